Context: an optimization exercise on an open-source flow, tuned for small area. The choices shown serve that exercise and are no tape-out recipe.
The RTL was checked by simulation tests, not by an equivalence proof against the original design.
Order is by start time. A run may have started before the one above it ended, and the first run may already hold edits.
The series may have gaps, and a smaller design here may also do less where the tests do not look.
Power and IR drop assume default switching activity.

===== design.v =====
module rtc_eqk (
    input  wire        clk,
    input  wire        rst,
    input  wire        c_valid,
    input  wire [39:0] c_cmd,
    output wire        c_ready,
    output reg         c_rvalid,
    output reg  [31:0] c_rdata,
    input  wire        p_valid,
    input  wire [39:0] p_cmd,
    output reg         p_rvalid,
    output reg  [31:0] p_rdata,
    input  wire        t_valid,
    input  wire [39:0] t_cmd,
    input  wire        x_valid,
    input  wire [39:0] x_cmd
);
    localparam [7:0] OP_INIT     = 8'h01;
    localparam [7:0] OP_SETIVL   = 8'h02;
    localparam [7:0] OP_NOW8     = 8'h03;
    localparam [7:0] OP_NOW16    = 8'h04;
    localparam [7:0] OP_NOW32    = 8'h05;
    localparam [7:0] OP_EL8      = 8'h06;
    localparam [7:0] OP_EL16     = 8'h07;
    localparam [7:0] OP_EL32     = 8'h08;
    localparam [7:0] OP_WAIT     = 8'h09;
    localparam [7:0] OP_PUT      = 8'h10;
    localparam [7:0] OP_GET      = 8'h11;
    localparam [7:0] OP_FLUSH    = 8'h12;
    localparam [7:0] OP_KEYINIT  = 8'h20;
    localparam [7:0] OP_KEYSTEP  = 8'h21;
    localparam [7:0] OP_KEYPR    = 8'h22;
    localparam [7:0] OP_STATUS   = 8'h30;
    localparam [7:0] OP_TICK     = 8'h40;
    localparam [7:0] OP_WAKE     = 8'h41;
    localparam [1:0] PORT_C = 2'd0;
    localparam [1:0] PORT_P = 2'd1;
    localparam [2:0] KS_UP     = 3'd0;
    localparam [2:0] KS_DOWN   = 3'd1;
    localparam [2:0] KS_READY  = 3'd2;
    localparam [2:0] KS_PRESS  = 3'd3;
    localparam [2:0] KS_REPEAT = 3'd4;
    function [2:0] fault_code;
        input [1:0]  port;
        input [39:0] w;
        reg          legal_op;
        reg          port_ok;
        reg   [31:0] rmask;
        begin
            legal_op = 1'b1;
            port_ok  = 1'b0;
            rmask    = 32'h0;
            case (w[39:32])
                OP_INIT, OP_SETIVL: begin
                    port_ok = (port == PORT_C);
                    rmask   = 32'hFFFF0000;
                end
                OP_NOW8, OP_NOW16, OP_NOW32, OP_STATUS: begin
                    port_ok = 1'b1;
                    rmask   = 32'hFFFFFFFF;
                end
                OP_EL8: begin
                    port_ok = 1'b1;
                    rmask   = 32'hFFFFFF00;
                end
                OP_EL16: begin
                    port_ok = 1'b1;
                    rmask   = 32'hFFFF0000;
                end
                OP_EL32: begin
                    port_ok = 1'b1;
                    rmask   = 32'h00000000;
                end
                OP_WAIT: begin
                    port_ok = (port == PORT_C);
                    rmask   = 32'hFFFE0000;
                end
                OP_PUT: begin
                    port_ok = (port == PORT_P);
                    rmask   = 32'hFFFF0000;
                end
                OP_GET, OP_FLUSH: begin
                    port_ok = (port == PORT_C);
                    rmask   = 32'hFFFFFFFF;
                end
                OP_KEYINIT, OP_KEYSTEP: begin
                    port_ok = (port == PORT_C);
                    rmask   = 32'hFFFFFF00;
                end
                OP_KEYPR: begin
                    port_ok = (port == PORT_C);
                    rmask   = 32'hFFFF0000;
                end
                OP_TICK, OP_WAKE: begin
                    port_ok = 1'b0;
                end
                default: legal_op = 1'b0;
            endcase
            if (!legal_op)
                fault_code = 3'd1;
            else if (!port_ok)
                fault_code = 3'd2;
            else if ((w[31:0] & rmask) != 32'h0)
                fault_code = 3'd3;
            else if (w[39:32] == OP_PUT && w[15:8] == 8'h00)
                fault_code = 3'd4;
            else
                fault_code = 3'd0;
        end
    endfunction
    function [2:0] fault_tx;
        input [7:0]  own;
        input [39:0] w;
        begin
            case (w[39:32])
                8'h01, 8'h02, 8'h03, 8'h04, 8'h05, 8'h06, 8'h07, 8'h08, 8'h09,
                8'h10, 8'h11, 8'h12, 8'h20, 8'h21, 8'h22, 8'h30, 8'h40, 8'h41:
                    fault_tx = (w[39:32] != own) ? 3'd2 :
                               (w[31:0] != 32'h0) ? 3'd3 : 3'd0;
                default: fault_tx = 3'd1;
            endcase
        end
    endfunction
    function [2:0] ctz8;
        input [7:0] v;
        integer k;
        begin
            ctz8 = 3'd0;
            for (k = 7; k >= 0; k = k - 1)
                if (v[k])
                    ctz8 = k[2:0];
        end
    endfunction
    reg [31:0] cnt;
    reg        ten;
    reg [15:0] ivl;
    reg [15:0] sub;
    reg [15:0] buf_q [0:31];
    reg [4:0]  gi;
    reg [5:0]  cntq;
    reg [7:0]  ovf;
    reg [7:0]  care;
    reg [7:0]  last;
    reg [2:0]  kst;
    reg        kv;
    reg [2:0]  kidx;
    reg [7:0]  rpt;
    reg [15:0] age;
    reg [2:0]  fault;
    reg        wpend;
    reg [15:0] wrem;
    reg        wmode;
    reg        sleep;
    assign c_ready = !wpend;
    wire [2:0] c_fc = fault_code(PORT_C, c_cmd);
    wire [2:0] p_fc = fault_code(PORT_P, p_cmd);
    wire [2:0] t_fc = fault_tx(OP_TICK, t_cmd);
    wire [2:0] x_fc = fault_tx(OP_WAKE, x_cmd);
    wire [7:0]  c_op  = c_cmd[39:32];
    wire [31:0] c_arg = c_cmd[31:0];
    wire [7:0]  p_op  = p_cmd[39:32];
    wire [31:0] p_arg = p_cmd[31:0];
    wire c_act = c_valid && !wpend;
    wire c_ok  = c_act && (c_fc == 3'd0);
    wire p_ok  = p_valid && (p_fc == 3'd0);
    wire t_ok  = t_valid && (t_fc == 3'd0);
    wire x_ok  = x_valid && (x_fc == 3'd0);
    wire c_init    = c_ok && (c_op == OP_INIT);
    wire c_setivl  = c_ok && (c_op == OP_SETIVL);
    wire c_wait    = c_ok && (c_op == OP_WAIT);
    wire c_get     = c_ok && (c_op == OP_GET);
    wire c_flush   = c_ok && (c_op == OP_FLUSH);
    wire c_keyinit = c_ok && (c_op == OP_KEYINIT);
    wire c_keystep = c_ok && (c_op == OP_KEYSTEP);
    wire p_put     = p_ok && (p_op == OP_PUT);
    wire [2:0] fault_c = (fault != 3'd0) ? fault :
                         (c_act ? c_fc : 3'd0);
    wire [2:0] n_fault = (fault_c != 3'd0) ? fault_c :
                         (p_valid && p_fc != 3'd0) ? p_fc :
                         (t_valid && t_fc != 3'd0) ? t_fc :
                         (x_valid ? x_fc : 3'd0);
    wire        ten_c  = ten | c_init;
    wire        ivl_wr = c_init | c_setivl;
    wire [15:0] ivl_c  = ivl_wr ? c_arg[15:0] : ivl;
    wire [15:0] sub_c  = ivl_wr ? 16'h0 : sub;
    wire        tick   = t_ok && ten_c;
    wire [31:0] cnt_i  = cnt + 32'h1;
    wire [15:0] sub_i  = sub_c + 16'h1;
    wire        ivl_nz = (ivl_c != 16'h0);
    wire        t_hit  = (sub_i == ivl_c);
    wire        tev    = tick && ivl_nz && t_hit;
    wire       get_ovf = c_get && (ovf != 8'h00);
    wire       get_pop = c_get && (ovf == 8'h00) && (cntq != 6'd0);
    wire [7:0] ovf_c   = (c_flush || get_ovf) ? 8'h00 : ovf;
    wire [5:0] cntq_c  = c_flush ? 6'd0 : (cntq - {5'd0, get_pop});
    wire [4:0] pi_c    = gi + cntq[4:0];      
    wire [4:0] gi_n    = (c_flush ? pi_c : gi) + {4'd0, get_pop};
    wire       full_p  = cntq_c[5];
    wire       w0      = p_put && !full_p;
    wire       full_t  = cntq_c[5] || (w0 && cntq_c[4:0] == 5'h1F);
    wire       w1      = tev && !full_t;
    reg [7:0] ovf_n;
    always @* begin
        ovf_n = ovf_c;
        if (p_put && full_p && ovf_n == 8'h00)
            ovf_n = p_arg[15:8];
        if (tev && full_t && ovf_n == 8'h00)
            ovf_n = 8'h02;
    end
    wire [5:0] cntq_n = cntq_c + {5'd0, w0} + {5'd0, w1};
    wire [15:0] put_d  = p_arg[15:0];
    wire [15:0] tick_d = {8'h02, cnt_i[7:0]};
    wire        any_w  = w0 | w1;
    wire        both_w = w0 & w1;
    wire [15:0] bus_e  = (!pi_c[0] && w0) ? put_d : tick_d;
    wire [15:0] bus_o  = ( pi_c[0] && w0) ? put_d : tick_d;
    reg [31:0] dec;
    integer s;
    always @* begin
        for (s = 0; s < 32; s = s + 1)
            dec[s] = (pi_c == s);
    end
    wire [31:0] wen = ({32{any_w}} & dec) | ({32{both_w}} & {dec[30:0], dec[31]});
    always @(posedge clk) begin
        for (s = 0; s < 32; s = s + 2) begin
            if (wen[s])   buf_q[s]   <= bus_e;
            if (wen[s+1]) buf_q[s+1] <= bus_o;
        end
    end
    wire [15:0] head = buf_q[gi];
    wire [7:0] k_cur = c_arg[7:0] & care;
    wire [7:0] k_chg = last ^ k_cur;
    wire [2:0] k_i   = ctz8(k_chg);
    wire       k_any = (k_chg != 8'h00);
    wire       k_dn  = !k_cur[k_i];
    wire       k_own = kv && (kidx == k_i);
    wire [7:0] rpt_i = (rpt == 8'hFF) ? 8'hFF : rpt + 8'h01;
    reg  [2:0]  kst_n;
    reg         kv_n;
    reg  [2:0]  kidx_n;
    reg  [7:0]  rpt_n;
    reg  [7:0]  last_n;
    reg         kref;       
    reg  [15:0] k_ev;
    always @* begin
        kst_n  = kst;
        kv_n   = kv;
        kidx_n = kidx;
        rpt_n  = rpt;
        last_n = last;
        kref   = 1'b0;
        k_ev   = 16'h0;
        if (c_keyinit) begin
            last_n = c_arg[7:0];
            kst_n  = KS_UP;
            kv_n   = 1'b0;
        end else if (c_keystep) begin
            if (k_any) begin
                last_n = last ^ (8'h01 << k_i);
                if (k_dn) begin
                    kv_n   = 1'b1;
                    kidx_n = k_i;
                    kst_n  = KS_DOWN;
                    kref   = 1'b1;
                    k_ev   = {8'h03, 5'b0, k_i};
                end else if (k_own) begin
                    case (kst)
                        KS_DOWN: begin
                            kst_n = KS_UP;
                            kref  = 1'b1;
                            k_ev  = {8'h07, 5'b0, k_i};
                        end
                        KS_READY, KS_REPEAT: begin
                            kst_n = KS_PRESS;
                            kref  = 1'b1;
                            k_ev  = {8'h05, 5'b0, k_i};
                        end
                        default: ;
                    endcase
                end
            end else begin
                case (kst)
                    KS_DOWN: if (age >= 16'd3) begin
                        kst_n = KS_READY;
                        k_ev  = {8'h04, 5'b0, kidx};
                    end
                    KS_READY: if (age >= 16'd30) begin
                        kst_n = KS_REPEAT;
                        rpt_n = 8'h01;
                        kref  = 1'b1;
                        k_ev  = 16'h0601;
                    end
                    KS_REPEAT: if (age >= 16'd6) begin
                        rpt_n = rpt_i;
                        kref  = 1'b1;
                        k_ev  = {8'h06, rpt_i};
                    end
                    KS_PRESS: kst_n = KS_UP;
                    KS_UP: if (kv && age >= 16'd12) begin
                        kv_n = 1'b0;
                        k_ev = {8'h08, 5'b0, kidx};
                    end
                    default: ;
                endcase
            end
        end
    end
    wire [15:0] age_n = (kref ? 16'h0 : age) + {15'd0, tick};
    wire        recheck = wpend && !sleep;
    wire        w_done  = recheck && (wrem == 16'h0);
    wire [15:0] wrem_c  = c_wait ? c_arg[15:0] : wrem;
    wire        wrem_nz = (wrem_c != 16'h0);
    wire [15:0] wrem_n  = wrem_c - {15'd0, tick && wrem_nz};
    wire        wake    = p_valid || tick || x_ok;
    reg wpend_n, wmode_n, sleep_n;
    always @* begin
        wpend_n = wpend;
        wmode_n = wmode;
        sleep_n = sleep;
        if (c_wait) begin
            wpend_n = 1'b1;
            wmode_n = c_arg[16];
            sleep_n = c_arg[16];
        end else if (recheck) begin
            if (wrem == 16'h0)
                wpend_n = 1'b0;
            else if (wmode)
                sleep_n = 1'b1;
        end
        if (wake)
            sleep_n = 1'b0;
    end
    wire [31:0] c_diff = cnt - c_arg;
    wire [31:0] p_diff = cnt - p_arg;
    reg [31:0] c_resp;
    always @* begin
        c_resp = 32'h0;
        if (c_ok) begin
            case (c_op)
                OP_SETIVL: c_resp = {16'h0, ivl};
                OP_NOW8, OP_EL8:   c_resp = {24'h0, c_diff[7:0]};
                OP_NOW16, OP_EL16: c_resp = {16'h0, c_diff[15:0]};
                OP_NOW32, OP_EL32: c_resp = c_diff;
                OP_GET: begin
                    if (ovf != 8'h00)
                        c_resp = {16'h0, 8'h01, ovf};
                    else if (cntq != 6'd0)
                        c_resp = {16'h0, head};
                end
                OP_KEYSTEP: c_resp = {16'h0, k_ev};
                OP_KEYPR:   c_resp = {31'h0, (c_arg[15:8] & c_arg[7:0]) == 8'h00};
                OP_STATUS:  c_resp = {7'h0, ten, ovf, 2'b0, cntq, 5'b0, fault};
                default: ;
            endcase
        end
    end
    reg [31:0] p_resp;
    always @* begin
        p_resp = 32'h0;
        if (p_ok) begin
            case (p_op)
                OP_NOW8, OP_EL8:   p_resp = {24'h0, p_diff[7:0]};
                OP_NOW16, OP_EL16: p_resp = {16'h0, p_diff[15:0]};
                OP_NOW32, OP_EL32: p_resp = p_diff;
                OP_STATUS:         p_resp = {7'h0, ten_c, ovf_c, 2'b0, cntq_c, 5'b0, fault_c};
                default: ;
            endcase
        end
    end
    always @(posedge clk) begin
        if (rst) begin
            cnt      <= 32'h0;
            ten      <= 1'b0;
            ivl      <= 16'h0;
            gi       <= 5'd0;
            cntq     <= 6'd0;
            ovf      <= 8'h00;
            care     <= 8'h00;
            last     <= 8'h00;
            kst      <= KS_UP;
            kv       <= 1'b0;
            fault    <= 3'd0;
            wpend    <= 1'b0;
            wmode    <= 1'b0;
            sleep    <= 1'b0;
            c_rvalid <= 1'b0;
            p_rvalid <= 1'b0;
        end else begin
            cnt      <= tick ? cnt_i : cnt;
            ten      <= ten_c;
            ivl      <= ivl_c;
            gi       <= gi_n;
            cntq     <= cntq_n;
            ovf      <= ovf_n;
            if (c_keyinit)
                care <= c_arg[7:0];
            last     <= last_n;
            kst      <= kst_n;
            kv       <= kv_n;
            fault    <= n_fault;
            wpend    <= wpend_n;
            wmode    <= wmode_n;
            sleep    <= sleep_n;
            c_rvalid <= (c_act && !c_wait) || w_done;
            p_rvalid <= p_valid;
        end
    end
    always @(posedge clk) begin
        sub     <= (tick && ivl_nz) ? (t_hit ? 16'h0 : sub_i) : sub_c;
        kidx    <= kidx_n;
        rpt     <= rpt_n;
        age     <= age_n;
        wrem    <= wrem_n;
        c_rdata <= c_resp;
        p_rdata <= p_resp;
    end
endmodule

===== run.sh =====
#!/bin/bash
# synth_recipe.tcl (not shown) runs the flow's synth.tcl, then flattens the netlist and writes it again
# the make line also repeats each setting of config.mk as NAME=value (left out here)
make -C /OpenROAD-flow-scripts/flow DESIGN_CONFIG=/design/flow/config.mk WORK_HOME=/design/flow/orfs CLKGATE_MAP_FILE= SYNTH_SCRIPT=/design/flow/synth_recipe.tcl finish

===== config.mk =====
export PLATFORM = sky130hd
export DESIGN_NAME = rtc_eqk
export DESIGN_NICKNAME = rtc_eqk
export VERILOG_FILES = /design/flow/design.v
export SDC_FILE = /design/flow/constraint.sdc
export NUM_CORES = 4
export LEC_CHECK = 0
export CAP_MARGIN = 40
export CORE_MARGIN = 2
export CORE_UTILIZATION = 40
export SLEW_MARGIN = 30

===== constraint.sdc =====
create_clock -name core_clock -period 12.0 [get_ports {clk}]
set_input_delay 2.4000 -clock core_clock [delete_from_list [all_inputs] [get_ports {clk}]]
set_output_delay 2.4000 -clock core_clock [all_outputs]
set_load 0.01 [all_outputs]

==> summary.txt, run 1 <==
Timing
  • Minimum hold slack: about 460 ps
  • Worst-Margin Slew: 996 ps
  • Unrepaired setup endpoints after global routing: false
  • Final period util: 81.9%
  • Final hold violations: 0
  • Max_slew headroom: 33.6%
  • Skew final: between 70 and 80 ps
  • Setup TNS: 0 ps
  • Minimum clock period: roughly 9800 ps
  • Final setup fails: 0
  • Max Slew Vio Count: 0
  • Fmax: just over 100 MHz
  • Setup ws final: between 2000 and 2500 ps

Worst setup path
  • Critical-path cell list: clkdlybuf4s50_1 -> or3_1 -> or3_1 -> a21bo_2 -> nand3_1 -> and2_1 -> ha_1 -> nand4_1 -> nor2_1 -> nand3_1 -> xnor2_1 -> a2111o_1 -> a2111oi_0 -> a41oi_1 -> or3_1 -> maj3_2 -> nor3_2 -> buf_4
  • R2R Path End: buf_q[9][15]
  • CP Launch Type: primary input
  • CP max stage delay: a little over 700 ps
  • R2R Path Start: wpend
  • Reg2Reg Depth: 17
  • Worst Path Max Fanout: 16
  • Worst reg-to-reg setup slack: 5360 ps
  • Worst endpoint required time: roughly 12000 ps
  • Slowest-stage cell, CP: nor3_2
  • CP delay by family, top: simple AND/OR/NAND/NOR gates
  • Crit Path Class: primary input to flip-flop
  • Top cell by count, worst path: or3_1
  • Number of buffers and inverters on the critical path: 2
  • Crit path DAT: between 10000 and 15000 ps
  • Setup crit end kind: flip-flop

Global route
  • Largest net degree at the start of global routing: 44
  • Global Route Usage Sum: roughly 30%
  • Number of antenna violations at the first check in global routing: 8
  • First-pass GRT wire length: 192000 um
  • Grt total ovfl: 0
  • Number of global-route vias before repair: about 27000

Placed design
  • Placed Area: slightly below 0.04 sq mm
  • Pre-CTS setup slack: approximately 1600 ps
  • Hpwl dp: ~98000 um
  • Port Buffers: 232
  • GPL Wtd Cong: just under 1
  • Placed Cells incl. Taps: 4575

Min path
  • HP Class: flip-flop to flip-flop
  • Min-Delay Path Depth: 2
  • Hold Path Sink: wmode
  • Worst Hold Launch: wmode

Clock tree
  • Num CTS Buffers: 80
  • Clk sinks: around 730
  • Clock transition at the registers of the reported paths: approximately 70 ps
  • Hold_buf cts: 0
  • Clk buf depth: 3
  • Worst-Skew Late Latency: approximately 700 ps
  • Post-CTS Setup Inserts: 0
  • H-tree level count: 3
  • Clock root cell: clkbuf_16
  • CTS tree: done
  • Count of cells resized by post-cts repair: 0

Synthesis
  • Syn Std Cell Area: around 0.035 sq mm
  • Synth Flop Type: edfxtp_1
  • Asr flop ratio synth: 0%
  • Flops & latches, synth: 731
  • Number of flops mapped to enable cells by yosys: around 520
  • Seq/Total Area, Yosys: ~57%
  • Post-synth cell types: 95
  • Yosys warns: 2
  • Synth Instances: approximately 3200
  • Mapped Avg Cell Area: roughly 11 sq um
  • Post-synth net total: 3453

Drt
  • DR vias/cell: ~6.1
  • Initial DRT Pass Iterations: 8
  • Wirelength per Cell: ~29 um
  • Routed Antenna Nets: 0
  • First-iteration detailed-routing DRC count: between 4000 and 5000
  • Via count: slightly below 30000
  • Post-Route WL: between 100000 and 150000 um
  • DRC viols: 0

Floorplan
  • Die X-Extent: between 200 and 300 um
  • Die Y: 299 um
  • Row count: approximately 110
  • Io pins: roughly 230
  • Starting Density: between 40 and 50%
  • Die Footprint: between 0.08 and 0.09 sq mm
  • CORE AREA: approximately 0.086 sq mm

Power
  • Leakage: between 15 and 20 nW
  • Sequential power share: between 40% and 50%
  • Sw frac: between 20 and 25%
  • Combinational Power Share: 3.6%
  • Pwr/cell area: around 130 mW/mm^2
  • Int Power: roughly 4.2 mW
  • Final Power: about 5.4 mW
  • Net Sw Power: 1.21 mW
  • Clk pwr share: between 40 and 50%
  • Peak supply drop: 122 uV

Final layout
  • Share of post-route cells with drive strength above 1: a little under 10%
  • # nets final: about 3800
  • Design Area, Final: 0.0420 sq mm
  • Fin util: 48.6%
  • Post-Layout Cell Count: between 4000 and 5000
  • Layout area overhead: 21.0%

Job
  • Max Cap Violations: 0

Run status
  • Outcome: no timing/DRC/antenna violations
-- sequential cells by signal (all words and copies together), names as in the netlist, 16 cells and up --
signal and flops:
c_rdata 32, buf_q 512, cnt 32, ivl 16, p_rdata 32, age 16, wrem 16, sub 16
-- area by class of cell --
type                    count  area, sq um
fillers                  7909        44500
flip-flops and latches    731        19900
multi-input cells        2239        14400
repair buffers            341         3190
clock buffers             100         2120
well taps                1155         1450
clock inverters            47          587
inverters                 118          443
diodes                      2         5.00
-- cells in the final DEF, fill, tap and decap left out, types with 32 or more instances in the layout --
master | netlist | layout
nand2b_1 | 32 | 32
o21ai_0 | 103 | 102
nor4_1 | 74 | 70
nand2_1 | 317 | 317
dfxtp_1 | 208 | 208
buf_4 | 1 | 94
xnor2_1 | 107 | 107
clkdlybuf4s50_1 | 0 | 231
ha_1 | 78 | 78
clkbuf_16 | 0 | 81
nand3_1 | 71 | 70
xor2_1 | 62 | 62
or3_1 | 36 | 36
nor3_1 | 112 | 88
a22oi_1 | 263 | 263
and3_1 | 34 | 34
a21oi_1 | 203 | 187
nor2_1 | 294 | 278
nand4_1 | 52 | 52
inv_1 | 115 | 115
edfxtp_1 | 523 | 523
-- power groups by stage --
stage               Clock, mW  Combinational, mW  Sequential, mW
finish                   2.53              0.195            2.67
CTS                      2.54              0.191            2.67
global route             2.65              0.209            2.67
global placement            0              0.190            2.73
floorplan                   0             0.0908            2.73
detailed placement          0              0.190            2.73
-- worst register-to-register path: stages (launching register included) --
cell and delay [ps]:
dfxtp_1 340, nor2b_1 270, nand3_1 140, a21oi_1 260, nand3_1 250, and2_1 270
ha_1 310, nand4_1 260, nor2_1 160, nand3_1 160, xnor2_1 110, a2111o_1 360
a2111oi_0 680, a41oi_1 540, or3_1 550, maj3_2 630, nor3_2 730, buf_4 310
-- worst max path at each step --
stage | from | end | slack (ps) | cells past startpoint
2_1_floorplan | c_cmd[39] | buf_q[19][0] | 2670 | 22
3_3_place_gp | c_cmd[33] | buf_q[25][0] | 1650 | 19
3_5_place_dp | c_cmd[33] | buf_q[9][10] | 1600 | 20
4_1_cts | c_cmd[33] | buf_q[9][15] | 2250 | 20
5_1_grt | c_cmd[37] | buf_q[9][15] | 1790 | 18
6_report | c_cmd[37] | buf_q[9][15] | 2170 | 18
-- cells in the mapped netlist, types with 6 or more instances --
cell      instances  share of area (%)
edfxtp_1        523                 45
nand2_1         317                3.4
nor2_1          294                3.2
a22oi_1         263                5.7
dfxtp_1         208                 12
a21oi_1         203                2.9
inv_1           115                1.2
nor3_1          112                1.6
xnor2_1         107                2.7
o21ai_0         103                1.5
clkbuf_1        101                1.1
ha_1             78                2.8
nor4_1           74                1.3
nand3_1          71                1.0
xor2_1           62                1.6
nand4_1          52               0.94
or3_1            36               0.65
and3_1           34               0.61
nand2b_1         32               0.58
a21o_1           29               0.63
mux2i_1          28               0.81
nor2b_1          26               0.47
a31oi_1          22               0.40
nand3b_1         18               0.39
o21a_1           18               0.39
and2_1           17               0.31
o211ai_1         15               0.32
a211oi_1         14               0.30
nor3b_1          12               0.26
or2_2            12               0.22
a221oi_1         10               0.25
buf_2             9               0.13
o21bai_1          9               0.19
o31ai_1           9               0.19
and4_1            8               0.20
nor4b_1           8               0.20
a21bo_2           7               0.20
a21boi_0          7               0.15
o22ai_1           7               0.13
o41ai_1           7               0.18
mux2_2            6               0.19
-- logic make-up (layout without fill, tap and decap cells) --
logic type / count (synthesis) / after routing / share of synthesized area, %
simple gates: 1150 / 1150 / 16.1
compound gates: 803 / 803 / 15.7
flops: 731 / 731 / 57.2
buf+inv: 235 / 606 / 2.65
xor+xnor: 169 / 169 / 4.26
fa+ha+maj: 83 / 83 / 3.07
mux: 34 / 34 / 1.00
other cells: 0 / 2 / 0
-- metal layers --
layer  vias up  track usage (%)  routed length (um)
met5         -            0.899                 151
met1     14100             41.8               54900
met3       334             8.70               17500
li1      12700                -                   -
met2      1901             42.5               56900
met4         8             12.5                6450
==> inputs of run 2 (changes only) <==
--- a/design.v
+++ b/design.v
@@ -40,85 +40,69 @@
     localparam [2:0] KS_READY  = 3'd2;
     localparam [2:0] KS_PRESS  = 3'd3;
     localparam [2:0] KS_REPEAT = 3'd4;
-    function [2:0] fault_code;
-        input [1:0]  port;
+    function op_legal;
+        input [7:0] op;
+        begin
+            case (op)
+                8'h01, 8'h02, 8'h03, 8'h04, 8'h05, 8'h06, 8'h07, 8'h08, 8'h09,
+                8'h10, 8'h11, 8'h12, 8'h20, 8'h21, 8'h22, 8'h30, 8'h40, 8'h41:
+                    op_legal = 1'b1;
+                default: op_legal = 1'b0;
+            endcase
+        end
+    endfunction
+    function [2:0] fault_cp;
+        input        is_p;
         input [39:0] w;
-        reg          legal_op;
-        reg          port_ok;
-        reg   [31:0] rmask;
+        reg port_ok, n_lo, n_mid, n_16, n_hi, resv;
         begin
-            legal_op = 1'b1;
-            port_ok  = 1'b0;
-            rmask    = 32'h0;
+            port_ok = 1'b0;
+            n_lo = 1'b0; n_mid = 1'b0; n_16 = 1'b0; n_hi = 1'b0;
             case (w[39:32])
-                OP_INIT, OP_SETIVL: begin
-                    port_ok = (port == PORT_C);
-                    rmask   = 32'hFFFF0000;
-                end
-                OP_NOW8, OP_NOW16, OP_NOW32, OP_STATUS: begin
-                    port_ok = 1'b1;
-                    rmask   = 32'hFFFFFFFF;
-                end
-                OP_EL8: begin
-                    port_ok = 1'b1;
-                    rmask   = 32'hFFFFFF00;
-                end
-                OP_EL16: begin
-                    port_ok = 1'b1;
-                    rmask   = 32'hFFFF0000;
-                end
-                OP_EL32: begin
-                    port_ok = 1'b1;
-                    rmask   = 32'h00000000;
-                end
-                OP_WAIT: begin
-                    port_ok = (port == PORT_C);
-                    rmask   = 32'hFFFE0000;
-                end
-                OP_PUT: begin
-                    port_ok = (port == PORT_P);
-                    rmask   = 32'hFFFF0000;
+                8'h01, 8'h02: begin port_ok = !is_p; n_16 = 1'b1; n_hi = 1'b1; end
+                8'h03, 8'h04, 8'h05, 8'h30: begin
+                    port_ok = 1'b1; n_lo = 1'b1; n_mid = 1'b1; n_16 = 1'b1; n_hi = 1'b1;
+                end
+                8'h06: begin port_ok = 1'b1; n_mid = 1'b1; n_16 = 1'b1; n_hi = 1'b1; end
+                8'h07: begin port_ok = 1'b1; n_16 = 1'b1; n_hi = 1'b1; end
+                8'h08: port_ok = 1'b1;
+                8'h09: begin port_ok = !is_p; n_hi = 1'b1; end
+                8'h10: begin port_ok = is_p; n_16 = 1'b1; n_hi = 1'b1; end
+                8'h11, 8'h12: begin
+                    port_ok = !is_p; n_lo = 1'b1; n_mid = 1'b1; n_16 = 1'b1; n_hi = 1'b1;
                 end
-                OP_GET, OP_FLUSH: begin
-                    port_ok = (port == PORT_C);
-                    rmask   = 32'hFFFFFFFF;
-                end
-                OP_KEYINIT, OP_KEYSTEP: begin
-                    port_ok = (port == PORT_C);
-                    rmask   = 32'hFFFFFF00;
-                end
-                OP_KEYPR: begin
-                    port_ok = (port == PORT_C);
-                    rmask   = 32'hFFFF0000;
-                end
-                OP_TICK, OP_WAKE: begin
-                    port_ok = 1'b0;
-                end
-                default: legal_op = 1'b0;
+                8'h20, 8'h21: begin port_ok = !is_p; n_mid = 1'b1; n_16 = 1'b1; n_hi = 1'b1; end
+                8'h22: begin port_ok = !is_p; n_16 = 1'b1; n_hi = 1'b1; end
+                default: ;
             endcase
-            if (!legal_op)
-                fault_code = 3'd1;
+            resv = (n_lo  && w[7:0]   != 8'h0) ||
+                   (n_mid && w[15:8]  != 8'h0) ||
+                   (n_16  && w[16]) ||
+                   (n_hi  && w[31:17] != 15'h0);
+            if (!op_legal(w[39:32]))
+                fault_cp = 3'd1;
             else if (!port_ok)
-                fault_code = 3'd2;
-            else if ((w[31:0] & rmask) != 32'h0)
-                fault_code = 3'd3;
-            else if (w[39:32] == OP_PUT && w[15:8] == 8'h00)
-                fault_code = 3'd4;
+                fault_cp = 3'd2;
+            else if (resv)
+                fault_cp = 3'd3;
+            else if (is_p && w[39:32] == 8'h10 && w[15:8] == 8'h00)
+                fault_cp = 3'd4;
             else
-                fault_code = 3'd0;
+                fault_cp = 3'd0;
         end
     endfunction
     function [2:0] fault_tx;
         input [7:0]  own;
         input [39:0] w;
         begin
-            case (w[39:32])
-                8'h01, 8'h02, 8'h03, 8'h04, 8'h05, 8'h06, 8'h07, 8'h08, 8'h09,
-                8'h10, 8'h11, 8'h12, 8'h20, 8'h21, 8'h22, 8'h30, 8'h40, 8'h41:
-                    fault_tx = (w[39:32] != own) ? 3'd2 :
-                               (w[31:0] != 32'h0) ? 3'd3 : 3'd0;
-                default: fault_tx = 3'd1;
-            endcase
+            if (!op_legal(w[39:32]))
+                fault_tx = 3'd1;
+            else if (w[39:32] != own)
+                fault_tx = 3'd2;
+            else if (w[31:0] != 32'h0)
+                fault_tx = 3'd3;
+            else
+                fault_tx = 3'd0;
         end
     endfunction
     function [2:0] ctz8;
@@ -131,6 +115,72 @@
                     ctz8 = k[2:0];
         end
     endfunction
+    function [31:0] inc32;                  
+        input [31:0] x;
+        input        c;
+        integer k;
+        reg cc;
+        begin
+            cc = c;
+            for (k = 0; k < 32; k = k + 1) begin
+                inc32[k] = x[k] ^ cc;
+                cc = x[k] & cc;
+            end
+        end
+    endfunction
+    function [15:0] inc16;                  
+        input [15:0] x;
+        input        c;
+        integer k;
+        reg cc;
+        begin
+            cc = c;
+            for (k = 0; k < 16; k = k + 1) begin
+                inc16[k] = x[k] ^ cc;
+                cc = x[k] & cc;
+            end
+        end
+    endfunction
+    function [15:0] dec16;                  
+        input [15:0] x;
+        input        c;
+        integer k;
+        reg cc;
+        begin
+            cc = c;
+            for (k = 0; k < 16; k = k + 1) begin
+                dec16[k] = x[k] ^ cc;
+                cc = ~x[k] & cc;
+            end
+        end
+    endfunction
+    function [31:0] sub32;
+        input [31:0] a;
+        input [31:0] b;
+        integer k;
+        reg c;
+                begin
+            c = 1'b1;
+            for (k = 0; k < 16; k = k + 1) begin
+                sub32[k] = a[k] ^ ~b[k] ^ c;
+                c = (a[k] & ~b[k]) | (a[k] & c) | (~b[k] & c);
+            end
+            sub32[31:16] = dec16(hi_diff(a[31:16], b[31:16]), ~c);
+        end
+    endfunction
+    function [15:0] hi_diff;
+        input [15:0] a;
+        input [15:0] b;
+        integer k;
+        reg c;
+        begin
+            c = 1'b1;
+            for (k = 0; k < 16; k = k + 1) begin
+                hi_diff[k] = a[k] ^ ~b[k] ^ c;
+                c = (a[k] & ~b[k]) | (a[k] & c) | (~b[k] & c);
+            end
+        end
+    endfunction
     reg [31:0] cnt;
     reg        ten;
     reg [15:0] ivl;
@@ -152,8 +202,8 @@
     reg        wmode;
     reg        sleep;
     assign c_ready = !wpend;
-    wire [2:0] c_fc = fault_code(PORT_C, c_cmd);
-    wire [2:0] p_fc = fault_code(PORT_P, p_cmd);
+    wire [2:0] c_fc = fault_cp(1'b0, c_cmd);
+    wire [2:0] p_fc = fault_cp(1'b1, p_cmd);
     wire [2:0] t_fc = fault_tx(OP_TICK, t_cmd);
     wire [2:0] x_fc = fault_tx(OP_WAKE, x_cmd);
     wire [7:0]  c_op  = c_cmd[39:32];
@@ -184,8 +234,8 @@
     wire [15:0] ivl_c  = ivl_wr ? c_arg[15:0] : ivl;
     wire [15:0] sub_c  = ivl_wr ? 16'h0 : sub;
     wire        tick   = t_ok && ten_c;
-    wire [31:0] cnt_i  = cnt + 32'h1;
-    wire [15:0] sub_i  = sub_c + 16'h1;
+    wire [31:0] cnt_n  = inc32(cnt, tick);
+    wire [15:0] sub_i  = inc16(sub_c, 1'b1);
     wire        ivl_nz = (ivl_c != 16'h0);
     wire        t_hit  = (sub_i == ivl_c);
     wire        tev    = tick && ivl_nz && t_hit;
@@ -209,7 +259,7 @@
     end
     wire [5:0] cntq_n = cntq_c + {5'd0, w0} + {5'd0, w1};
     wire [15:0] put_d  = p_arg[15:0];
-    wire [15:0] tick_d = {8'h02, cnt_i[7:0]};
+    wire [15:0] tick_d = {8'h02, cnt_n[7:0]};
     wire        any_w  = w0 | w1;
     wire        both_w = w0 & w1;
     wire [15:0] bus_e  = (!pi_c[0] && w0) ? put_d : tick_d;
@@ -305,12 +355,12 @@
             end
         end
     end
-    wire [15:0] age_n = (kref ? 16'h0 : age) + {15'd0, tick};
+    wire [15:0] age_n = inc16(kref ? 16'h0 : age, tick);
     wire        recheck = wpend && !sleep;
     wire        w_done  = recheck && (wrem == 16'h0);
     wire [15:0] wrem_c  = c_wait ? c_arg[15:0] : wrem;
     wire        wrem_nz = (wrem_c != 16'h0);
-    wire [15:0] wrem_n  = wrem_c - {15'd0, tick && wrem_nz};
+    wire [15:0] wrem_n  = dec16(wrem_c, tick && wrem_nz);
     wire        wake    = p_valid || tick || x_ok;
     reg wpend_n, wmode_n, sleep_n;
     always @* begin
@@ -330,8 +380,8 @@
         if (wake)
             sleep_n = 1'b0;
     end
-    wire [31:0] c_diff = cnt - c_arg;
-    wire [31:0] p_diff = cnt - p_arg;
+    wire [31:0] c_diff = sub32(cnt, c_arg);
+    wire [31:0] p_diff = sub32(cnt, p_arg);
     reg [31:0] c_resp;
     always @* begin
         c_resp = 32'h0;
@@ -386,7 +436,7 @@
             c_rvalid <= 1'b0;
             p_rvalid <= 1'b0;
         end else begin
-            cnt      <= tick ? cnt_i : cnt;
+            cnt      <= cnt_n;
             ten      <= ten_c;
             ivl      <= ivl_c;
             gi       <= gi_n;
==> flow/run.sh (new file) <==
#!/bin/bash
# The standard layout (standard.sh: the standard flow's synthesis and ORFS flow), with two
# changes: port buffers use the smallest buffer, and the clock tree uses fewer,
# larger leaf clusters without dummy loads.
set -euo pipefail
CTS="-sink_clustering_enable -repair_clock_nets -dont_use_dummy_load"
CTS="$CTS -buf_list sky130_fd_sc_hd__clkbuf_8 -sink_clustering_size 15 -sink_clustering_max_diameter 60"
bash standard.sh \
    "BUFFER_PORTS_ARGS=-buffer_cell sky130_fd_sc_hd__buf_1" \
    "CTS_ARGS=$CTS" \
    finish > standard.log 2>&1
==> standard.sh (new file) <==
#!/bin/bash
# synth_recipe.tcl (not shown) runs the flow's synth.tcl, then flattens the netlist and writes it again
# the make line also repeats each setting of config.mk as NAME=value (left out here)
make -C /OpenROAD-flow-scripts/flow DESIGN_CONFIG=/design/flow/config.mk WORK_HOME=/design/flow/orfs CLKGATE_MAP_FILE= SYNTH_SCRIPT=/design/flow/synth_recipe.tcl "${@:-finish}"
==> config.mk (replaced) <==
export PLATFORM = sky130hd
export DESIGN_NAME = rtc_eqk
export DESIGN_NICKNAME = rtc_eqk
export VERILOG_FILES = /design/flow/design.v
export SDC_FILE = /design/flow/constraint.sdc
export NUM_CORES = 4
export LEC_CHECK = 0
export CAP_MARGIN = 20
export CORE_MARGIN = 2
export CORE_UTILIZATION = 60
export SLEW_MARGIN = 20
removed: run.sh
==> run 2 against run 1 <==
Synthesized cell count fell by 17%. Sequential cell count unchanged. Global-route usage up 9.1 points. Critical path depth is 19 higher. Power shrank 25%. Routed wire length fell by 18%. Fmax shrank 7.4%. Setup slack worse by 780 ps. Largest power group unchanged.
==> summary.txt, run 2 <==
Run status
  • Outcome: no timing/DRC/antenna violations

Worst setup path
  • Crit path DAT: between 10000 and 15000 ps
  • Crit Path Class: primary input to flip-flop
  • Top cell by count, worst path: ha_1
  • CP max stage delay: 410 ps
  • Slowest-stage cell, CP: fa_1
  • Worst endpoint required time: 12550 ps
  • CP Launch Type: primary input
  • Worst Path Max Fanout: 2
  • Setup crit end kind: flip-flop

Synthesis
  • Number of flops mapped to enable cells by yosys: about 520
  • Mapped Avg Cell Area: roughly 13 sq um
  • Post-synth net total: roughly 3000
  • Flops & latches, synth: 731
  • Post-synth top cells: edfxtp_1 (523), dfxtp_1 (208), nand2_1 (175)
  • Largest family of logic cells by synthesized area: compound AO/OA/AOI/OAI gates
  • Area contributors post-synth: edfxtp_1 (47%), dfxtp_1 (13%), ha_1 (4.9%)
  • Top-count cell post-synth: edfxtp_1
  • Synth Flop Type: edfxtp_1
  • Seq/Total Area, Yosys: around 60%
  • Syn Std Cell Area: between 0.03 and 0.04 sq mm
  • Asr flop ratio synth: 0%
  • Compound-Gate Fraction of Synth Area: a little over an eighth
  • Post-synthesis adder-cell area fraction: 8.47%
  • Xor and xnor area share after synthesis: between 1.5 and 2%
  • Post-synth top area share: a little under half
  • Dominant cell type by area after synthesis: edfxtp_1
  • Post-synthesis mux area share: about 1.5%
  • Post-synth cell types: about 100
  • Synth Instances: roughly 2700
  • Post-synthesis simple-gate area fraction: approximately an eighth
  • Yosys warns: 2

Placed design
  • Hpwl dp: 76900 um
  • Placed Cells incl. Taps: ~3600
  • Port Buffers: 232
  • GPL Wtd Cong: between 1 and 1.5

Timing
  • Final hold violations: 0
  • Minimum clock period: ~11000 ps
  • Setup TNS: 0 ps
  • Max_slew headroom: between 10% and 20%
  • Final setup fails: 0
  • Fmax: between 90 and 100 MHz
  • Final period util: between 80% and 90%
  • Skew final: between 100 and 150 ps
  • Minimum hold slack: between 400 and 500 ps
  • Worst-Margin Slew: 1230 ps
  • Max Slew Vio Count: 0
  • Unrepaired setup endpoints after global routing: false

Global route
  • Grt total ovfl: 0
  • GR Util met3: under 10%
  • Number of antenna violations at the first check in global routing: 6
  • Met1 global-route usage: between 40% and 50%
  • First-pass GRT wire length: 159000 um
  • Number of global-route vias before repair: 23900
  • Largest net degree at the start of global routing: 55
  • Met2 Use GR: 62.6%
  • Global Route Usage Sum: about two fifths
  • Grt peak-use layer: met2

Job
  • Max Cap Violations: 0

Drt
  • DRC viols: 0
  • Via count: 24800
  • Post-Route WL: ~110000 um
  • Routed Antenna Nets: 0
  • First-iteration detailed-routing DRC count: approximately 3000
  • Initial DRT Pass Iterations: 7
  • Wirelength per Cell: slightly above 30 um
  • DR vias/cell: just under 7

Clock tree
  • Count of cells resized by post-cts repair: 0
  • Clk sinks: around 730
  • Clock transition at the registers of the reported paths: approximately 70 ps
  • Hold_buf cts: 0
  • Num CTS Buffers: 60
  • Clk buf depth: 3
  • Clock root cell: clkbuf_8
  • Post-CTS Setup Inserts: 0
  • Worst-Skew Late Latency: about 770 ps
  • CTS tree: done
  • H-tree level count: 2

Floorplan
  • Row count: 86
  • CORE AREA: roughly 0.055 sq mm
  • Die Y: around 240 um
  • Die Footprint: ~0.057 sq mm
  • Io pins: ~230
  • Starting Density: between 60% and 70%
  • Die X-Extent: around 240 um

Power
  • Final Power: between 4 and 5 mW
  • Leakage: 12.9 nW
  • Peak supply drop: between 100 and 150 uV
  • Pwr/cell area: approximately 110 mW/mm^2

Final layout
  • Largest Register: buf_q
  • FILL cells: a little over 4000
  • Layout area overhead: 9.42%
  • Most frequent cells in the layout: edfxtp_1 (523), buf_1 (231), dfxtp_1 (208)
  • Commonest non-fill, non-tap cell in the layout: edfxtp_1
  • # nets final: about 3300
  • Post-Layout Cell Count: 3678
  • Fin util: approximately 66%
  • Share of post-route cells with drive strength above 1: 8.72%
  • Max reg flops: between 500 and 600

Min path
  • HP Class: flip-flop to flip-flop
==> run 2: logic make-up after synthesis <==
family,count (synthesis)
xor gates and xnor gates,64
DFF,731
and+or+nand+nor,753
buffers and inverters,270
AOI/OAI and AO/OA,596
adders and majority gates,189
muxes,47
==> run 2: layout make-up <==
cell class	instances	area (sq um)	share of cell area, %
Antenna cell	6	15.0	0.0413
Clock buffer	60	826	2.27
Inverter	156	586	1.61
Multi-Input combinational cell	1649	12500	34.4
Sequential cell	731	19900	54.6
Tap cell	748	936	2.57
Timing Repair Buffer	328	1630	4.49
==> run 2: path summary, 6_finish.rpt <==
check                           slack, ps      from  cells past startpoint          end
worst max-delay path                 1380  c_cmd[0]                     37  c_rdata[31]
worst min-delay path                  460   care[0]                      2      care[0]
worst max register to register       2760    cnt[0]                     37  c_rdata[31]
worst min register to register        460   care[0]                      2      care[0]
==> run 2: routing by layer <==
| layer | vias to the layer above | wire length [um] |
|---|---|---|
| met5 | - | 23 |
| met1 | 12100 | 39400 |
| met4 | 4 | 7200 |
| met3 | 425 | 12500 |
| met2 | 1688 | 51900 |
| li1 | 10600 | - |
==> run 2: per-stage QoR <==
| step | area [sq um] | worst slack, ps |
|---|---|---|
| after floorplan | 33200 | 1170 |
| after detailed placement | 35500 | 678 |
| final | 36400 | 1380 |
| after global placement | 35500 | 779 |
| after CTS | 36400 | 1440 |
| after global routing | 36400 | 1000 |
==> run 2: report_power, final <==
part / internal [mW] / leakage (nW) / switching (mW)
sequential: 2.67 / 6.18 / 0.000491
clock: 0.443 / 0.431 / 0.783
combinational: 0.0458 / 6.26 / 0.0910
==> run 2: worst max-delay path, delay by kind of cell <==
kind / cells / cell delay [ps]
adder cells (fa/ha/maj): 31 / 8160
buffers and inverters: 3 / 290
AND/OR/NAND/NOR: 1 / 50
XOR/XNOR: 2 / 280
==> inputs of run 3 (changes only) <==
--- a/design.v
+++ b/design.v
@@ -154,30 +154,30 @@
             end
         end
     endfunction
-    function [31:0] sub32;
-        input [31:0] a;
-        input [31:0] b;
+    function [31:0] add32;
+        input [31:0] x;
+        input [31:0] y;
         integer k;
         reg c;
-                begin
-            c = 1'b1;
+        begin
+            c = 1'b0;
             for (k = 0; k < 16; k = k + 1) begin
-                sub32[k] = a[k] ^ ~b[k] ^ c;
-                c = (a[k] & ~b[k]) | (a[k] & c) | (~b[k] & c);
+                add32[k] = x[k] ^ y[k] ^ c;
+                c = (x[k] & y[k]) | (x[k] & c) | (y[k] & c);
             end
-            sub32[31:16] = dec16(hi_diff(a[31:16], b[31:16]), ~c);
+            add32[31:16] = inc16(add16(x[31:16], y[31:16]), c);
         end
     endfunction
-    function [15:0] hi_diff;
-        input [15:0] a;
-        input [15:0] b;
+    function [15:0] add16;
+        input [15:0] x;
+        input [15:0] y;
         integer k;
         reg c;
         begin
-            c = 1'b1;
+            c = 1'b0;
             for (k = 0; k < 16; k = k + 1) begin
-                hi_diff[k] = a[k] ^ ~b[k] ^ c;
-                c = (a[k] & ~b[k]) | (a[k] & c) | (~b[k] & c);
+                add16[k] = x[k] ^ y[k] ^ c;
+                c = (x[k] & y[k]) | (x[k] & c) | (y[k] & c);
             end
         end
     endfunction
@@ -277,7 +277,15 @@
             if (wen[s+1]) buf_q[s+1] <= bus_o;
         end
     end
-    wire [15:0] head = buf_q[gi];
+    reg [31:0]  rsel;
+    reg [15:0]  head;
+    always @* begin
+        head = 16'h0;
+        for (s = 0; s < 32; s = s + 1) begin
+            rsel[s] = (gi == s);
+            head = head | ({16{rsel[s]}} & buf_q[s]);
+        end
+    end
     wire [7:0] k_cur = c_arg[7:0] & care;
     wire [7:0] k_chg = last ^ k_cur;
     wire [2:0] k_i   = ctz8(k_chg);
@@ -380,8 +388,9 @@
         if (wake)
             sleep_n = 1'b0;
     end
-    wire [31:0] c_diff = sub32(cnt, c_arg);
-    wire [31:0] p_diff = sub32(cnt, p_arg);
+    wire [31:0] ncnt   = ~cnt;
+    wire [31:0] c_diff = ~add32(ncnt, c_arg);
+    wire [31:0] p_diff = ~add32(ncnt, p_arg);
     reg [31:0] c_resp;
     always @* begin
         c_resp = 32'h0;
@@ -431,8 +440,6 @@
             kv       <= 1'b0;
             fault    <= 3'd0;
             wpend    <= 1'b0;
-            wmode    <= 1'b0;
-            sleep    <= 1'b0;
             c_rvalid <= 1'b0;
             p_rvalid <= 1'b0;
         end else begin
@@ -449,14 +456,14 @@
             kv       <= kv_n;
             fault    <= n_fault;
             wpend    <= wpend_n;
-            wmode    <= wmode_n;
-            sleep    <= sleep_n;
             c_rvalid <= (c_act && !c_wait) || w_done;
             p_rvalid <= p_valid;
         end
     end
     always @(posedge clk) begin
         sub     <= (tick && ivl_nz) ? (t_hit ? 16'h0 : sub_i) : sub_c;
+        wmode   <= wmode_n;
+        sleep   <= sleep_n;
         kidx    <= kidx_n;
         rpt     <= rpt_n;
         age     <= age_n;
==> flow/run.sh (replaced) <==
#!/bin/bash
# The standard layout (standard.sh: the standard flow's synthesis and ORFS flow), with three
# changes:
#  - ABC maps the combinational logic with an area-oriented script
#    (flow/area.abc: &nf with the delay constraint relaxed); everything else in
#    the synthesis, registers included, is synth_recipe.tcl unchanged;
#  - port buffers use the smallest buffer;
#  - the clock tree uses fewer, larger leaf clusters without dummy loads.
set -euo pipefail
W=$(pwd)
{
    head -n 1 synth_recipe.tcl
    echo "proc abc {args} { set i [lsearch \$args -script]; if {\$i >= 0} { lset args [expr {\$i + 1}] $W/flow/area.abc }; yosys abc {*}\$args }"
    tail -n +2 synth_recipe.tcl
} > area_synth.tcl
CTS="-sink_clustering_enable -repair_clock_nets -dont_use_dummy_load"
CTS="$CTS -buf_list sky130_fd_sc_hd__clkbuf_8 -sink_clustering_size 15 -sink_clustering_max_diameter 60"
bash standard.sh \
    "SYNTH_SCRIPT=$W/area_synth.tcl" \
    "BUFFER_PORTS_ARGS=-buffer_cell sky130_fd_sc_hd__buf_1" \
    "CTS_ARGS=$CTS" \
    finish > standard.log 2>&1
==> flow/area.abc (new file) <==
&get -n
&st
&dch -f
&nf -R 1000 -p
&st
&syn2
&if -g -K 6
&synch2
&nf -R 1000 -p
&st
&dch -f
&nf -R 1000 -p
&st
&syn2
&if -g -K 6
&synch2
&nf -R 1000 -p
&st
&dch -f
&nf -R 1000 -p
&put
topo
stime -c
dnsize -c
--- a/config.mk
+++ b/config.mk
@@ -5,7 +5,7 @@
 export SDC_FILE = /design/flow/constraint.sdc
 export NUM_CORES = 4
 export LEC_CHECK = 0
-export CAP_MARGIN = 20
+export CAP_MARGIN = 10
 export CORE_MARGIN = 2
 export CORE_UTILIZATION = 60
-export SLEW_MARGIN = 20
+export SLEW_MARGIN = 10
==> run 3 against run 2 <==
Clock skew down 2.8 ps. Routed wire length down 2.7%. First-iteration DRC count up 7.2%. Final area down 2.5%. Setup slack worse by 330 ps. Power down 0.83%. Clock power about the same. Largest cell class unchanged. Register-to-register slack worse by 330 ps. Clock-buffer cell count down 1. Combinational power down 8%. Synthesized cell count down 6.2%. Sequential cell count unchanged.
==> summary.txt, run 3 <==
Run status
  • Outcome: no timing/DRC/antenna violations

Global route
  • Grt total ovfl: 0
  • Number of antenna violations at the first check in global routing: 4
  • First-pass GRT wire length: 155000 um
  • Number of global-route vias before repair: 24100
  • Global Route Usage Sum: about two fifths
  • Largest net degree at the start of global routing: 47

Clock tree
  • H-tree level count: 2
  • CTS tree: done
  • Clock root cell: clkbuf_8
  • Num CTS Buffers: approximately 60
  • Clk buf depth: 3
  • Clock transition at the registers of the reported paths: 60 ps
  • Count of cells resized by post-cts repair: 0
  • Clk sinks: 731
  • Hold_buf cts: 0
  • Worst-Skew Late Latency: between 700 and 800 ps
  • Post-CTS Setup Inserts: 0

Synthesis
  • Post-synthesis mux area share: less than 1%
  • Mapped Avg Cell Area: around 13 sq um
  • Area contributors post-synth: edfxtp_1 (50%), dfxtp_1 (13%), ha_1 (5.1%)
  • Post-synth cell types: 60
  • Seq/Total Area, Yosys: 62.5%
  • Syn Std Cell Area: approximately 0.032 sq mm
  • Compound-Gate Fraction of Synth Area: between 10% and 20%
  • Asr flop ratio synth: 0%
  • Dominant cell type by area after synthesis: edfxtp_1
  • Flops & latches, synth: 731
  • Largest family of logic cells by synthesized area: simple AND/OR/NAND/NOR gates
  • Post-synth net total: 2842
  • Post-synthesis simple-gate area fraction: around an eighth
  • Synth Instances: 2487
  • Post-synth top cells: edfxtp_1 (524), nor2_1 (247), nand2_1 (211)
  • Xor and xnor area share after synthesis: under 10%
  • Yosys warns: 2
  • Post-synthesis adder-cell area fraction: under 10%
  • Number of flops mapped to enable cells by yosys: approximately 520
  • Synth Flop Type: edfxtp_1
  • Top-count cell post-synth: edfxtp_1
  • Post-synth top area share: a little under 50%

Worst setup path
  • R2R Path Start: cnt[0]
  • Worst setup path start: p_cmd[0]
  • R2R Path End: p_rdata[31]
  • Worst reg-to-reg setup slack: 2430 ps
  • CP max stage delay: between 400 and 500 ps
  • Slowest-stage cell, CP: fa_1
  • CP Launch Type: primary input
  • Worst endpoint required time: between 10000 and 15000 ps
  • Reg2Reg Depth: 39
  • Worst Path Max Fanout: 4
  • Setup crit end kind: flip-flop
  • Crit path DAT: between 10000 and 15000 ps
  • Crit Path Class: primary input to flip-flop
  • Top cell by count, worst path: ha_1

Timing
  • Fmax: between 90 and 100 MHz
  • Worst-Margin Slew: ~1300 ps
  • Final period util: 91.2%
  • Final hold violations: 0
  • Final setup fails: 0
  • Minimum clock period: 10940 ps
  • Max_slew headroom: 14.3%
  • Skew final: around 120 ps
  • Max Slew Vio Count: 0
  • Unrepaired setup endpoints after global routing: false
  • Setup TNS: 0 ps
  • Setup ws final: between 1000 and 1500 ps
  • Minimum hold slack: between 400 and 500 ps

Placed design
  • Hpwl dp: between 70000 and 80000 um
  • GPL Wtd Cong: 0.992
  • Pre-CTS setup slack: 411 ps
  • Port Buffers: 232
  • Placed Cells incl. Taps: about 3500

Final layout
  • Share of post-route cells with drive strength above 1: approximately 7.6%
  • # nets final: around 3300
  • Register cell area after layout: 0.0199 sq mm
  • Post-Layout Cell Count: 3592
  • Most frequent cells in the layout: edfxtp_1 (524), nor2_1 (235), buf_1 (231)
  • FILL cells: 3899
  • Multi-input logic area: 0.0117 sq mm
  • Largest Register: buf_q
  • Max reg flops: ~510
  • Commonest non-fill, non-tap cell in the layout: edfxtp_1
  • Layout area overhead: 11.6%

Min path
  • Worst Hold Launch: care[4]
  • Hold Path Sink: care[4]
  • HP Class: flip-flop to flip-flop
  • Min-Delay Path Depth: 2

Drt
  • First-iteration detailed-routing DRC count: ~3200
  • Via count: roughly 24000
  • Initial DRT Pass Iterations: 9
  • Routed Antenna Nets: 0
  • Post-Route WL: about 110000 um
  • DR vias/cell: 6.77
  • DRC viols: 0
  • Wirelength per Cell: ~30 um

Floorplan
  • Die Y: roughly 230 um
  • Row count: 84
  • Die X-Extent: 234 um
  • Starting Density: 60.6%
  • Io pins: about 230
  • CORE AREA: ~0.052 sq mm
  • Die Footprint: around 0.055 sq mm

Power
  • Pwr/cell area: between 100 and 150 mW/mm^2
  • Leakage: roughly 13 nW
  • Peak supply drop: about 90 uV

Job
  • Max Cap Violations: 0
## run 3: cell types whose count changed after synthesis, moves of 76 or more
cell      change
inv_1       -155
clkinv_1    +118
a222oi_1    +106
nor2_1      +103
clkbuf_1     -87
a221oi_1     -76
## run 3: kinds of logic after synthesis
kind of cell	after synthesis
and+or+nand+nor	849
buffers and inverters	118
muxes	25
DFF	731
AOI/OAI and AO/OA	499
adders and majority gates	189
xor gates and xnor gates	76
## run 3: where the power goes
group / total (mW) / internal [mW] / switching, mW
Combinational: 0.126 / 0.0419 / 0.0836
Clock: 1.20 / 0.436 / 0.767
Sequential: 2.67 / 2.67 / 0.000663
Total: 4.00 / 3.14 / 0.851
## run 3: worst max-delay path by stage
stage	to	cells after the start
after global routing	p_rdata[31]	39
after floorplan	buf_q[10][0]	35
after CTS	p_rdata[31]	39
after detailed placement	p_rdata[31]	39
final	p_rdata[31]	39
after global placement	c_rdata[31]	39
## run 3: per-layer routing
metal | part of all wire (%) | vias to the layer above | routed length, um | track usage, %
li1 | - | 10400 | - | -
met1 | 34 | 11800 | 36900 | 49.0
met2 | 48 | 1784 | 51600 | 66.1
met3 | 12 | 356 | 12600 | 8.00
met4 | 6.4 | 0 | 6910 | 21.0
met5 | 0 | - | 0 | 0
## run 3: worst max-delay path: cells and delay by family
kind | cells | cell delay (ps)
xor gates and xnor gates | 2 | 310
adders and majority gates | 31 | 8220
buffers and inverters | 5 | 460
and+or+nand+nor | 1 | 50
## run 3: final cells by class
cell class | instances | area share (%)
Sequential cell | 731 | 56.1
Multi-Input combinational cell | 1638 | 32.9
Timing Repair Buffer | 352 | 5.07
Tap cell | 688 | 2.43
Clock buffer | 59 | 2.29
Inverter | 118 | 1.25
Antenna cell | 6 | 0.0423
## run 3: through the flow
| stage | util [%] | total power [mW] | cell area (sq um) |
|---|---|---|---|
| 6_report | 67.6 | 4.00 | 35500 |
| 2_1_floorplan | - | 2.77 | 31800 |
| 3_5_place_dp | 66.0 | 2.85 | 34600 |
| 5_1_grt | 67.6 | 4.10 | 35500 |
| 4_1_cts | 67.5 | 3.99 | 35400 |
| 3_3_place_gp | 66.0 | 2.85 | 34600 |
==> inputs of run 4 (changes only) <==
--- a/design.v
+++ b/design.v
@@ -154,6 +154,62 @@
             end
         end
     endfunction
+    function [7:0] inc8;                    
+        input [7:0] x;
+        input       c;
+        integer k;
+        reg cc;
+        begin
+            cc = c;
+            for (k = 0; k < 8; k = k + 1) begin
+                inc8[k] = x[k] ^ cc;
+                cc = x[k] & cc;
+            end
+        end
+    endfunction
+    function [5:0] addq;                    
+        input [5:0] x;
+        input [1:0] y;
+        integer k;
+        reg c;
+        begin
+            addq[0] = x[0] ^ y[0];
+            c = x[0] & y[0];
+            addq[1] = x[1] ^ y[1] ^ c;
+            c = (x[1] & y[1]) | (x[1] & c) | (y[1] & c);
+            for (k = 2; k < 6; k = k + 1) begin
+                addq[k] = x[k] ^ c;
+                c = x[k] & c;
+            end
+        end
+    endfunction
+    function [5:0] dec6;                    
+        input [5:0] x;
+        input       c;
+        integer k;
+        reg cc;
+        begin
+            cc = c;
+            for (k = 0; k < 6; k = k + 1) begin
+                dec6[k] = x[k] ^ cc;
+                cc = ~x[k] & cc;
+            end
+        end
+    endfunction
+    function [4:0] add5;                    
+        input [4:0] x;
+        input [4:0] y;
+        input       c;
+        integer k;
+        reg cc;
+        begin
+            cc = c;
+            for (k = 0; k < 5; k = k + 1) begin
+                add5[k] = x[k] ^ y[k] ^ cc;
+                cc = (x[k] & y[k]) | (x[k] & cc) | (y[k] & cc);
+            end
+        end
+    endfunction
     function [31:0] add32;
         input [31:0] x;
         input [31:0] y;
@@ -242,9 +298,9 @@
     wire       get_ovf = c_get && (ovf != 8'h00);
     wire       get_pop = c_get && (ovf == 8'h00) && (cntq != 6'd0);
     wire [7:0] ovf_c   = (c_flush || get_ovf) ? 8'h00 : ovf;
-    wire [5:0] cntq_c  = c_flush ? 6'd0 : (cntq - {5'd0, get_pop});
-    wire [4:0] pi_c    = gi + cntq[4:0];      
-    wire [4:0] gi_n    = (c_flush ? pi_c : gi) + {4'd0, get_pop};
+    wire [5:0] cntq_c  = c_flush ? 6'd0 : dec6(cntq, get_pop);
+    wire [4:0] pi_c    = add5(gi, cntq[4:0], 1'b0);      
+    wire [4:0] gi_n    = add5(c_flush ? pi_c : gi, 5'd0, get_pop);
     wire       full_p  = cntq_c[5];
     wire       w0      = p_put && !full_p;
     wire       full_t  = cntq_c[5] || (w0 && cntq_c[4:0] == 5'h1F);
@@ -257,7 +313,7 @@
         if (tev && full_t && ovf_n == 8'h00)
             ovf_n = 8'h02;
     end
-    wire [5:0] cntq_n = cntq_c + {5'd0, w0} + {5'd0, w1};
+    wire [5:0] cntq_n = addq(cntq_c, {w0 & w1, w0 ^ w1});
     wire [15:0] put_d  = p_arg[15:0];
     wire [15:0] tick_d = {8'h02, cnt_n[7:0]};
     wire        any_w  = w0 | w1;
@@ -292,7 +348,7 @@
     wire       k_any = (k_chg != 8'h00);
     wire       k_dn  = !k_cur[k_i];
     wire       k_own = kv && (kidx == k_i);
-    wire [7:0] rpt_i = (rpt == 8'hFF) ? 8'hFF : rpt + 8'h01;
+    wire [7:0] rpt_i = inc8(rpt, ~&rpt);
     reg  [2:0]  kst_n;
     reg         kv_n;
     reg  [2:0]  kidx_n;
@@ -365,10 +421,11 @@
     end
     wire [15:0] age_n = inc16(kref ? 16'h0 : age, tick);
     wire        recheck = wpend && !sleep;
-    wire        w_done  = recheck && (wrem == 16'h0);
-    wire [15:0] wrem_c  = c_wait ? c_arg[15:0] : wrem;
-    wire        wrem_nz = (wrem_c != 16'h0);
-    wire [15:0] wrem_n  = dec16(wrem_c, tick && wrem_nz);
+    wire        w_zero  = (wrem == 16'hFFFF);
+    wire        w_done  = recheck && w_zero;
+    wire [15:0] wrem_c  = c_wait ? ~c_arg[15:0] : wrem;
+    wire        wrem_nz = (wrem_c != 16'hFFFF);
+    wire [15:0] wrem_n  = inc16(wrem_c, tick && wrem_nz);
     wire        wake    = p_valid || tick || x_ok;
     reg wpend_n, wmode_n, sleep_n;
     always @* begin
@@ -380,7 +437,7 @@
             wmode_n = c_arg[16];
             sleep_n = c_arg[16];
         end else if (recheck) begin
-            if (wrem == 16'h0)
+            if (w_zero)
                 wpend_n = 1'b0;
             else if (wmode)
                 sleep_n = 1'b1;
==> run 4 against run 3 <==
Still clean on timing, DRC and antenna. Core utilization is 0.53 points higher. First-iteration DRC count is 30% higher. Sequential cell count stayed put. Routed wire length is 1.6% lower. Fmax hardly changed. Synthesized cell count is 2.0% lower. Via count is 1.2% lower.
==> summary.txt, run 4 <==
Run status
  • Outcome: no timing/DRC/antenna violations

Drt
  • Wirelength per Cell: approximately 30 um
  • First-iteration detailed-routing DRC count: 4144
  • Routed Antenna Nets: 0
  • DR vias/cell: ~6.8
  • Initial DRT Pass Iterations: 10
  • Via count: approximately 24000
  • DRC viols: 0
  • Post-Route WL: 106000 um

Global route
  • Grt total ovfl: 0
  • First-pass GRT wire length: ~150000 um
  • Number of global-route vias before repair: between 20000 and 25000
  • Largest net degree at the start of global routing: 47
  • Global Route Usage Sum: roughly 40%
  • Number of antenna violations at the first check in global routing: 6

Power
  • Leakage: around 13 nW
  • Final Power: 3.98 mW
  • Pwr/cell area: roughly 110 mW/mm^2
  • Peak supply drop: about 110 uV

Timing
  • Final period util: between 90% and 100%
  • Minimum hold slack: about 460 ps
  • Max_slew headroom: roughly an eighth
  • Skew final: approximately 110 ps
  • Fmax: just over 90 MHz
  • Max Slew Vio Count: 0
  • Worst-Margin Slew: 1310 ps
  • Minimum clock period: ~11000 ps
  • Unrepaired setup endpoints after global routing: false
  • Final setup fails: 0
  • Setup TNS: 0 ps
  • Final hold violations: 0

Clock tree
  • Worst-Skew Late Latency: approximately 730 ps
  • Clk buf depth: 3
  • Clock transition at the registers of the reported paths: ~90 ps
  • Num CTS Buffers: 57
  • CTS tree: done
  • Post-CTS Setup Inserts: 0
  • Count of cells resized by post-cts repair: 0
  • Clk sinks: 731
  • Hold_buf cts: 0
  • Clock root cell: clkbuf_8
  • H-tree level count: 2

Floorplan
  • Starting Density: roughly 61%
  • Die X-Extent: between 200 and 250 um
  • Row count: 83
  • Die Y: between 200 and 250 um
  • Die Footprint: ~0.054 sq mm
  • Io pins: about 230
  • CORE AREA: a little over 0.05 sq mm

Final layout
  • Commonest non-fill, non-tap cell in the layout: edfxtp_1
  • Max reg flops: around 510
  • Fin util: 68.1%
  • Share of post-route cells with drive strength above 1: 7.72%
  • Most frequent cells in the layout: edfxtp_1 (524), nor2_1 (238), buf_1 (231)
  • Largest Register: buf_q
  • # nets final: 3221
  • Design Area, Final: about 0.035 sq mm
  • Layout area overhead: 11.6%

Synthesis
  • Synth Instances: around 2400
  • Post-synth cell types: 53
  • Area contributors post-synth: edfxtp_1 (50%), dfxtp_1 (13%), ha_1 (5.6%)
  • Post-synth net total: approximately 2800
  • Seq/Total Area, Yosys: 63.1%
  • Post-synth top cells: edfxtp_1 (524), nor2_1 (266), dfxtp_1 (207)
  • Syn Std Cell Area: approximately 0.032 sq mm
  • Asr flop ratio synth: 0%
  • Number of flops mapped to enable cells by yosys: about 520
  • Top-count cell post-synth: edfxtp_1
  • Mapped Avg Cell Area: between 10 and 15 sq um
  • Yosys warns: 2
  • Dominant cell type by area after synthesis: edfxtp_1
  • Synth Flop Type: edfxtp_1
  • Flops & latches, synth: 731
  • Post-synth top area share: 49.9%

Job
  • Max Cap Violations: 0

Worst setup path
  • CP Launch Type: primary input
  • Top cell by count, worst path: ha_1
  • Worst Path Max Fanout: 16
  • Crit path DAT: roughly 11000 ps
  • Crit Path Class: primary input to flip-flop
  • Setup crit end kind: flip-flop
  • Reg2Reg Depth: 37
  • Worst setup path end: buf_q[29][14]
  • Worst reg-to-reg setup slack: ~2600 ps
  • Slowest-stage cell, CP: or3_1
  • R2R Path Start: cnt[0]
  • R2R Path End: c_rdata[31]
  • Worst setup path start: c_cmd[33]
  • CP max stage delay: between 600 and 700 ps
  • Worst endpoint required time: approximately 12000 ps

Placed design
  • GPL Wtd Cong: ~0.98
  • Hpwl dp: approximately 74000 um
  • Port Buffers: 232
  • Placed Area: 0.0344 sq mm

Min path
  • HP Class: flip-flop to flip-flop
==> run 4: cell count changes in the layout (fill, tap and decap cells not counted), moves of 12 or more <==
cell      previous run  this run
nor2_2              12        28
xnor2_1             49        18
nand2_1            211       182
clkinv_1           118        98
nor2b_1             59        71
mux2i_1             21         2
ha_1               129       142
xor2_1              27        40
==> run 4: how the worst min path moves through the flow <==
stage          startpoint      end  slack (ps)  cells after the start
2_1_floorplan     care[0]  care[0]         430                      2
3_3_place_gp      care[2]  care[2]         440                      2
3_5_place_dp      care[6]  care[6]         450                      2
4_1_cts           care[1]  care[1]         460                      2
5_1_grt           care[1]  care[1]         470                      2
6_report          care[1]  care[1]         460                      2
==> run 4: routing by layer <==
metal / vias up / GRT usage [%] / wire length [um]
met5: - / 0 / 0
met3: 322 / 11.5 / 16600
met1: 11500 / 54.8 / 38700
li1: 10200 / - / -
met2: 1955 / 57.9 / 45700
met4: 0 / 17.8 / 5290
==> run 4: worst max-delay path: cells and delay by family <==
family	cells	cell delay, ps
buffers and inverters	4	770
xor gates and xnor gates	1	180
adders and majority gates	16	3550
AOI/OAI and AO/OA	7	1400
and+or+nand+nor	13	2930
==> run 4: layout make-up <==
cell class | count | area [sq um]
fillers | 3715 | 16400
inverters | 98 | 368
multi-input cells | 1608 | 11400
diodes | 5 | 12.5
flip-flops and latches | 731 | 19900
clock buffers | 57 | 785
well taps | 680 | 851
repair buffers | 355 | 1900
==> run 4: cell families (layout without fill, tap and decap cells) <==
| logic type | Yosys count | after routing | share of synthesized area, % |
|---|---|---|---|
| flip-flops | 731 | 731 | 63.1 |
| AND/OR/NAND/NOR | 836 | 836 | 12.7 |
| adder cells (fa/ha/maj) | 204 | 204 | 9.58 |
| multiplexers | 6 | 6 | 0.199 |
| AO/OA/AOI/OAI | 504 | 504 | 11.7 |
| XOR/XNOR | 58 | 58 | 1.61 |
| buffers and inverters | 98 | 510 | 1.17 |
| other | 0 | 5 | 0 |
==> run 4: stage by stage <==
stage	instances	worst slack, ps
finish	3534	1060
global route	3533	550
CTS	3528	1170
detailed placement	3471	461
global placement	3471	527
floorplan	2437	1150
==> run 4: power breakdown <==
group	internal [mW]	switching [mW]
Sequential	2.67	0.00125
Clock	0.422	0.768
Combinational	0.0414	0.0838
==> inputs of run 5 (changes only) <==
--- a/flow/run.sh
+++ b/flow/run.sh
@@ -14,7 +14,7 @@
     tail -n +2 synth_recipe.tcl
 } > area_synth.tcl
 CTS="-sink_clustering_enable -repair_clock_nets -dont_use_dummy_load"
-CTS="$CTS -buf_list sky130_fd_sc_hd__clkbuf_8 -sink_clustering_size 15 -sink_clustering_max_diameter 60"
+CTS="$CTS -buf_list sky130_fd_sc_hd__clkbuf_8 -sink_clustering_size 18 -sink_clustering_max_diameter 60"
 bash standard.sh \
     "SYNTH_SCRIPT=$W/area_synth.tcl" \
     "BUFFER_PORTS_ARGS=-buffer_cell sky130_fd_sc_hd__buf_1" \
==> run 5 against run 4 <==
First-iteration DRC count is 6.4% lower. Highest routed layer is now met5. Synthesized cell count did not move. Area after synthesis did not move. Routed wire length fell by 0.16%. Die area is the same. Via count is 0.65% higher. Still clean. Hold slack better by 6.7 ps. Sequential share of layout area grew 0.12 points.
==> summary.txt, run 5 <==
Timing
  • Worst-Margin Slew: 1310 ps
  • Setup TNS: 0 ps
  • Unrepaired setup endpoints after global routing: false
  • Max Slew Vio Count: 0
  • Minimum clock period: approximately 11000 ps
  • Final period util: about 91%
  • Setup ws final: roughly 1000 ps
  • Max_slew headroom: about an eighth
  • Final hold violations: 0
  • Final setup fails: 0
  • Fmax: 91.3 MHz
  • Skew final: 99.9 ps

Worst setup path
  • CP delay by family, top: adder cells
  • Slowest-stage cell, CP: or3_1
  • R2R Path Start: cnt[0]
  • Number of buffers and inverters on the critical path: 4
  • Worst endpoint required time: between 10000 and 15000 ps
  • CP max stage delay: roughly 630 ps
  • R2R Path End: c_rdata[31]
  • Top cell by count, worst path: ha_1
  • Crit path DAT: around 11000 ps
  • Crit Path Class: primary input to flip-flop
  • Setup crit end kind: flip-flop
  • Critical path depth: 41
  • CP Launch Type: primary input
  • Worst reg-to-reg setup slack: approximately 2600 ps
  • Reg2Reg Depth: 37
  • Worst Path Max Fanout: 16

Clock tree
  • Worst-Skew Late Latency: a little over 700 ps
  • Clock transition at the registers of the reported paths: between 100 and 150 ps
  • H-tree level count: 2
  • Clk buf depth: 3
  • CTS tree: done
  • Clock root cell: clkbuf_8
  • Clk sinks: 731
  • Hold_buf cts: 0
  • Post-CTS Setup Inserts: 0
  • Count of cells resized by post-cts repair: 0
  • Num CTS Buffers: slightly above 50

Drt
  • Initial DRT Pass Iterations: 9
  • Routed Antenna Nets: 0
  • Via count: around 24000
  • Wirelength per Cell: ~30 um
  • First-iteration detailed-routing DRC count: between 3000 and 4000
  • Post-Route WL: 106000 um
  • DRC viols: 0
  • DR vias/cell: roughly 6.8

Final layout
  • Commonest non-fill, non-tap cell in the layout: edfxtp_1
  • FILL cells: approximately 3700
  • Share of post-route cells with drive strength above 1: between 7 and 8%
  • # nets final: around 3200
  • Max reg flops: between 500 and 600
  • Layout area overhead: 11.4%
  • Largest Register: buf_q
  • Most frequent cells in the layout: edfxtp_1 (524), nor2_1 (238), buf_1 (231)

Floorplan
  • Io pins: roughly 230
  • Die Y: ~230 um
  • Starting Density: 61.0%
  • Die Footprint: between 0.05 and 0.06 sq mm
  • Die X-Extent: 233 um
  • Row count: 83
  • CORE AREA: 0.0516 sq mm

Synthesis
  • Mapped Avg Cell Area: approximately 13 sq um
  • Post-synthesis simple-gate area fraction: approximately an eighth
  • Dominant cell type by area after synthesis: edfxtp_1
  • Flops & latches, synth: approximately 730
  • Seq/Total Area, Yosys: 63.1%
  • Largest family of logic cells by synthesized area: simple AND/OR/NAND/NOR gates
  • Syn Std Cell Area: about 0.032 sq mm
  • Post-synth cell types: between 50 and 60
  • Synth Instances: approximately 2400
  • Post-synth top area share: about 50%
  • Post-synthesis mux area share: less than 1%
  • Top-count cell post-synth: edfxtp_1
  • Area contributors post-synth: edfxtp_1 (50%), dfxtp_1 (13%), ha_1 (5.6%)
  • Number of flops mapped to enable cells by yosys: around 520
  • Asr flop ratio synth: 0%
  • Synth Flop Type: edfxtp_1
  • Yosys warns: 2
  • Compound-Gate Fraction of Synth Area: 11.7%
  • Xor and xnor area share after synthesis: between 1.5 and 2%
  • Post-synth net total: 2807
  • Post-synthesis adder-cell area fraction: about a tenth
  • Post-synth top cells: edfxtp_1 (524), nor2_1 (266), dfxtp_1 (207)

Global route
  • Grt total ovfl: 0
  • Largest net degree at the start of global routing: 47
  • Global Route Usage Sum: between 30% and 40%
  • Number of antenna violations at the first check in global routing: 7
  • Number of global-route vias before repair: 23100
  • First-pass GRT wire length: ~150000 um

Placed design
  • Pre-CTS setup slack: approximately 460 ps
  • GPL Wtd Cong: between 0.9 and 1
  • Hpwl dp: 73600 um
  • Port Buffers: about 230

Min path
  • Min-Delay Path Depth: 2
  • Hold Path Sink: care[6]
  • HP Class: flip-flop to flip-flop
  • Worst Hold Launch: care[6]

Power
  • Pwr/cell area: 112 mW/mm^2
  • Final Power: approximately 3.9 mW
  • Leakage: between 10 and 15 nW
  • Peak supply drop: 112 uV

Job
  • Max Cap Violations: 0

Run status
  • Outcome: no timing/DRC/antenna violations
[run 5: report_power, final]
part | internal (mW) | total [mW] | leakage (nW) | switching, mW
clock network | 0.381 | 1.13 | 0.367 | 0.749
logic | 0.0413 | 0.125 | 5.40 | 0.0838
registers | 2.67 | 2.67 | 7.33 | 0.00131
[run 5: through the flow]
step / cells / area [sq um] / hold WS [ps] / utilization [%]
2_1_floorplan: 2437 / 31500 / 431 / -
4_1_cts: 3522 / 35100 / 468 / 68.0
3_5_place_dp: 3471 / 34400 / 451 / 66.6
3_3_place_gp: 3471 / 34400 / 442 / 66.6
6_report: 3530 / 35100 / 468 / 68.0
5_1_grt: 3527 / 35100 / 479 / 68.0
[run 5: tightest hold or removal path, stage by stage (launching register included)]
cell and delay (ps):
dfxtp_1 330, nand2_1 50, a21oi_1 50
[run 5: kinds of logic (layout without fill, tap and decap cells)]
family	Yosys count	count (layout)
and+or+nand+nor	836	836
DFF	731	731
AOI/OAI and AO/OA	504	504
adders and majority gates	204	204
buffers and inverters	98	504
xor gates and xnor gates	58	58
muxes	6	6
other	0	7
[run 5: worst max-delay path by stage]
stage               from             to
3_5_place_dp    p_cmd[1]    p_rdata[31]
2_1_floorplan   c_cmd[0]    c_rdata[31]
5_1_grt        c_cmd[33]  buf_q[29][14]
4_1_cts         c_cmd[1]    c_rdata[31]
6_report       c_cmd[33]  buf_q[29][14]
3_3_place_gp    p_cmd[1]    p_rdata[31]
[run 5: final cells by class]
class / count / area, sq um / share of cell area, %
sequential: 731 / 19900 / 56.6
inverter: 98 / 368 / 1.05
clock buffer: 51 / 702 / 2.00
timing repair buffer: 355 / 1900 / 5.40
antenna: 7 / 17.5 / 0.0499
multi-input combinational: 1608 / 11400 / 32.4
tap: 680 / 851 / 2.42
[run 5: layer usage]
| metal | GRT usage (%) | up-vias | routed length [um] |
|---|---|---|---|
| met5 | 0 | - | 19 |
| met4 | 16.4 | 2 | 5050 |
| met3 | 10.9 | 330 | 16300 |
| met2 | 57.9 | 1979 | 45600 |
| met1 | 55.1 | 11600 | 39100 |
| li1 | - | 10200 | - |

static timing again, ports no longer ideal:
The flow's constraints put no driver on any port. The routed layouts listed below were extracted and timed again, unchanged, in two steps.
Step 1 assumes that a clkbuf_16 drives the clock port and a buf_2 every other input.
Step 2 times the ports against the registers' clock, not the clock port: input delays grow and output delays shrink by t, the midpoint of the rising clock arrivals with the driver on.
Slacks: ideal ports / drivers / drivers and shift; pairs: ideal ports / drivers.
run	shift t [ns]	slack for setup (ns)	worst data-port slew with drivers (ns)	cell pins on the clock port's net
run 1	0.733	2.167 / 2.221 / 1.488	0.09	1
run 2	0.766	1.385 / 1.394 / 0.628	0.13	1
run 3	0.717	1.057 / 1.092 / 0.375	0.11	1
run 4	0.736	1.057 / 1.095 / 0.359	0.10	1
run 5	0.717	1.043 / 1.083 / 0.366	0.10	1
After both steps setup and hold are still met in every run listed. The setup slack of run 2, which loses most, moves by +0.009 ns with the drivers and by -0.757 ns with both steps.
